This design comes from an exercise in tuning for small area, a short achievable clock period and few clock cycles on the open sky130 flow, not from production work.
RTL that was checked went through simulation tests only; none was proved equivalent to the original.
Runs are listed by start time; runs that overlapped did not see each other's results, and the first one shown may already differ from the original design.
Not every run is shown, and edits may drop behaviour that the tests do not exercise.
Function not checked in runs 3 and 8: the RTL went through the layout flow alone.
Power figures rest on the tool's default switching activity, not on a simulated workload.

==> flow/design.v <==
module relay_rx (
    input  wire       clk,
    input  wire       rst,
    input  wire       in_valid,
    input  wire [7:0] in_data,
    output wire       in_ready,
    input  wire [7:0] target,
    output wire       frame_ready,
    output wire [7:0] frame_id,
    output wire [7:0] frame_len,
    input  wire [7:0] rd_addr,
    output wire [7:0] rd_data,
    input  wire       frame_release,
    output reg        err_valid,
    output reg  [3:0] err_cause
);
    localparam [7:0] START_MARK = 8'h02;
    localparam [7:0] END_MARK   = 8'h03;
    localparam [7:0] ESC_MARK   = 8'h1B;
    localparam [7:0] ESC_START  = 8'h30;
    localparam [7:0] ESC_END    = 8'h31;
    localparam [7:0] ESC_ESC    = 8'h32;
    localparam [7:0] BIAS       = 8'h20;
    localparam [7:0] LEN_MIN    = 8'd6;
    localparam [7:0] LEN_MAX    = 8'd150;
    localparam [7:0] N_SLAVES   = 8'd32;
    localparam [7:0] ID_OFFSET  = 8'd100;
    localparam       PAY_MAX    = 145;      
    localparam [3:0] E_BAD_ID      = 4'd1;
    localparam [3:0] E_BAD_LEN     = 4'd2;
    localparam [3:0] E_ILLEGAL_ESC = 4'd4;
    localparam [3:0] E_RAW_MARKER  = 4'd5;
    localparam [3:0] E_ESC_AT_END  = 4'd6;
    localparam [3:0] E_BAD_END     = 4'd7;
    localparam [3:0] E_BAD_NIBBLE  = 4'd8;
    localparam [3:0] E_CRC         = 4'd9;
    localparam [3:0] E_NOT_ADDR    = 4'd10;
    localparam [2:0] S_START = 3'd0;
    localparam [2:0] S_ID    = 3'd1;
    localparam [2:0] S_LEN   = 3'd2;
    localparam [2:0] S_PAY   = 3'd3;
    localparam [2:0] S_CRC   = 3'd4;
    localparam [2:0] S_END   = 3'd5;
    localparam [2:0] S_DONE  = 3'd6;
    function [15:0] crc_update;
        input [15:0] c;
        input [7:0]  b;
        integer k;
        reg [15:0] t;
        begin
            t = c ^ {8'h00, b};
            for (k = 0; k < 8; k = k + 1)
                t = t[0] ? ((t >> 1) ^ 16'hA001) : (t >> 1);
            crc_update = t;
        end
    endfunction
    reg [7:0]  pay_buf [0:PAY_MAX-1];
    reg [2:0]  state;
    reg [7:0]  wptr;        
    reg [7:0]  remaining;   
    reg        esc_pend;
    reg [15:0] crc;
    reg        nib_bad;
    reg        crc_bad;
    reg [7:0]  fid;
    wire accept = in_valid;
    assign in_ready    = 1'b1;
    assign frame_ready = (state == S_DONE);
    assign frame_id    = fid;
    assign frame_len   = wptr;
    wire [7:0] hi_byte = rd_addr[4] ? pay_buf[128 + 16] : pay_buf[{4'b1000, rd_addr[3:0]}];
    assign rd_data = rd_addr[7] ? hi_byte : pay_buf[{1'b0, rd_addr[6:0]}];
    wire [7:0] in_v  = in_data - BIAS;
    wire       id_ok = ((in_v >= 8'd1) && (in_v <= N_SLAVES)) ||
                       ((in_v >= ID_OFFSET + 8'd1) && (in_v <= ID_OFFSET + N_SLAVES));
    wire       len_ok = (in_v >= LEN_MIN) && (in_v <= LEN_MAX);
    reg  [7:0] unstuffed;
    always @(*) begin
        if (!esc_pend)
            unstuffed = in_data;
        else if (in_data == ESC_START)
            unstuffed = START_MARK;
        else if (in_data == ESC_END)
            unstuffed = END_MARK;
        else
            unstuffed = ESC_MARK;
    end
    reg  [3:0] crc_nib;
    always @(*) begin
        case (remaining[1:0])
            2'd0: crc_nib = crc[15:12];
            2'd1: crc_nib = crc[11:8];
            2'd2: crc_nib = crc[7:4];
            default: crc_nib = crc[3:0];
        endcase
    end
    wire addressed = (target >= 8'd1) && (target <= N_SLAVES) &&
                     (fid == target + ID_OFFSET);
    integer i;
    always @(posedge clk) begin
        for (i = 0; i < PAY_MAX; i = i + 1)
            if (wptr == i)
                pay_buf[i] <= unstuffed;
    end
    task raise_error;
        input [3:0] cause;
        begin
            err_valid <= 1'b1;
            err_cause <= cause;
            state     <= S_START;
        end
    endtask
    always @(posedge clk) begin
        if (rst) begin
            state     <= S_START;
            wptr      <= 8'd0;
            remaining <= 8'd0;
            esc_pend  <= 1'b0;
            crc       <= 16'h0000;
            nib_bad   <= 1'b0;
            crc_bad   <= 1'b0;
            fid       <= 8'd0;
            err_valid <= 1'b0;
            err_cause <= 4'd0;
        end else begin
            err_valid <= 1'b0;
            if (accept) begin
                case (state)
                    S_START: if (in_data == START_MARK)
                        state <= S_ID;
                    S_ID: begin
                        fid <= in_v;
                        crc <= crc_update(16'h0000, in_data);
                        if (!id_ok)
                            raise_error(E_BAD_ID);
                        else
                            state <= S_LEN;
                    end
                    S_LEN: begin
                        crc       <= crc_update(crc, in_data);
                        remaining <= in_v - 8'd5;
                        esc_pend  <= 1'b0;
                        wptr      <= 8'd0;
                        if (!len_ok)
                            raise_error(E_BAD_LEN);
                        else
                            state <= S_PAY;
                    end
                    S_PAY: begin
                        remaining <= remaining - 8'd1;
                        if (esc_pend) begin
                            if (in_data != ESC_START && in_data != ESC_END && in_data != ESC_ESC)
                                raise_error(E_ILLEGAL_ESC);
                            else begin
                                esc_pend <= 1'b0;
                                crc      <= crc_update(crc, unstuffed);
                                wptr     <= wptr + 8'd1;
                                if (remaining == 8'd1)
                                    state <= S_CRC;
                            end
                        end else if (in_data == ESC_MARK) begin
                            esc_pend <= 1'b1;
                            if (remaining == 8'd1)
                                raise_error(E_ESC_AT_END);
                        end else if (in_data == START_MARK || in_data == END_MARK) begin
                            raise_error(E_RAW_MARKER);
                        end else begin
                            crc  <= crc_update(crc, unstuffed);
                            wptr <= wptr + 8'd1;
                            if (remaining == 8'd1)
                                state <= S_CRC;
                        end
                        nib_bad <= 1'b0;
                        crc_bad <= 1'b0;
                    end
                    S_CRC: begin
                        remaining <= remaining + 8'd1;
                        if (in_data[7:4] != 4'h2)
                            nib_bad <= 1'b1;
                        if (in_data[3:0] != crc_nib)
                            crc_bad <= 1'b1;
                        if (remaining[1:0] == 2'd3)
                            state <= S_END;
                    end
                    S_END: begin
                        if (in_data != END_MARK)
                            raise_error(E_BAD_END);
                        else if (nib_bad)
                            raise_error(E_BAD_NIBBLE);
                        else if (crc_bad)
                            raise_error(E_CRC);
                        else if (!addressed)
                            raise_error(E_NOT_ADDR);
                        else
                            state <= S_DONE;
                    end
                    S_DONE: ;
                    default: state <= S_START;
                endcase
            end
            if (state == S_DONE && frame_release)
                state <= S_START;
        end
    end
endmodule
==> flow/run.sh <==
#!/bin/bash
# synth_recipe.tcl (not shown) runs the flow's synth.tcl, then flattens the netlist and writes it again
# the make line also repeats each setting of config.mk as NAME=value (left out here)
make -C /OpenROAD-flow-scripts/flow DESIGN_CONFIG=/design/flow/config.mk WORK_HOME=/design/flow/orfs CLKGATE_MAP_FILE= SYNTH_SCRIPT=/design/flow/synth_recipe.tcl finish
==> flow/config.mk <==
export PLATFORM = sky130hd
export DESIGN_NAME = relay_rx
export DESIGN_NICKNAME = relay_rx
export VERILOG_FILES = /design/flow/design.v
export SDC_FILE = /design/flow/constraint.sdc
export NUM_CORES = 4
export LEC_CHECK = 0
export CAP_MARGIN = 20
export CORE_MARGIN = 2
export CORE_UTILIZATION = 40
export PLACE_DENSITY = 0.6
export SLEW_MARGIN = 20
==> flow/constraint.sdc <==
create_clock -name core_clock -period 10.0 [get_ports {clk}]
set_input_delay 2.0000 -clock core_clock [delete_from_list [all_inputs] [get_ports {clk}]]
set_output_delay 2.0000 -clock core_clock [all_outputs]
set_load 0.01 [all_outputs]
==> summary.txt, run 1 <==
Syn. warnings: 2
part of the cycle the worst path needs: 0.927
routed via count: 35200
leading area contributor after synthesis: edfxtp_1
Peak Freq: 0.108 GHz
worst-case clock skew: 0.0264 ns
maximum number of pins on one net before global-route repair: 146
async set-or-reset flop fraction in the synthesized netlist: 0
Synth area leaders: edfxtp_1 72%, a22oi_1 4.8%, nor2_1 2.2%
Pwr per Cell Area: 195 nW/um^2
Lkg Pwr: 17.3 nW
max cap viols: 0
Fin. Hold Viols: 0
ANT nets after route: 0
first-pass GRT wire length: 299000 microns
Syn Nets: 3256
share of the synthesized area in the top cell type: 0.720
CTS Buf Count: 131
Max VDD drop: 0.157 mV
Seq/Total Area, Yosys: 0.741
Placement Rows: 127
height of the die: 352 microns
FF+latch count, synth: 1211
detailed-route wire length per cell: 44.7 microns
Power Total: 10.9 mW
Area after DPL: 51900 sq um
final slew viol count: 0
Clk Tree Root Cell: clkbuf_16
Post-synth EDFFs: 1160
Pre-antenna DRT Iters: 8
RSZ-0062 raised after global routing: no
final WL: 227000 microns
drc violations: 0
Crit. End Element: primary output
hold_buf cts: 0
IO Pins: 59
final instance area: 56200 sq um
total track usage: 0.365
starting density of the core: 0.403
worst-path fanout max: 47
area delta synth->final: 16.1%
GR Overflow Total: 0
Least-Margin Pin Slew: 1.33 ns
top_reg_cell synth: edfxtp_1
Clock Latency Late Sink: 0.78 ns
status: no timing/DRC/antenna violations
GP Congestion: 1.13
share of cells above drive strength 1: 0.146
final worst slack: 0.734 ns
Sum Neg Setup Slack: 0 ns
Avg Synthesized Cell Area: 15.1 sq um
HP Class: reg -> reg
clock buffer depth: 3
Cell variety after synth: 89
Worst R2R Path Depth: 8
CTS Sinks: 1211
Max-slew headroom: 0.110
Worst-path clk slew: 0.06 ns
initial antenna violation count: 15
TritonCTS clock tree: done
final setup violation count: 0
core box area: 120000 sq um
H-tree levels: 4
total die area: 124000 sq um
I/O Buffers: 57
# resized after CTS: 0
hold depth: 2
synthesized instance count: 3196
fin crit period: 9.27 ns
vias in the first global route: 32300
final layout net count: 3414
die extent in x: 352 microns
dpl ws: 0.700 ns
crit path kind: in -> out
CP arrival: 7.27 ns
Worst Path Required: 8.00 ns
setup repair bufs after CTS: 0
dpl hpwl: 152000 microns
DR vias/cell: 6.94
Mapped Area: 48400 sq um
critical path startpoint category: input port
DR iter-0 viols: 6996
path summary, 6_finish.rpt:
check | from | to | slack [ns]
max | rd_addr[3] | rd_data[3] | 0.73
min | err_cause[3] | err_cause[3] | 0.45
max reg2reg | esc_pend | crc[15] | 6.61
min reg2reg | err_cause[3] | err_cause[3] | 0.45
cell usage after synthesis (all sizes together), types with 9 or more instances:
library cell and instances:
a211oi 14, a21oi 84, a221oi 51, a222oi 24, a22o 53, a22oi 308
a31oi 14, a32oi 77, and3 19, buf 124, clkbuf 96, dfxtp 51
edfxtp 1160, ha 32, inv 27, mux2 9, mux2i 11, nand2 116
nand2b 12, nand3 120, nand3b 13, nand4 49, nor2 282, nor2b 19
nor3 29, nor4 37, o211ai 14, o21ai 53, o22ai 82, o31ai 9
xnor2 31, xor2 23
cell families after synthesis:
| kind of cell | Yosys count | share of synthesized area |
|---|---|---|
| flip-flops | 1211 | 0.741 |
| AO/OA/AOI/OAI | 852 | 0.131 |
| AND/OR/NAND/NOR | 775 | 0.0809 |
| buffers and inverters | 247 | 0.0228 |
| XOR/XNOR | 58 | 0.0117 |
| adder cells (fa/ha/maj) | 32 | 0.00828 |
| multiplexers | 20 | 0.00437 |
| other | 1 | 0.0000775 |
per-layer routing:
| layer | global-route usage | part of all wire |
|---|---|---|
| met2 | 0.516 | 0.41 |
| met4 | 0.241 | 0.080 |
| met1 | 0.476 | 0.36 |
| met3 | 0.127 | 0.14 |
| met5 | 0.00196 | 0.00081 |
registers in the layout, summed over array words and instances (netlist names):
register	flops
crc	16
crc_bad	1
err_cause	4
err_valid	1
esc_pend	1
fid	8
nib_bad	1
pay_buf	1160
remaining	8
state	3
wptr	8
worst max-delay path, stage by stage:
cell and delay, ns:
buf_2 0.77, and4b_2 0.61, buf_4 0.35, buf_4 0.23
a32oi_1 0.39, nand2_1 0.12, nor4_2 0.72, nand4_1 0.21
nor4b_1 1.01, buf_4 0.24, o31ai_1 0.07, clkdlybuf4s50_1 0.50
cells in the final DEF, fill, tap and decap left out, types with 12 or more instances in the layout:
cell and count:
a221oi_1 50, clkinv_1 31, xnor2_1 31, nor2_1 205, xor2_1 23, o211ai_1 14, edfxtp_1 1160, nor2_4 16
nand3b_1 13, nor2_2 61, clkinv_2 17, nor2b_1 19, nor3_1 28, o21ai_0 52, nor4_1 35, nand4_1 49
a211oi_1 13, a222oi_1 24, a22o_1 53, a22oi_1 307, inv_1 26, ha_1 32, nand2_1 116, nand3_1 119
clkbuf_16 134, dfxtp_1 51, buf_4 176, a31oi_1 13, a21oi_1 84, clkbuf_1 26, a32oi_1 77, o22ai_1 82
nand2b_1 12, clkdlybuf4s50_1 49, and3_1 17
power by group:
part	internal [mW]	switching [mW]
clock network	2.74	2.11
registers	5.55	0.000567
logic	0.136	0.411
total	8.43	2.52
metrics by stage:
step	instances	hold slack, ns	util
after floorplan	3196	0.457	-
after global placement	4827	0.444	0.431
after detailed placement	4830	0.446	0.432
after CTS	5064	0.454	0.467
after global routing	5067	0.497	0.468
final	5073	0.454	0.468
area by class of cell:
| cell class | count | area (sq um) |
|---|---|---|
| repair buffers | 245 | 2070 |
| multi-input cells | 1738 | 11900 |
| well taps | 1612 | 2020 |
| fillers | 10400 | 63800 |
| diodes | 6 | 15.0 |
| inverters | 27 | 104 |
| clock inverters | 74 | 754 |
| flip-flops and latches | 1211 | 35900 |
| clock buffers | 160 | 3450 |
Testbench counts, summed over its fixed seeds: cycles 25,166.
==> inputs of run 2 (changes only) <==
--- a/flow/design.v
+++ b/flow/design.v
@@ -69,6 +69,22 @@
     assign frame_id    = fid;
     assign frame_len   = wptr;
-    wire [7:0] hi_byte = rd_addr[4] ? pay_buf[128 + 16] : pay_buf[{4'b1000, rd_addr[3:0]}];
-    assign rd_data = rd_addr[7] ? hi_byte : pay_buf[{1'b0, rd_addr[6:0]}];
+    wire [15:0] rd_lo;
+    wire [9:0]  rd_hi;
+    relay_rx_dec u_dec (.a(rd_addr), .lo(rd_lo), .hi(rd_hi));
+    genvar gb, gg, gj;
+    generate
+        for (gb = 0; gb < 8; gb = gb + 1) begin : g_bit
+            wire [9:0] grp;
+            for (gg = 0; gg < 9; gg = gg + 1) begin : g_grp
+                wire [15:0] d;
+                for (gj = 0; gj < 16; gj = gj + 1) begin : g_d
+                    assign d[gj] = pay_buf[16 * gg + gj][gb];
+                end
+                relay_rx_sel16 u_sel (.sel(rd_lo), .d(d), .y(grp[gg]));
+            end
+            relay_rx_sel1 u_sel144 (.sel(rd_lo[0]), .d(pay_buf[144][gb]), .y(grp[9]));
+            relay_rx_sel10 u_fin (.sel(rd_hi), .d(grp), .y(rd_data[gb]));
+        end
+    endgenerate
     wire [7:0] in_v  = in_data - BIAS;
     wire       id_ok = ((in_v >= 8'd1) && (in_v <= N_SLAVES)) ||
@@ -204,2 +220,32 @@
     end
 endmodule
+module relay_rx_dec (
+    input  wire [7:0]  a,
+    output wire [15:0] lo,
+    output wire [9:0]  hi
+);
+    assign lo = 16'd1 << a[3:0];
+    wire [15:0] h = 16'd1 << a[7:4];
+    assign hi = h[9:0];
+endmodule
+module relay_rx_sel16 (
+    input  wire [15:0] sel,
+    input  wire [15:0] d,
+    output wire        y
+);
+    assign y = |(sel & d);
+endmodule
+module relay_rx_sel10 (
+    input  wire [9:0] sel,
+    input  wire [9:0] d,
+    output wire       y
+);
+    assign y = |(sel & d);
+endmodule
+module relay_rx_sel1 (
+    input  wire sel,
+    input  wire d,
+    output wire y
+);
+    assign y = sel & d;
+endmodule
--- a/flow/config.mk
+++ b/flow/config.mk
@@ -8,5 +8,11 @@
 export CAP_MARGIN = 20
 export CORE_MARGIN = 2
-export CORE_UTILIZATION = 40
-export PLACE_DENSITY = 0.6
+export CORE_UTILIZATION = 55
+export CTS_BUF_LIST = sky130_fd_sc_hd__clkbuf_8 sky130_fd_sc_hd__clkbuf_16
+export CTS_CLUSTER_DIAMETER = 80
+export CTS_CLUSTER_SIZE = 30
+export PLACE_DENSITY = 0.7
+export SETUP_SLACK_MARGIN = 5
 export SLEW_MARGIN = 20
+export SYNTH_HIERARCHICAL = 1
+export SYNTH_MINIMUM_KEEP_SIZE = 0
==> summary.txt, run 2 <==
status: no timing/DRC/antenna violations
async set-or-reset flop fraction in the synthesized netlist: 0
RR Startpoint: state[1]
Post-synth top cells: 1160 x edfxtp_1, 296 x a221oi_2, 296 x a22o_1
final layout net count: 2884
area delta synth->final: 11.0%
Pwr per Cell Area: 163 nW/um^2
most common cell after layout, fill and taps aside: edfxtp_1
share of cells above drive strength 1: 0.190
Max VDD drop: 0.147 mV
Worst R2R Path Depth: 8
ANT nets after route: 0
Largest Register: pay_buf
Placement Rows: 108
worst-case clock skew: 0.0315 ns
clock buffer depth: 3
Clk Tree Root Cell: clkbuf_16
routed via count: 27800
Max-slew headroom: 0.203
DR iter-0 viols: 3875
DR vias/cell: 6.96
Worst Path Required: 8.00 ns
Lkg Pwr: 16.5 nW
core box area: 86800 sq um
Least-Margin Pin Slew: 1.19 ns
share of the synthesized area in the top cell type: 0.724
Worst-path clk slew: 0.09 ns
Synth area leaders: edfxtp_1 72%, a221oi_2 9.2%, a22o_1 5.4%
Sum Neg Setup Slack: 0 ns
dpl ws: 1.83 ns
number of diodes: 0
top_reg_cell synth: edfxtp_1
initial antenna violation count: 4
CP arrival: 4.44 ns
max cap viols: 0
final WL: 132000 microns
Mapped Area: 48100 sq um
maximum number of pins on one net before global-route repair: 89
detailed-route wire length per cell: 33.0 microns
IO Pins: 59
HP Class: reg -> reg
FF+latch count, synth: 1211
GP Congestion: 0.914
total die area: 89900 sq um
RSZ-0062 raised after global routing: yes
CTS Buf Count: 50
hold_buf cts: 0
worst-path fanout max: 23
first-pass GRT wire length: 188000 microns
die extent in x: 300 microns
fin crit period: 6.44 ns
dpl hpwl: 75400 microns
drc violations: 0
hold depth: 2
final slew viol count: 0
H-tree levels: 2
CTS Sinks: 1211
Seq/Total Area, Yosys: 0.745
most common cell in the netlist: edfxtp_1
synthesized instance count: 2668
most frequent cells in the layout: 1160 x edfxtp_1, 296 x a22o_1, 276 x a221oi_2
Crit. End Element: primary output
Hold Slack: 0.491 ns
crit path kind: in -> out
total track usage: 0.289
leading area contributor after synthesis: edfxtp_1
Syn Nets: 2727
Post-synth EDFFs: 1160
starting density of the core: 0.555
Largest regs: pay_buf (1160), crc (16)
part of the cycle the worst path needs: 0.644
Clock Latency Late Sink: 0.67 ns
Power Total: 8.69 mW
Cell variety after synth: 76
fin util: 0.616
I/O Buffers: 57
vias in the first global route: 26800
max reg flops: 1160
height of the die: 300 microns
Avg Synthesized Cell Area: 18.0 sq um
Pre-antenna DRT Iters: 6
min-delay src: err_cause[3]
Syn. warnings: 9
Peak Freq: 0.155 GHz
Fin. Hold Viols: 0
Worst Setup SP: rd_addr[2]
final worst slack: 3.56 ns
GR Overflow Total: 0
TritonCTS clock tree: done
final setup violation count: 0
critical path startpoint category: input port
==> run 2: per-layer routing <==
layer  vias up  routed length, microns  track usage
met3       201                   14400       0.0503
met4         4                    4560       0.0885
li1      11700                       -            -
met2      1562                   61700        0.457
met1     14400                   51500        0.416
met5         -                      32            0
==> run 2: cell type report <==
| type | count | area [sq um] |
|---|---|---|
| multi-input cells | 1389 | 12500 |
| clock inverters | 20 | 294 |
| inverters | 27 | 105 |
| flip-flops and latches | 1211 | 35900 |
| well taps | 1155 | 1450 |
| clock buffers | 53 | 1330 |
| fillers | 6072 | 33300 |
| repair buffers | 146 | 1860 |
==> run 2: critical path: stages <==
cell,delay [ns]
buf_16,0.13
buf_12,0.13
and4bb_4,0.32
a22o_1,0.30
a221oi_2,0.20
nand4_1,0.28
a221oi_4,0.56
nand4_1,0.28
buf_2,0.22
==> run 2: stage by stage <==
stage	cells	instance area, sq um
global route	4001	53400
global placement	3871	50300
CTS	3986	53100
floorplan	2668	48200
detailed placement	3871	50300
finish	4001	53400
==> run 2: path summary, 6_finish.rpt <==
path                            slack [ns]            to
worst max register to register        6.70      state[1]
worst min register to register        0.49  err_cause[3]
worst min-delay path                  0.49  err_cause[3]
worst max-delay path                  3.56    rd_data[6]
==> run 2: timing repair <==
item | CTS | global route
endpoints found under the setup margin | 215 | 221
cloned | 27 | 4
pin swaps | 50 | 21
hold endpoints to repair | 0 | 0
resized for setup | 176 | 18
setup buffers | 15 | 10
==> run 2: per-module statistics from Yosys (local to each module, per instance) <==
module	copies in the design	flops+latches	cell area [sq um]	cells inside
relay_rx_sel10	8	0	52.6	6
relay_rx_sel1	8	0	6.26	1
relay_rx	1	1211	40000	1930
relay_rx_dec	1	0	360	34
relay_rx_sel16	72	0	101	9
==> run 2: cell families (layout without fill, tap and decap cells) <==
group | count (synthesis) | after routing | share of synthesized area
AO/OA/AOI/OAI | 772 | 772 | 0.171
flip-flops | 1211 | 1211 | 0.745
AND/OR/NAND/NOR | 500 | 518 | 0.0523
multiplexers | 2 | 2 | 0.000416
other | 1 | 1 | 0.0000779
buffers and inverters | 86 | 246 | 0.00936
adder cells (fa/ha/maj) | 31 | 31 | 0.00806
XOR/XNOR | 65 | 65 | 0.0132
==> run 2: power by group <==
part           internal, mW  switching (mW)
sequential             5.54        0.000685
clock                  1.09            1.53
combinational         0.181           0.346
Testbench counts for the RTL of run 2, summed over its fixed seeds: cycles 25,166.
==> inputs of run 3 (changes only) <==
--- a/flow/design.v
+++ b/flow/design.v
@@ -75,14 +75,26 @@
     generate
         for (gb = 0; gb < 8; gb = gb + 1) begin : g_bit
-            wire [9:0] grp;
+            wire [9:0] m;       
+            wire [2:0] q;
             for (gg = 0; gg < 9; gg = gg + 1) begin : g_grp
-                wire [15:0] d;
-                for (gj = 0; gj < 16; gj = gj + 1) begin : g_d
-                    assign d[gj] = pay_buf[16 * gg + gj][gb];
+                wire [5:0] n;   
+                wire [1:0] p;   
+                for (gj = 0; gj < 5; gj = gj + 1) begin : g_tri
+                    relay_rx_aoi222 u_aoi (
+                        .a1(rd_lo[3 * gj]),     .a2(pay_buf[16 * gg + 3 * gj][gb]),
+                        .b1(rd_lo[3 * gj + 1]), .b2(pay_buf[16 * gg + 3 * gj + 1][gb]),
+                        .c1(rd_lo[3 * gj + 2]), .c2(pay_buf[16 * gg + 3 * gj + 2][gb]),
+                        .y(n[gj]));
                 end
-                relay_rx_sel16 u_sel (.sel(rd_lo), .d(d), .y(grp[gg]));
+                relay_rx_nand2 u_15 (.a(rd_lo[15]), .b(pay_buf[16 * gg + 15][gb]), .y(n[5]));
+                relay_rx_nand3 u_p0 (.a(n[0]), .b(n[1]), .c(n[2]), .y(p[0]));
+                relay_rx_nand3 u_p1 (.a(n[3]), .b(n[4]), .c(n[5]), .y(p[1]));
+                relay_rx_oai21 u_g (.a1(p[0]), .a2(p[1]), .b1(rd_hi[gg]), .y(m[gg]));
             end
-            relay_rx_sel1 u_sel144 (.sel(rd_lo[0]), .d(pay_buf[144][gb]), .y(grp[9]));
-            relay_rx_sel10 u_fin (.sel(rd_hi), .d(grp), .y(rd_data[gb]));
+            relay_rx_nand3 u_144 (.a(rd_hi[9]), .b(rd_lo[0]), .c(pay_buf[144][gb]), .y(m[9]));
+            relay_rx_nand4 u_q0 (.a(m[0]), .b(m[1]), .c(m[2]), .d(m[3]), .y(q[0]));
+            relay_rx_nand4 u_q1 (.a(m[4]), .b(m[5]), .c(m[6]), .d(m[7]), .y(q[1]));
+            relay_rx_nand2 u_q2 (.a(m[8]), .b(m[9]), .y(q[2]));
+            relay_rx_or3 u_out (.a(q[0]), .b(q[1]), .c(q[2]), .y(rd_data[gb]));
         end
     endgenerate
@@ -191,5 +203,5 @@
                     end
                     S_CRC: begin
-                        remaining <= remaining + 8'd1;
+                        remaining[1:0] <= remaining[1:0] + 2'd1;
                         if (in_data[7:4] != 4'h2)
                             nib_bad <= 1'b1;
@@ -229,23 +241,38 @@
     assign hi = h[9:0];
 endmodule
-module relay_rx_sel16 (
-    input  wire [15:0] sel,
-    input  wire [15:0] d,
-    output wire        y
-);
-    assign y = |(sel & d);
-endmodule
-module relay_rx_sel10 (
-    input  wire [9:0] sel,
-    input  wire [9:0] d,
-    output wire       y
-);
-    assign y = |(sel & d);
-endmodule
-module relay_rx_sel1 (
-    input  wire sel,
-    input  wire d,
-    output wire y
-);
-    assign y = sel & d;
-endmodule
+module relay_rx_aoi222 (
+    input  wire a1, a2, b1, b2, c1, c2,
+    output wire y
+);
+    assign y = ~((a1 & a2) | (b1 & b2) | (c1 & c2));
+endmodule
+module relay_rx_oai21 (
+    input  wire a1, a2, b1,
+    output wire y
+);
+    assign y = ~((a1 | a2) & b1);
+endmodule
+module relay_rx_nand4 (
+    input  wire a, b, c, d,
+    output wire y
+);
+    assign y = ~(a & b & c & d);
+endmodule
+module relay_rx_nand3 (
+    input  wire a, b, c,
+    output wire y
+);
+    assign y = ~(a & b & c);
+endmodule
+module relay_rx_nand2 (
+    input  wire a, b,
+    output wire y
+);
+    assign y = ~(a & b);
+endmodule
+module relay_rx_or3 (
+    input  wire a, b, c,
+    output wire y
+);
+    assign y = a | b | c;
+endmodule
==> summary.txt, run 3 <==
core box area: 81800 sq um
total die area: 84800 sq um
IO Pins: 59
initial antenna violation count: 2
area delta synth->final: 12.3%
most common cell after layout, fill and taps aside: edfxtp_1
most frequent cells in the layout: 1160 x edfxtp_1, 364 x a222oi_1, 192 x nor2_1
most common cell in the netlist: edfxtp_1
Peak Freq: 0.151 GHz
HP Class: reg -> reg
starting density of the core: 0.555
clock buffer depth: 3
cell internal pwr: 6.71 mW
Fin. Hold Viols: 0
final WL: 134000 microns
Avg Synthesized Cell Area: 17.3 sq um
Sum Neg Setup Slack: 0 ns
TritonCTS clock tree: done
net switching power: 1.85 mW
final layout net count: 2855
Area after DPL: 47500 sq um
vias in the first global route: 27200
I/O Buffers: 57
die extent in x: 291 microns
fin crit period: 6.62 ns
total track usage: 0.312
CP arrival: 4.62 ns
H-tree levels: 2
part of the cycle the worst path needs: 0.662
clock group share of total power: 0.292
Mapped Area: 45400 sq um
Seq/Total Area, Yosys: 0.790
CTS Sinks: 1211
maximum number of pins on one net before global-route repair: 111
fin util: 0.623
Worst Path Required: 8.00 ns
share of cells above drive strength 1: 0.104
Max-slew headroom: 0.186
Clock Latency Late Sink: 0.66 ns
FF+latch count, synth: 1211
sequential power share: 0.649
Crit. End Element: primary output
Sw Ratio: 0.216
ANT nets after route: 0
Combinational Power Share: 0.059
Cell variety after synth: 76
share of the synthesized area in the top cell type: 0.767
Lkg Pwr: 15.8 nW
leading area contributor after synthesis: edfxtp_1
Synth area leaders: edfxtp_1 77%, a222oi_1 8.0%, dfxtp_1 2.2%
RSZ-0062 raised after global routing: yes
max cap viols: 0
final instance area: 51000 sq um
GP Congestion: 0.888
Largest regs: pay_buf (1160), crc (16)
Least-Margin Pin Slew: 1.22 ns
max reg flops: 1160
critical path startpoint category: input port
routed via count: 28500
drc violations: 0
dpl hpwl: 69800 microns
height of the die: 291 microns
async set-or-reset flop fraction in the synthesized netlist: 0
crit path kind: in -> out
CTS Buf Count: 50
detailed-route wire length per cell: 34.5 microns
Pwr per Cell Area: 168 nW/um^2
final setup violation count: 0
GR Overflow Total: 0
synthesized instance count: 2619
status: no timing/DRC/antenna violations
Clk Tree Root Cell: clkbuf_16
Post-synth EDFFs: 1160
Pre-antenna DRT Iters: 9
Largest Register: pay_buf
DR vias/cell: 7.33
worst-case clock skew: 0.0386 ns
first-pass GRT wire length: 191000 microns
Max VDD drop: 0.129 mV
top_reg_cell synth: edfxtp_1
Worst-path clk slew: 0.09 ns
Syn Nets: 2677
Syn. warnings: 9
DR iter-0 viols: 6232
hold_buf cts: 0
worst-path fanout max: 12
Placement Rows: 105
final slew viol count: 0
Post-synth top cells: 1160 x edfxtp_1, 364 x a222oi_1, 200 x nor2_1
[run 3: power groups by stage]
stage          Sequential, mW  Clock [mW]  Combinational (mW)
4_1_cts                  5.55        2.50               0.483
6_report                 5.55        2.49               0.506
3_5_place_dp             5.67           0               0.404
3_3_place_gp             5.67           0               0.393
5_1_grt                  5.55        2.65               0.523
2_1_floorplan            5.67           0               0.236
[run 3: worst max-delay path, cell delays in order]
cell and delay, ns:
buf_16 0.12, nor4_4 0.12, buf_12 0.20, a222oi_1 0.72, nand3_1 0.27, o21ai_2 0.25, nand4_1 0.32, or3_4 0.46
buf_6 0.13
[run 3: layout make-up]
type	count	area (sq um)
Tap cell	1070	1340
Fill cell	5632	30900
Timing Repair inverter	2	12.5
Clock buffer	51	1280
Timing Repair Buffer	168	2460
Inverter	29	113
Clock inverter	14	203
Antenna cell	1	2.50
Multi-Input combinational cell	1335	9720
Sequential cell	1211	35900
[run 3: logic make-up (layout without fill, tap and decap cells)]
kind of cell / count (synthesis) / in the layout / synth area share
xor gates and xnor gates: 58 / 58 / 0.0133
and+or+nand+nor: 647 / 658 / 0.0692
buffers and inverters: 84 / 264 / 0.00838
adders and majority gates: 30 / 30 / 0.00827
DFF: 1211 / 1211 / 0.790
other: 1 / 2 / 0.0000826
muxes: 13 / 13 / 0.00295
AOI/OAI and AO/OA: 575 / 575 / 0.108
[run 3: layer usage]
metal  wire [microns]  GRT usage  share of wire
met5               27          0        0.00020
met4             5400      0.116          0.040
met3            22100     0.0919           0.17
met2            59400      0.468           0.44
met1            46900      0.436           0.35
[run 3: final timing paths]
kind | start | to | slack, ns | cells after the start
worst min register to register | crc[9] | crc[9] | 0.48 | 2
worst max register to register | wptr[2] | pay_buf[86][0] | 6.99 | 3
worst min-delay path | crc[9] | crc[9] | 0.48 | 2
worst max-delay path | rd_addr[2] | rd_data[0] | 3.38 | 9
[run 3: repair_timing]
item / CTS / global route
pin swaps: 130 / 33
cloned: 37 / 2
setup endpoints to repair: 284 / 344
setup buffers: 38 / 4
resized for setup: 194 / 21
[run 3: Yosys stat by module (local to each module, per instance), a selection]
module / copies in the design / cells inside / cell area (sq um)
relay_rx_or3: 8 / 1 / 6.26
relay_rx_nand3: 152 / 1 / 5.00
relay_rx_dec: 1 / 34 / 360
relay_rx_aoi222: 360 / 1 / 10.0
relay_rx_nand4: 16 / 1 / 6.26
relay_rx: 1 / 1897 / 39900
relay_rx_oai21: 72 / 1 / 5.00
[run 3: per-stage QoR]
stage / hold WS [ns] / power, mW / cells / worst slack [ns]
final: 0.483 / 8.55 / 3881 / 3.38
after floorplan: 0.446 / 5.91 / 2619 / 3.24
after global placement: 0.460 / 6.06 / 3732 / 1.92
after CTS: 0.487 / 8.54 / 3872 / 3.58
after global routing: 0.511 / 8.73 / 3880 / 3.47
after detailed placement: 0.474 / 6.07 / 3732 / 1.82
==> inputs of run 4 (changes only) <==
--- a/flow/design.v
+++ b/flow/design.v
@@ -55,5 +55,6 @@
         end
     endfunction
-    reg [7:0]  pay_buf [0:PAY_MAX-1];
+    reg  [8*PAY_MAX-1:0] pay_q;
+    wire [8*PAY_MAX-1:0] pay_d;
     reg [2:0]  state;
     reg [7:0]  wptr;        
@@ -76,5 +77,5 @@
         for (gb = 0; gb < 8; gb = gb + 1) begin : g_bit
             wire [9:0] m;       
-            wire [2:0] q;
+            wire [2:0] q;       
             for (gg = 0; gg < 9; gg = gg + 1) begin : g_grp
                 wire [5:0] n;   
@@ -82,19 +83,19 @@
                 for (gj = 0; gj < 5; gj = gj + 1) begin : g_tri
                     relay_rx_aoi222 u_aoi (
-                        .a1(rd_lo[3 * gj]),     .a2(pay_buf[16 * gg + 3 * gj][gb]),
-                        .b1(rd_lo[3 * gj + 1]), .b2(pay_buf[16 * gg + 3 * gj + 1][gb]),
-                        .c1(rd_lo[3 * gj + 2]), .c2(pay_buf[16 * gg + 3 * gj + 2][gb]),
+                        .a1(rd_lo[3 * gj]),     .a2(pay_q[8 * (16 * gg + 3 * gj) + gb]),
+                        .b1(rd_lo[3 * gj + 1]), .b2(pay_q[8 * (16 * gg + 3 * gj + 1) + gb]),
+                        .c1(rd_lo[3 * gj + 2]), .c2(pay_q[8 * (16 * gg + 3 * gj + 2) + gb]),
                         .y(n[gj]));
                 end
-                relay_rx_nand2 u_15 (.a(rd_lo[15]), .b(pay_buf[16 * gg + 15][gb]), .y(n[5]));
+                relay_rx_nand2 u_15 (.a(rd_lo[15]), .b(pay_q[8 * (16 * gg + 15) + gb]), .y(n[5]));
                 relay_rx_nand3 u_p0 (.a(n[0]), .b(n[1]), .c(n[2]), .y(p[0]));
                 relay_rx_nand3 u_p1 (.a(n[3]), .b(n[4]), .c(n[5]), .y(p[1]));
                 relay_rx_oai21 u_g (.a1(p[0]), .a2(p[1]), .b1(rd_hi[gg]), .y(m[gg]));
             end
-            relay_rx_nand3 u_144 (.a(rd_hi[9]), .b(rd_lo[0]), .c(pay_buf[144][gb]), .y(m[9]));
-            relay_rx_nand4 u_q0 (.a(m[0]), .b(m[1]), .c(m[2]), .d(m[3]), .y(q[0]));
-            relay_rx_nand4 u_q1 (.a(m[4]), .b(m[5]), .c(m[6]), .d(m[7]), .y(q[1]));
-            relay_rx_nand2 u_q2 (.a(m[8]), .b(m[9]), .y(q[2]));
-            relay_rx_or3 u_out (.a(q[0]), .b(q[1]), .c(q[2]), .y(rd_data[gb]));
+            relay_rx_nand3 u_144 (.a(rd_hi[9]), .b(rd_lo[0]), .c(pay_q[8 * (144) + gb]), .y(m[9]));
+            relay_rx_and4 u_q0 (.a(m[0]), .b(m[1]), .c(m[2]), .d(m[3]), .y(q[0]));
+            relay_rx_and4 u_q1 (.a(m[4]), .b(m[5]), .c(m[6]), .d(m[7]), .y(q[1]));
+            relay_rx_and2 u_q2 (.a(m[8]), .b(m[9]), .y(q[2]));
+            relay_rx_nand3 u_out (.a(q[0]), .b(q[1]), .c(q[2]), .y(rd_data[gb]));
         end
     endgenerate
@@ -123,12 +124,20 @@
         endcase
     end
+    wire [15:0] crc_next = crc_update((state == S_ID) ? 16'h0000 : crc, unstuffed);
     wire addressed = (target >= 8'd1) && (target <= N_SLAVES) &&
                      (fid == target + ID_OFFSET);
-    integer i;
-    always @(posedge clk) begin
-        for (i = 0; i < PAY_MAX; i = i + 1)
-            if (wptr == i)
-                pay_buf[i] <= unstuffed;
-    end
+    genvar gk, gw;
+    generate
+        for (gk = 0; gk < PAY_MAX; gk = gk + 1) begin : g_slot
+            wire we  = (wptr == gk);
+            wire nwe = ~we;
+            for (gw = 0; gw < 8; gw = gw + 1) begin : g_wbit
+                relay_rx_hold u_hold (.e(we), .ne(nwe), .d(unstuffed[gw]),
+                                      .q(pay_q[8 * gk + gw]), .y(pay_d[8 * gk + gw]));
+            end
+        end
+    endgenerate
+    always @(posedge clk)
+        pay_q <= pay_d;
     task raise_error;
         input [3:0] cause;
@@ -153,4 +162,6 @@
         end else begin
             err_valid <= 1'b0;
+            if (state == S_START)
+                esc_pend <= 1'b0;
             if (accept) begin
                 case (state)
@@ -159,5 +170,5 @@
                     S_ID: begin
                         fid <= in_v;
-                        crc <= crc_update(16'h0000, in_data);
+                        crc <= crc_next;
                         if (!id_ok)
                             raise_error(E_BAD_ID);
@@ -166,5 +177,5 @@
                     end
                     S_LEN: begin
-                        crc       <= crc_update(crc, in_data);
+                        crc       <= crc_next;
                         remaining <= in_v - 8'd5;
                         esc_pend  <= 1'b0;
@@ -182,5 +193,5 @@
                             else begin
                                 esc_pend <= 1'b0;
-                                crc      <= crc_update(crc, unstuffed);
+                                crc      <= crc_next;
                                 wptr     <= wptr + 8'd1;
                                 if (remaining == 8'd1)
@@ -194,5 +205,5 @@
                             raise_error(E_RAW_MARKER);
                         end else begin
-                            crc  <= crc_update(crc, unstuffed);
+                            crc  <= crc_next;
                             wptr <= wptr + 8'd1;
                             if (remaining == 8'd1)
@@ -241,4 +252,10 @@
     assign hi = h[9:0];
 endmodule
+module relay_rx_hold (
+    input  wire e, ne, d, q,
+    output wire y
+);
+    assign y = (e & d) | (ne & q);
+endmodule
 module relay_rx_aoi222 (
     input  wire a1, a2, b1, b2, c1, c2,
@@ -253,10 +270,4 @@
     assign y = ~((a1 | a2) & b1);
 endmodule
-module relay_rx_nand4 (
-    input  wire a, b, c, d,
-    output wire y
-);
-    assign y = ~(a & b & c & d);
-endmodule
 module relay_rx_nand3 (
     input  wire a, b, c,
@@ -271,8 +282,14 @@
     assign y = ~(a & b);
 endmodule
-module relay_rx_or3 (
-    input  wire a, b, c,
-    output wire y
-);
-    assign y = a | b | c;
-endmodule
+module relay_rx_and4 (
+    input  wire a, b, c, d,
+    output wire y
+);
+    assign y = a & b & c & d;
+endmodule
+module relay_rx_and2 (
+    input  wire a, b,
+    output wire y
+);
+    assign y = a & b;
+endmodule
--- a/flow/config.mk
+++ b/flow/config.mk
@@ -13,5 +13,5 @@
 export CTS_CLUSTER_SIZE = 30
 export PLACE_DENSITY = 0.7
-export SETUP_SLACK_MARGIN = 5
+export SETUP_SLACK_MARGIN = 4.5
 export SLEW_MARGIN = 20
 export SYNTH_HIERARCHICAL = 1
==> summary.txt, run 4 <==
status: no timing/DRC/antenna violations
Post-synth EDFFs: 0
cell internal pwr: 5.97 mW
final slew viol count: 0
most frequent cells in the layout: 1211 x dfxtp_1, 1161 x a22o_1, 364 x a222oi_1
FF+latch count, synth: 1211
RSZ-0062 raised after global routing: yes
Area after DPL: 46500 sq um
hold_buf cts: 0
IO Pins: 59
drc violations: 0
total die area: 82700 sq um
area delta synth->final: 13.3%
clock buffer depth: 3
HP Class: reg -> reg
Avg Synthesized Cell Area: 11.3 sq um
fin crit period: 6.31 ns
final worst slack: 3.69 ns
Pwr per Cell Area: 155 nW/um^2
final layout net count: 4136
leading area contributor after synthesis: dfxtp_1
crit path kind: in -> out
DR iter-0 viols: 6297
share of cells above drive strength 1: 0.0835
Peak Freq: 0.158 GHz
synthesized instance count: 3901
GR Overflow Total: 0
first-pass GRT wire length: 224000 microns
Lkg Pwr: 19.9 nW
Crit. End Element: primary output
GP Congestion: 1.01
CTS Buf Count: 50
CTS Sinks: 1211
Max VDD drop: 0.149 mV
worst-case clock skew: 0.0404 ns
async set-or-reset flop fraction in the synthesized netlist: 0
Worst Path Required: 8.00 ns
Clk Tree Root Cell: clkbuf_16
Sw Ratio: 0.231
clock group share of total power: 0.334
Max-slew headroom: 0.240
vias in the first global route: 34700
Placement Rows: 103
dpl hpwl: 87200 microns
net switching power: 1.79 mW
Pre-antenna DRT Iters: 8
maximum number of pins on one net before global-route repair: 148
height of the die: 288 microns
share of the synthesized area in the top cell type: 0.548
Post-synth top cells: 1211 x dfxtp_1, 1161 x a22o_1, 364 x a222oi_1
max cap viols: 0
worst-path fanout max: 27
Combinational Power Share: 0.043
Largest Register: pay_q
Synth area leaders: dfxtp_1 55%, a22o_1 23%, a222oi_1 8.2%
max reg flops: 1160
Sum Neg Setup Slack: 0 ns
Mapped Area: 44200 sq um
part of the cycle the worst path needs: 0.631
DR vias/cell: 7.28
Hold Slack: 0.481 ns
top_reg_cell synth: dfxtp_1
routed via count: 37600
most common cell in the netlist: dfxtp_1
TritonCTS clock tree: done
Largest regs: pay_q (1160), crc (16)
critical path startpoint category: input port
H-tree levels: 2
Clock Latency Late Sink: 0.68 ns
final instance area: 50100 sq um
Worst-path clk slew: 0.11 ns
ANT nets after route: 0
dpl ws: 2.11 ns
total track usage: 0.349
sequential power share: 0.623
CP arrival: 4.31 ns
core box area: 79300 sq um
final WL: 153000 microns
Cell variety after synth: 72
die extent in x: 288 microns
Fin. Hold Viols: 0
I/O Buffers: 57
initial antenna violation count: 1
most common cell after layout, fill and taps aside: dfxtp_1
Syn. warnings: 7
starting density of the core: 0.558
Seq/Total Area, Yosys: 0.548
final setup violation count: 0
Syn Nets: 3947
detailed-route wire length per cell: 29.6 microns
Least-Margin Pin Slew: 1.14 ns
run 4: critical path: stages:
cell and delay [ns]:
buf_16 0.10, buf_4 0.12, nor4b_4 0.05, buf_4 0.17, bufbuf_16 0.32, a222oi_1 0.42, nand3_1 0.24, o21ai_2 0.32
and4_1 0.28, nand3_4 0.13, buf_6 0.15
run 4: cells by family (layout without fill, tap and decap cells):
group                      Yosys count  in the layout  share of synthesized area
DFF                               1211           1211                      0.548
xor gates and xnor gates            54             54                     0.0112
buffers and inverters              234            431                     0.0210
and+or+nand+nor                    651            661                     0.0727
other                                1              2                  0.0000848
adders and majority gates           18             18                    0.00509
muxes                                9              9                    0.00207
AOI/OAI and AO/OA                 1723           1723                      0.339
run 4: layer usage:
layer	vias to the layer above	share of wire	GRT usage
met1	18400	0.41	0.499
met3	397	0.10	0.0560
li1	16400	-	-
met4	0	0.053	0.170
met5	-	0	0
met2	2326	0.43	0.513
run 4: stage by stage:
stage | cells | utilization | power [mW]
2_1_floorplan | 3901 | - | 5.08
3_3_place_gp | 4998 | 0.587 | 5.19
3_5_place_dp | 4998 | 0.587 | 5.19
4_1_cts | 5138 | 0.627 | 7.75
5_1_grt | 5158 | 0.632 | 7.95
6_report | 5159 | 0.632 | 7.76
run 4: Yosys stat by module, one instance, submodules excluded:
| module | area, sq um | copies in the design |
|---|---|---|
| relay_rx_oai21 | 5.00 | 72 |
| relay_rx_dec | 360 | 1 |
| relay_rx_nand3 | 5.00 | 160 |
| relay_rx_aoi222 | 10.0 | 360 |
| relay_rx_nand2 | 3.75 | 72 |
| relay_rx_and2 | 6.26 | 8 |
| relay_rx_hold | 8.76 | 1160 |
| relay_rx_and4 | 8.76 | 16 |
| relay_rx | 28500 | 1 |
run 4: layout make-up:
cell class / count / area, sq um
sequential: 1211 / 24200
timing repair buffer: 192 / 2600
clock buffer: 56 / 1370
fill: 6359 / 29200
clock inverter: 14 / 188
antenna: 1 / 2.50
inverter: 169 / 634
tap: 1050 / 1310
multi-input combinational: 2466 / 19800
run 4: path summary, 6_finish.rpt:
path	start	to	slack, ns	depth (start not counted)
min	pay_q[782]	pay_q[782]	0.48	1
max reg2reg	wptr[0]	pay_q[905]	6.95	5
min reg2reg	pay_q[782]	pay_q[782]	0.48	1
max	rd_addr[3]	rd_data[6]	3.69	11
run 4: power by group through the flow:
stage | clock (mW) | sequential [mW] | combinational, mW
after floorplan | 0 | 4.94 | 0.143
after global placement | 0 | 4.94 | 0.252
after detailed placement | 0 | 4.94 | 0.253
after CTS | 2.62 | 4.83 | 0.308
after global routing | 2.78 | 4.83 | 0.341
final | 2.59 | 4.83 | 0.333
run 4: what timing repair did:
action                     CTS  global route
resized for setup          209            38
gates cloned                30             8
pin swaps                  169            89
setup endpoints to repair    8             8
setup buffers               40            12
Testbench counts for the RTL of run 4, summed over its fixed seeds: cycles 25,166.
==> inputs of run 5 (changes only) <==
--- a/flow/config.mk
+++ b/flow/config.mk
@@ -8,9 +8,9 @@
 export CAP_MARGIN = 20
 export CORE_MARGIN = 2
-export CORE_UTILIZATION = 55
+export CORE_UTILIZATION = 65
 export CTS_BUF_LIST = sky130_fd_sc_hd__clkbuf_8 sky130_fd_sc_hd__clkbuf_16
 export CTS_CLUSTER_DIAMETER = 80
 export CTS_CLUSTER_SIZE = 30
-export PLACE_DENSITY = 0.7
+export PLACE_DENSITY = 0.75
 export SETUP_SLACK_MARGIN = 4.5
 export SLEW_MARGIN = 20
==> summary.txt, run 5 <==
worst-case clock skew: 0.0294 ns
IO Pins: 59
Worst path max stage delay: 0.51 ns
Post-synth top cells: 1211 x dfxtp_1, 1161 x a22o_1, 364 x a222oi_1
Largest regs: pay_q (1160), crc (16)
worst-path fanout max: 7
starting density of the core: 0.657
maximum number of pins on one net before global-route repair: 148
DR vias/cell: 7.83
R2R Setup Slk: 6.06 ns
CTS Buf Count: 49
Mapped Area: 44200 sq um
area delta synth->final: 12.0%
total track usage: 0.424
leading area contributor after synthesis: dfxtp_1
Syn. warnings: 7
CP Cell Sequence: buf_16 > buf_12 > nor4_4 > buf_6 > buf_12 > clkbuf_16 > a222oi_1 > nand3_1 > o21ai_2 > and4_4 > nand3_4 > buf_6
Max VDD drop: 0.135 mV
detailed-route wire length per cell: 31.4 microns
max cap viols: 0
worst hold endpoint: pay_q[827]
share of cells above drive strength 1: 0.0801
FF+latch count, synth: 1211
hold_buf cts: 0
Avg Synthesized Cell Area: 11.3 sq um
most common cell after layout, fill and taps aside: dfxtp_1
Worst R2R Path Depth: 5
crit-path leading delay family: simple AND/OR/NAND/NOR gates
final slew viol count: 0
RR Startpoint: esc_pend
Synth area leaders: dfxtp_1 55%, a22o_1 23%, a222oi_1 8.2%
HP Class: reg -> reg
Worst-path clk slew: 0.11 ns
ANT nets after route: 0
Clk Tree Root Cell: clkbuf_16
final layout net count: 4129
Pwr per Cell Area: 154 nW/um^2
final WL: 156000 microns
part of the cycle the worst path needs: 0.641
H-tree levels: 2
Seq/Total Area, Yosys: 0.548
Least-Margin Pin Slew: 1.26 ns
slowest stage cell, crit path: a222oi_1
fin util: 0.736
hold depth: 1
max reg flops: 1160
synthesized instance count: 3901
die extent in x: 265 microns
WP buf/inv: 6
first-pass GRT wire length: 231000 microns
Crit. End Element: primary output
dpl hpwl: 91800 microns
Cell variety after synth: 72
Layout fillers: 4684
core box area: 67300 sq um
worst reg2reg endpoint: pay_q[337]
Lkg Pwr: 19.7 nW
Fin. Hold Viols: 0
total die area: 70100 sq um
Syn Nets: 3947
Worst Path Required: 8.00 ns
most common cell in the netlist: dfxtp_1
final setup violation count: 0
Peak Freq: 0.156 GHz
Placement Rows: 95
GR Overflow Total: 0
routed via count: 38900
crit path kind: in -> out
vias in the first global route: 37100
I/O Buffers: 57
RSZ-0062 raised after global routing: yes
top_reg_cell synth: dfxtp_1
Clock Latency Late Sink: 0.66 ns
TritonCTS clock tree: done
Post-synth EDFFs: 0
status: no timing/DRC/antenna violations
most frequent cells in the layout: 1211 x dfxtp_1, 1161 x a22o_1, 364 x a222oi_1
Largest Register: pay_q
drc violations: 0
DR iter-0 viols: 7810
Pre-antenna DRT Iters: 14
height of the die: 265 microns
min-delay src: pay_q[827]
critical path startpoint category: input port
CTS Sinks: 1211
async set-or-reset flop fraction in the synthesized netlist: 0
GP Congestion: 1.02
fin crit period: 6.41 ns
Sum Neg Setup Slack: 0 ns
initial antenna violation count: 2
Max-slew headroom: 0.159
CP arrival: 4.41 ns
clock buffer depth: 3
share of the synthesized area in the top cell type: 0.548
[run 5: per-module statistics from Yosys (local to each module, per instance)]
module,cell area [sq um],times used,flops+latches
relay_rx,28500,1,1211
relay_rx_and2,6.26,8,0
relay_rx_and4,8.76,16,0
relay_rx_aoi222,10.0,360,0
relay_rx_dec,360,1,0
relay_rx_hold,8.76,1160,0
relay_rx_nand2,3.75,72,0
relay_rx_nand3,5.00,160,0
relay_rx_oai21,5.00,72,0
[run 5: per-layer routing]
| layer | wire length [microns] | up-vias | part of all wire | GRT usage |
|---|---|---|---|---|
| met5 | 0 | - | 0 | 0 |
| met4 | 11200 | 0 | 0.072 | 0.266 |
| met3 | 21100 | 606 | 0.13 | 0.110 |
| met2 | 65400 | 2967 | 0.42 | 0.620 |
| met1 | 58600 | 19000 | 0.37 | 0.561 |
| li1 | - | 16400 | - | - |
[run 5: worst max path at each step]
stage | slack [ns] | cells past startpoint | end | from
detailed placement | 1.95 | 9 | rd_data[7] | rd_addr[3]
floorplan | 3.21 | 7 | rd_data[0] | rd_addr[3]
finish | 3.59 | 12 | rd_data[4] | rd_addr[0]
CTS | 3.74 | 11 | rd_data[2] | rd_addr[0]
global route | 3.69 | 12 | rd_data[3] | rd_addr[0]
global placement | 2.04 | 9 | rd_data[7] | rd_addr[2]
[run 5: worst register-to-register path: stages, from the launching register on]
cell     delay [ns]
dfxtp_1        0.98
inv_1          0.47
nand2_4        0.44
buf_4          0.85
buf_4          0.85
a22o_1         0.30
[run 5: where the power goes]
group,internal (mW),switching [mW],total (mW)
Clock,0.940,1.52,2.46
Combinational,0.0989,0.236,0.335
Sequential,4.83,0.00334,4.83
[run 5: cell families after synthesis]
group,synth area share
buffers and inverters,0.0210
AND/OR/NAND/NOR,0.0727
XOR/XNOR,0.0112
flip-flops,0.548
multiplexers,0.00207
adder cells (fa/ha/maj),0.00509
other,0.0000848
AO/OA/AOI/OAI,0.339
[run 5: area by class of cell]
type	count	area, sq um	area share
diodes	1	2.50	0.0000505
clock buffers	52	1270	0.0256
clock inverters	13	141	0.00285
inverters	169	634	0.0128
multi-input cells	2465	19700	0.398
flip-flops and latches	1211	24200	0.489
well taps	873	1090	0.0221
repair buffers	187	2430	0.0491
[run 5: through the flow]
step / cell area (sq um) / cells / hold WS (ns) / power (mW) / setup WS (ns)
after detailed placement: 46300 / 4826 / 0.452 / 5.19 / 1.95
after CTS: 49300 / 4956 / 0.483 / 7.60 / 3.74
after global placement: 46300 / 4826 / 0.451 / 5.19 / 2.04
after global routing: 49500 / 4970 / 0.494 / 7.79 / 3.69
final: 49500 / 4971 / 0.482 / 7.62 / 3.59
after floorplan: 44400 / 3901 / 0.438 / 5.08 / 3.21
[run 5: repair_timing]
action                                  in CTS  in global routing
endpoints found under the hold margin        0                  0
setup buffers                               39                  8
pin swaps                                  109                 47
cloned                                      26                  5
endpoints found under the setup margin       8                 10
gates resized for setup                    210                 13
==> inputs of run 6 (changes only) <==
--- a/flow/config.mk
+++ b/flow/config.mk
@@ -8,10 +8,10 @@
 export CAP_MARGIN = 20
 export CORE_MARGIN = 2
-export CORE_UTILIZATION = 65
+export CORE_UTILIZATION = 55
 export CTS_BUF_LIST = sky130_fd_sc_hd__clkbuf_8 sky130_fd_sc_hd__clkbuf_16
 export CTS_CLUSTER_DIAMETER = 80
 export CTS_CLUSTER_SIZE = 30
-export PLACE_DENSITY = 0.75
-export SETUP_SLACK_MARGIN = 4.5
+export PLACE_DENSITY = 0.7
+export SETUP_SLACK_MARGIN = 5
 export SLEW_MARGIN = 20
 export SYNTH_HIERARCHICAL = 1
==> summary.txt, run 6 <==
dpl hpwl: 92300 microns
GR Overflow Total: 0
CP arrival: 4.45 ns
Lkg Pwr: 19.2 nW
slowest stage cell, crit path: a222oi_1
RR Startpoint: wptr[1]
die extent in x: 288 microns
TritonCTS clock tree: done
leading area contributor after synthesis: dfxtp_1
Placement Rows: 103
area delta synth->final: 10.6%
Worst R2R Path Depth: 6
core box area: 79300 sq um
starting density of the core: 0.558
final worst slack: 3.55 ns
Cell variety after synth: 72
async set-or-reset flop fraction in the synthesized netlist: 0
Seq/Total Area, Yosys: 0.548
most frequent cells in the layout: 1211 x dfxtp_1, 1161 x a22o_1, 364 x a222oi_1
total track usage: 0.349
Worst path max stage delay: 0.61 ns
crit path kind: in -> out
CP Cell Sequence: buf_16 > nor4b_4 > buf_12 > a222oi_1 > nand3_1 > o21ai_1 > and4_2 > nand3_4 > buf_6
maximum number of pins on one net before global-route repair: 147
RSZ-0062 raised after global routing: yes
fin crit period: 6.45 ns
Worst Path Required: 8.00 ns
CTS Sinks: 1211
routed via count: 37300
critical path startpoint category: input port
clock buffer depth: 3
share of cells above drive strength 1: 0.0648
synthesized instance count: 3901
CTS Buf Count: 49
Clk Tree Root Cell: clkbuf_16
vias in the first global route: 34200
Critical Path Sink: rd_data[1]
Clock Latency Late Sink: 0.66 ns
DR iter-0 viols: 6799
H-tree levels: 2
drc violations: 0
Max VDD drop: 0.166 mV
Peak Freq: 0.155 GHz
Avg Synthesized Cell Area: 11.3 sq um
Pwr per Cell Area: 156 nW/um^2
worst reg2reg endpoint: pay_q[128]
Least-Margin Pin Slew: 1.36 ns
part of the cycle the worst path needs: 0.645
most common cell after layout, fill and taps aside: dfxtp_1
Largest Register: pay_q
dpl ws: 2.07 ns
most common cell in the netlist: dfxtp_1
status: no timing/DRC/antenna violations
max cap viols: 0
Synth area leaders: dfxtp_1 55%, a22o_1 23%, a222oi_1 8.2%
first-pass GRT wire length: 223000 microns
I/O Buffers: 57
worst-path fanout max: 27
final layout net count: 4074
height of the die: 288 microns
final slew viol count: 0
hold_buf cts: 0
DR vias/cell: 7.31
Power Total: 7.65 mW
max reg flops: 1160
share of the synthesized area in the top cell type: 0.548
Worst-path clk slew: 0.11 ns
Syn. warnings: 7
HP Class: reg -> reg
placed cell count: 4997
Mapped Area: 44200 sq um
Post-synth top cells: 1211 x dfxtp_1, 1161 x a22o_1, 364 x a222oi_1
Non-Filler Instances: 5096
Max-slew headroom: 0.0961
GP Congestion: 0.971
final setup violation count: 0
initial antenna violation count: 5
Syn Nets: 3947
Largest regs: pay_q (1160), crc (16)
Sum Neg Setup Slack: 0 ns
total die area: 82700 sq um
final WL: 152000 microns
Pre-antenna DRT Iters: 10
Crit. End Element: primary output
R2R Setup Slk: 6.86 ns
ANT nets after route: 0
Fin. Hold Viols: 0
top_reg_cell synth: dfxtp_1
Post-synth EDFFs: 0
worst-case clock skew: 0.0336 ns
Worst Setup SP: rd_addr[1]
FF+latch count, synth: 1211
IO Pins: 59
detailed-route wire length per cell: 29.8 microns
-- run 6: cell counts after synthesis --
Identical to the previous run, type by type.
-- run 6: where the power goes --
part / switching [mW] / internal, mW / leakage [nW]
Clock: 1.54 / 0.982 / 0.716
Combinational: 0.223 / 0.0788 / 8.78
Sequential: 0.00379 / 4.83 / 9.75
Total: 1.77 / 5.89 / 19.2
-- run 6: logic make-up after synthesis --
kind of cell               Yosys count  share of synthesized area
DFF                               1211                      0.548
xor gates and xnor gates            54                     0.0112
buffers and inverters              234                     0.0210
muxes                                9                    0.00207
other                                1                  0.0000848
AOI/OAI and AO/OA                 1723                      0.339
and+or+nand+nor                    651                     0.0727
adders and majority gates           18                    0.00509
-- run 6: what timing repair did --
item,CTS,global route
pin swaps,78,60
setup endpoints to repair,152,10
setup buffers,11,1
cloned,13,4
gates resized for setup,154,30
-- run 6: worst min path at each step --
stage | startpoint | to | slack, ns | depth (start not counted)
2_1_floorplan | pay_q[1072] | pay_q[1072] | 0.44 | 1
3_3_place_gp | pay_q[971] | pay_q[971] | 0.45 | 1
3_5_place_dp | pay_q[925] | pay_q[925] | 0.45 | 1
4_1_cts | remaining[6] | remaining[6] | 0.48 | 2
5_1_grt | pay_q[748] | pay_q[748] | 0.49 | 1
6_report | remaining[6] | remaining[6] | 0.48 | 2
-- run 6: cell type report --
class | instances | area (sq um)
clock buffer | 50 | 1240
sequential | 1211 | 24200
clock inverter | 16 | 204
tap | 1050 | 1310
fill | 6489 | 30300
multi-input combinational | 2465 | 19600
timing repair buffer | 132 | 1640
antenna | 3 | 7.51
inverter | 169 | 634
-- run 6: Yosys stat by module, one instance, submodules excluded --
module           cells  area, sq um  flip-flops and latches
relay_rx          2019        28500                    1211
relay_rx_dec        34          360                       0
relay_rx_aoi222      1         10.0                       0
relay_rx_and2        1         6.26                       0
relay_rx_nand2       1         3.75                       0
relay_rx_nand3       1         5.00                       0
relay_rx_hold        1         8.76                       0
relay_rx_and4        1         8.76                       0
relay_rx_oai21       1         5.00                       0
-- run 6: worst max-delay path, delay by kind of cell --
| kind | cells | cell delay (ns) |
|---|---|---|
| simple gates | 4 | 0.99 |
| buf+inv | 3 | 0.45 |
| compound gates | 2 | 0.92 |
-- run 6: metal layers --
layer	GRT usage	wire length (microns)	up-vias
met5	0	25	-
li1	-	-	16300
met1	0.485	61200	18100
met3	0.0576	15900	441
met4	0.182	8830	4
met2	0.523	65800	2356
-- run 6: stage by stage --
step	hold slack (ns)	util	area, sq um
2_1_floorplan	0.438	-	44400
3_3_place_gp	0.451	0.586	46500
3_5_place_dp	0.452	0.586	46500
4_1_cts	0.482	0.613	48600
5_1_grt	0.491	0.617	48900
6_report	0.478	0.617	48900
==> inputs of run 7 (changes only) <==
--- a/flow/config.mk
+++ b/flow/config.mk
@@ -13,5 +13,5 @@
 export CTS_CLUSTER_SIZE = 30
 export PLACE_DENSITY = 0.7
-export SETUP_SLACK_MARGIN = 5
+export SETUP_SLACK_MARGIN = 3.8
 export SLEW_MARGIN = 20
 export SYNTH_HIERARCHICAL = 1
==> summary.txt, run 7 <==
most common cell after layout, fill and taps aside: dfxtp_1
Sw Ratio: 0.232
final slew viol count: 0
most frequent cells in the layout: 1211 x dfxtp_1, 1161 x a22o_1, 364 x a222oi_1
Syn. warnings: 7
Avg Synthesized Cell Area: 11.3 sq um
worst-path fanout max: 53
CP arrival: 4.31 ns
vias in the first global route: 33900
Seq/Total Area, Yosys: 0.548
max reg flops: 1160
max cap viols: 0
final setup violation count: 0
GP Congestion: 0.948
Hold Slack: 0.478 ns
Layout fillers: 6428
critical path startpoint category: input port
Least-Margin Pin Slew: 1.23 ns
Sum Neg Setup Slack: 0 ns
Placement Rows: 103
Mapped Area: 44200 sq um
I/O Buffers: 57
H-tree levels: 2
drc violations: 0
Worst Path Required: 8.00 ns
leading area contributor after synthesis: dfxtp_1
Pre-antenna DRT Iters: 14
Sequential Area: 24200 sq um
final layout net count: 4094
clock group share of total power: 0.336
Power Total: 7.75 mW
fin crit period: 6.31 ns
CP Cell Sequence: buf_16 > nor4_4 > buf_8 > buf_8 > a222oi_1 > nand3_1 > o21ai_2 > and4_4 > nand3_4 > buf_6
status: no timing/DRC/antenna violations
core box area: 79300 sq um
area delta synth->final: 11.9%
hold depth: 2
net switching power: 1.80 mW
Clock Latency Late Sink: 0.68 ns
number of diodes: 0
share of cells above drive strength 1: 0.0735
Worst path max stage delay: 0.48 ns
Crit. End Element: primary output
IO Pins: 59
dpl hpwl: 87200 microns
Pwr per Cell Area: 157 nW/um^2
GR Overflow Total: 0
DR vias/cell: 7.26
worst-case clock skew: 0.0346 ns
Largest Register: pay_q
CTS Sinks: 1211
starting density of the core: 0.558
die extent in x: 288 microns
Combinational Power Share: 0.041
ANT nets after route: 0
Syn Nets: 3947
Cell variety after synth: 72
HP Class: reg -> reg
async set-or-reset flop fraction in the synthesized netlist: 0
CTS Buf Count: 50
height of the die: 288 microns
Max-slew headroom: 0.177
Worst-path clk slew: 0.09 ns
Fin. Hold Viols: 0
most common cell in the netlist: dfxtp_1
total die area: 82700 sq um
routed via count: 37200
initial antenna violation count: 4
first-pass GRT wire length: 219000 microns
Clk Tree Root Cell: clkbuf_16
total track usage: 0.342
maximum number of pins on one net before global-route repair: 147
RSZ-0062 raised after global routing: yes
crit path kind: in -> out
Synth area leaders: dfxtp_1 55%, a22o_1 23%, a222oi_1 8.2%
hold_buf cts: 0
Post-synth EDFFs: 0
Peak Freq: 0.158 GHz
share of the synthesized area in the top cell type: 0.548
sequential power share: 0.623
Largest regs: pay_q (1160), crc (16)
top_reg_cell synth: dfxtp_1
slowest stage cell, crit path: a222oi_1
Lkg Pwr: 19.6 nW
DR iter-0 viols: 6673
part of the cycle the worst path needs: 0.631
synthesized instance count: 3901
clock buffer depth: 3
Worst R2R Path Depth: 5
FF+latch count, synth: 1211
final WL: 150000 microns
Post-synth top cells: 1211 x dfxtp_1, 1161 x a22o_1, 364 x a222oi_1
CP most frequent cell: buf_8
TritonCTS clock tree: done
Max VDD drop: 0.123 mV
cell internal pwr: 5.95 mW
detailed-route wire length per cell: 29.4 microns
multi-input gate area in the final layout: 19600 sq um
[run 7: cell count changes in the layout (fill, tap and decap cells not counted), sizes merged, moves of 2 or more]
cell	delta
clkinv	+2
and4b	-2
clkdlybuf4s15	-3
buf	+20
inv	-3
bufbuf	-2
diode	-3
dlygate4sd2	+2
clkbuf	+14
clkinvlp	+3
and4bb	-2
dlymetal6s2s	-2
[run 7: metrics by stage]
stage | cells | utilization | setup slack (ns) | cell area, sq um
detailed placement | 4994 | 0.586 | 2.08 | 46500
floorplan | 3901 | - | 3.21 | 44300
CTS | 5090 | 0.616 | 3.64 | 48800
global route | 5118 | 0.624 | 3.74 | 49500
finish | 5118 | 0.624 | 3.69 | 49500
global placement | 4994 | 0.586 | 2.10 | 46500
[run 7: power by group through the flow]
stage / combinational (mW) / sequential, mW / clock [mW]
after CTS: 0.282 / 4.83 / 2.63
after floorplan: 0.142 / 4.94 / 0
after global placement: 0.253 / 4.94 / 0
after detailed placement: 0.254 / 4.94 / 0
after global routing: 0.321 / 4.83 / 2.80
final: 0.314 / 4.83 / 2.60
[run 7: path summary, 6_finish.rpt]
check	from	endpoint	slack [ns]
setup / recovery	rd_addr[3]	rd_data[2]	3.69
setup reg to reg	esc_pend	pay_q[553]	6.02
hold reg to reg	remaining[6]	remaining[6]	0.48
hold / removal	remaining[6]	remaining[6]	0.48
[run 7: logic make-up after synthesis]
logic type | synth area share
flops | 0.548
simple gates | 0.0727
buf+inv | 0.0210
other cells | 0.0000848
mux | 0.00207
fa+ha+maj | 0.00509
compound gates | 0.339
xor+xnor | 0.0112
[run 7: layer usage]
metal | routed length (microns) | track usage | part of all wire | vias up
li1 | - | - | - | 16300
met1 | 62500 | 0.492 | 0.42 | 18100
met2 | 63400 | 0.502 | 0.42 | 2369
met5 | 0 | 0 | 0 | -
met3 | 17600 | 0.0599 | 0.12 | 335
met4 | 6870 | 0.148 | 0.046 | 0
[run 7: what timing repair did]
item                       in CTS  in global routing
setup buffers                   9                 10
pin swaps                      84                 80
setup endpoints to repair       8                  8
gates resized for setup       173                 41
gates cloned                   15                 17
[run 7: area by class of cell]
| cell class | instances | share of cell area |
|---|---|---|
| clock buffers | 55 | 0.0274 |
| flip-flops and latches | 1211 | 0.490 |
| clock inverters | 17 | 0.00417 |
| multi-input cells | 2460 | 0.397 |
| well taps | 1050 | 0.0266 |
| repair buffers | 156 | 0.0418 |
| inverters | 169 | 0.0128 |
[run 7: Yosys stat by module, one instance, submodules excluded]
| module | cell area, sq um | copies in the design |
|---|---|---|
| relay_rx_and2 | 6.26 | 8 |
| relay_rx_oai21 | 5.00 | 72 |
| relay_rx_hold | 8.76 | 1160 |
| relay_rx_nand3 | 5.00 | 160 |
| relay_rx_nand2 | 3.75 | 72 |
| relay_rx | 28500 | 1 |
| relay_rx_and4 | 8.76 | 16 |
| relay_rx_aoi222 | 10.0 | 360 |
| relay_rx_dec | 360 | 1 |
[run 7: worst max-delay path, delay by kind of cell]
family | cells | cell delay [ns]
and+or+nand+nor | 4 | 0.78
AOI/OAI and AO/OA | 2 | 0.77
buffers and inverters | 4 | 0.71
==> inputs of run 8 (changes only) <==
--- a/flow/design.v
+++ b/flow/design.v
@@ -70,7 +70,22 @@
     assign frame_id    = fid;
     assign frame_len   = wptr;
-    wire [15:0] rd_lo;
+    wire [3:0]  rd_a_n;
+    wire [3:0]  rd_p01, rd_p23;
+    wire [15:0] rd_lo_n;
     wire [9:0]  rd_hi;
-    relay_rx_dec u_dec (.a(rd_addr), .lo(rd_lo), .hi(rd_hi));
+    genvar gd;
+    generate
+        for (gd = 0; gd < 4; gd = gd + 1) begin : g_dec
+            relay_rx_inv u_inv (.a(rd_addr[gd]), .y(rd_a_n[gd]));
+            relay_rx_nor2 u_p01 (.a(gd[0] ? rd_a_n[0] : rd_addr[0]),
+                                 .b(gd[1] ? rd_a_n[1] : rd_addr[1]), .y(rd_p01[gd]));
+            relay_rx_nor2 u_p23 (.a(gd[0] ? rd_a_n[2] : rd_addr[2]),
+                                 .b(gd[1] ? rd_a_n[3] : rd_addr[3]), .y(rd_p23[gd]));
+        end
+        for (gd = 0; gd < 16; gd = gd + 1) begin : g_lo
+            relay_rx_nand2 u_lo (.a(rd_p01[gd % 4]), .b(rd_p23[gd / 4]), .y(rd_lo_n[gd]));
+        end
+    endgenerate
+    relay_rx_dec u_dec (.a(rd_addr[7:4]), .hi(rd_hi));
     genvar gb, gg, gj;
     generate
@@ -79,19 +94,22 @@
             wire [2:0] q;       
             for (gg = 0; gg < 9; gg = gg + 1) begin : g_grp
-                wire [5:0] n;   
-                wire [1:0] p;   
-                for (gj = 0; gj < 5; gj = gj + 1) begin : g_tri
-                    relay_rx_aoi222 u_aoi (
-                        .a1(rd_lo[3 * gj]),     .a2(pay_q[8 * (16 * gg + 3 * gj) + gb]),
-                        .b1(rd_lo[3 * gj + 1]), .b2(pay_q[8 * (16 * gg + 3 * gj + 1) + gb]),
-                        .c1(rd_lo[3 * gj + 2]), .c2(pay_q[8 * (16 * gg + 3 * gj + 2) + gb]),
-                        .y(n[gj]));
+                wire [7:0] x;   
+                wire [3:0] n;   
+                wire       p;   
+                for (gj = 0; gj < 8; gj = gj + 1) begin : g_pair
+                    relay_rx_oai22 u_oai (
+                        .a1(rd_lo_n[2 * gj]),     .a2(pay_q[8 * (16 * gg + 2 * gj) + gb]),
+                        .b1(rd_lo_n[2 * gj + 1]), .b2(pay_q[8 * (16 * gg + 2 * gj + 1) + gb]),
+                        .y(x[gj]));
                 end
-                relay_rx_nand2 u_15 (.a(rd_lo[15]), .b(pay_q[8 * (16 * gg + 15) + gb]), .y(n[5]));
-                relay_rx_nand3 u_p0 (.a(n[0]), .b(n[1]), .c(n[2]), .y(p[0]));
-                relay_rx_nand3 u_p1 (.a(n[3]), .b(n[4]), .c(n[5]), .y(p[1]));
-                relay_rx_oai21 u_g (.a1(p[0]), .a2(p[1]), .b1(rd_hi[gg]), .y(m[gg]));
+                for (gj = 0; gj < 4; gj = gj + 1) begin : g_nor
+                    relay_rx_nor2 u_nor (.a(x[2 * gj]), .b(x[2 * gj + 1]), .y(n[gj]));
+                end
+                relay_rx_nand4 u_p (.a(n[0]), .b(n[1]), .c(n[2]), .d(n[3]), .y(p));
+                relay_rx_nand2 u_g (.a(rd_hi[gg]), .b(p), .y(m[gg]));
             end
-            relay_rx_nand3 u_144 (.a(rd_hi[9]), .b(rd_lo[0]), .c(pay_q[8 * (144) + gb]), .y(m[9]));
+            wire t144;
+            relay_rx_nor2 u_t144 (.a(rd_lo_n[0]), .b(pay_q[8 * 144 + gb]), .y(t144));
+            relay_rx_nand2 u_144 (.a(rd_hi[9]), .b(t144), .y(m[9]));
             relay_rx_and4 u_q0 (.a(m[0]), .b(m[1]), .c(m[2]), .d(m[3]), .y(q[0]));
             relay_rx_and4 u_q1 (.a(m[4]), .b(m[5]), .c(m[6]), .d(m[7]), .y(q[1]));
@@ -133,5 +151,5 @@
             wire nwe = ~we;
             for (gw = 0; gw < 8; gw = gw + 1) begin : g_wbit
-                relay_rx_hold u_hold (.e(we), .ne(nwe), .d(unstuffed[gw]),
+                relay_rx_hold u_hold (.e(we), .ne(nwe), .d(~unstuffed[gw]),
                                       .q(pay_q[8 * gk + gw]), .y(pay_d[8 * gk + gw]));
             end
@@ -244,29 +262,21 @@
 endmodule
 module relay_rx_dec (
-    input  wire [7:0]  a,
-    output wire [15:0] lo,
-    output wire [9:0]  hi
+    input  wire [3:0] a,
+    output wire [9:0] hi
 );
-    assign lo = 16'd1 << a[3:0];
-    wire [15:0] h = 16'd1 << a[7:4];
+    wire [15:0] h = 16'd1 << a;
     assign hi = h[9:0];
 endmodule
-module relay_rx_hold (
-    input  wire e, ne, d, q,
+module relay_rx_inv (
+    input  wire a,
     output wire y
 );
-    assign y = (e & d) | (ne & q);
-endmodule
-module relay_rx_aoi222 (
-    input  wire a1, a2, b1, b2, c1, c2,
-    output wire y
-);
-    assign y = ~((a1 & a2) | (b1 & b2) | (c1 & c2));
+    assign y = ~a;
 endmodule
-module relay_rx_oai21 (
-    input  wire a1, a2, b1,
+module relay_rx_hold (
+    input  wire e, ne, d, q,
     output wire y
 );
-    assign y = ~((a1 | a2) & b1);
+    assign y = (e & d) | (ne & q);
 endmodule
 module relay_rx_nand3 (
@@ -294,2 +304,20 @@
     assign y = a & b;
 endmodule
+module relay_rx_oai22 (
+    input  wire a1, a2, b1, b2,
+    output wire y
+);
+    assign y = ~((a1 | a2) & (b1 | b2));
+endmodule
+module relay_rx_nand4 (
+    input  wire a, b, c, d,
+    output wire y
+);
+    assign y = ~(a & b & c & d);
+endmodule
+module relay_rx_nor2 (
+    input  wire a, b,
+    output wire y
+);
+    assign y = ~(a | b);
+endmodule
--- a/flow/config.mk
+++ b/flow/config.mk
@@ -13,5 +13,5 @@
 export CTS_CLUSTER_SIZE = 30
 export PLACE_DENSITY = 0.7
-export SETUP_SLACK_MARGIN = 3.8
+export SETUP_SLACK_MARGIN = 4.5
 export SLEW_MARGIN = 20
 export SYNTH_HIERARCHICAL = 1
==> summary.txt, run 8 <==
status: no timing/DRC/antenna violations
RSZ-0062 raised after global routing: yes
Worst Setup SP: rd_addr[3]
final setup violation count: 0
worst-path fanout max: 7
ANT nets after route: 0
fin crit period: 6.33 ns
FF+latch count, synth: 1211
total die area: 83400 sq um
Peak Freq: 0.158 GHz
CP Depth: 13
CP Cell Sequence: buf_12 > clkinv_8 > nor2_4 > buf_12 > buf_16 > nand2_4 > o22ai_1 > nor2_2 > nand4_1 > nand2_1 > and4_4 > nand3_4 > buf_6
most common cell in the netlist: dfxtp_1
final slew viol count: 0
Max-slew headroom: 0.105
initial antenna violation count: 8
fin util: 0.672
slowest stage cell, crit path: nand4_1
Synth area leaders: dfxtp_1 54%, a22o_1 23%, o22ai_1 8.2%
maximum number of pins on one net before global-route repair: 148
crit-path leading delay family: simple AND/OR/NAND/NOR gates
CTS Sinks: 1211
H-tree levels: 2
Largest Register: pay_q
leading area contributor after synthesis: dfxtp_1
most common cell after layout, fill and taps aside: dfxtp_1
worst-case clock skew: 0.0273 ns
hold depth: 2
Avg Synthesized Cell Area: 10.5 sq um
Pre-antenna DRT Iters: 12
Crit. End Element: primary output
CP most frequent cell: buf_12
Clk Tree Root Cell: clkbuf_16
synthesized instance count: 4260
Placement Rows: 104
starting density of the core: 0.555
core box area: 80400 sq um
async set-or-reset flop fraction in the synthesized netlist: 0
critical path startpoint category: input port
TritonCTS clock tree: done
Syn. warnings: 7
drc violations: 0
Fin. Hold Viols: 0
Syn Nets: 4306
WP buf/inv: 5
most frequent cells in the layout: 1211 x dfxtp_1, 1160 x a22o_1, 515 x o22ai_1
share of cells above drive strength 1: 0.143
RR Startpoint: esc_pend
total track usage: 0.435
Critical Path Sink: rd_data[4]
R2R Setup Slk: 6.59 ns
I/O Buffers: 57
Cell variety after synth: 74
final layout net count: 4726
Mapped Area: 44600 sq um
HP Class: reg -> reg
part of the cycle the worst path needs: 0.633
die extent in x: 289 microns
Largest regs: pay_q (1160), crc (16)
first-pass GRT wire length: 267000 microns
Post-synth top cells: 1211 x dfxtp_1, 1160 x a22o_1, 584 x o22ai_1
max cap viols: 0
Worst R2R Path Depth: 4
clock buffer depth: 3
final WL: 189000 microns
DR vias/cell: 7.24
GP Congestion: 0.912
Worst Path Required: 8.00 ns
Max VDD drop: 0.118 mV
Lkg Pwr: 21.7 nW
top_reg_cell synth: dfxtp_1
dpl hpwl: 85300 microns
CTS Buf Count: 49
hold_buf cts: 0
routed via count: 41800
Sum Neg Setup Slack: 0 ns
Pwr per Cell Area: 156 nW/um^2
height of the die: 289 microns
Clock Latency Late Sink: 0.67 ns
GR Overflow Total: 0
IO Pins: 59
max reg flops: 1160
vias in the first global route: 38200
DR iter-0 viols: 6473
Seq/Total Area, Yosys: 0.544
detailed-route wire length per cell: 32.7 microns
crit path kind: in -> out
area delta synth->final: 21.1%
Worst path max stage delay: 0.45 ns
share of the synthesized area in the top cell type: 0.544
Post-synth EDFFs: 0
Worst-path clk slew: 0.10 ns
Least-Margin Pin Slew: 1.34 ns
worst reg2reg endpoint: pay_q[148]
CP arrival: 4.33 ns
## run 8: where the power goes
| part | switching (mW) | internal (mW) | total [mW] | leakage, nW |
|---|---|---|---|---|
| clock | 1.58 | 1.06 | 2.64 | 0.761 |
| sequential | 0.0255 | 4.85 | 4.88 | 9.76 |
| combinational | 0.612 | 0.318 | 0.930 | 11.2 |
## run 8: kinds of logic (layout without fill, tap and decap cells)
logic type,count (synthesis),after routing,synth area share
fa+ha+maj,18,18,0.00505
other cells,1,7,0.0000841
compound gates,1853,1853,0.326
simple gates,870,944,0.0889
buf+inv,241,605,0.0216
mux,13,13,0.00295
xor+xnor,53,53,0.0121
flops,1211,1211,0.544
## run 8: modules after synthesis (local to each module, per instance)
module	flip-flops and latches	cells inside	times used	area (sq um)
relay_rx_dec	0	14	1	199
relay_rx_and4	0	1	16	8.76
relay_rx_and2	0	1	8	6.26
relay_rx_nand4	0	1	72	6.26
relay_rx	1211	2002	1	28400
relay_rx_oai22	0	1	576	6.26
relay_rx_nand3	0	1	8	5.00
relay_rx_nand2	0	1	96	3.75
relay_rx_inv	0	1	4	3.75
relay_rx_hold	0	1	1160	8.76
relay_rx_nor2	0	1	304	3.75
## run 8: repair_timing
item / 4_1_cts / 5_1_grt
pin swaps: 166 / 70
hold endpoints to repair: 0 / 0
gates resized for setup: 347 / 50
setup buffers: 199 / 67
gates cloned: 75 / 3
endpoints found under the setup margin: 8 / 8
## run 8: through the flow
step	cell area [sq um]	total power [mW]	setup slack, ns	hold slack [ns]	std cells
final	54000	8.45	3.67	0.479	5764
after global routing	54000	8.61	3.76	0.490	5759
after CTS	53200	8.35	4.03	0.478	5688
after detailed placement	46900	5.60	2.54	0.453	5345
after global placement	46900	5.60	2.55	0.452	5345
after floorplan	44900	5.35	3.97	0.440	4260
## run 8: worst min path at each step
| stage | start | slack, ns | endpoint |
|---|---|---|---|
| after global routing | pay_q[857] | 0.49 | pay_q[857] |
| final | err_cause[3] | 0.48 | err_cause[3] |
| after global placement | pay_q[179] | 0.45 | pay_q[179] |
| after floorplan | pay_q[1024] | 0.44 | pay_q[1024] |
| after CTS | err_cause[3] | 0.48 | err_cause[3] |
| after detailed placement | pay_q[80] | 0.45 | pay_q[80] |
## run 8: worst min-delay path, cell delays in order, from the launching register on
cell and delay [ns]:
dfxtp_1 0.32, o21ai_0 0.07, a21oi_1 0.06
## run 8: layout make-up
cell class | instances | area (sq um)
inverter | 177 | 718
antenna | 6 | 15.0
clock buffer | 52 | 1290
timing repair buffer | 359 | 4180
tap | 1060 | 1330
sequential | 1211 | 24200
fill | 6115 | 26400
clock inverter | 17 | 246
multi-input combinational | 2882 | 22000
## run 8: metal layers
metal / up-vias / track usage / wire, microns
met2: 3266 / 0.604 / 73700
li1: 17700 / - / -
met4: 8 / 0.325 / 18700
met3: 896 / 0.142 / 26600
met1: 19900 / 0.561 / 69600
met5: - / 0 / 46
==> inputs of run 9 (changes only) <==
==> flow/design.v: back to that of run 4 <==
--- a/flow/config.mk
+++ b/flow/config.mk
@@ -8,10 +8,10 @@
 export CAP_MARGIN = 20
 export CORE_MARGIN = 2
-export CORE_UTILIZATION = 55
+export CORE_UTILIZATION = 60
 export CTS_BUF_LIST = sky130_fd_sc_hd__clkbuf_8 sky130_fd_sc_hd__clkbuf_16
 export CTS_CLUSTER_DIAMETER = 80
 export CTS_CLUSTER_SIZE = 30
-export PLACE_DENSITY = 0.7
-export SETUP_SLACK_MARGIN = 4.5
+export PLACE_DENSITY = 0.72
+export SETUP_SLACK_MARGIN = 3.8
 export SLEW_MARGIN = 20
 export SYNTH_HIERARCHICAL = 1
==> summary.txt, run 9 <==
status: no timing/DRC/antenna violations
hold depth: 1
GP Congestion: 0.932
Peak Freq: 0.156 GHz
sequential power share: 0.625
worst reg2reg endpoint: pay_q[673]
part of the cycle the worst path needs: 0.642
max reg flops: 1160
Mapped Area: 44200 sq um
total die area: 75900 sq um
crit path kind: in -> out
critical path startpoint category: input port
fin util: 0.673
Placement Rows: 99
starting density of the core: 0.606
IO Pins: 59
ANT nets after route: 0
DR vias/cell: 7.58
Lkg Pwr: 19.4 nW
top_reg_cell synth: dfxtp_1
die extent in x: 275 microns
final setup violation count: 0
worst-case clock skew: 0.0452 ns
Seq/Total Area, Yosys: 0.548
Post-synth EDFFs: 0
Worst R2R Path Depth: 4
detailed-route wire length per cell: 30.5 microns
Clock Latency Late Sink: 0.68 ns
vias in the first global route: 35900
max cap viols: 0
Pwr per Cell Area: 157 nW/um^2
Worst Path Required: 8.00 ns
leading area contributor after synthesis: dfxtp_1
async set-or-reset flop fraction in the synthesized netlist: 0
RR Startpoint: esc_pend
Least-Margin Pin Slew: 1.24 ns
slowest stage cell, crit path: a222oi_1
net switching power: 1.78 mW
dpl hpwl: 92200 microns
drc violations: 0
I/O Buffers: 57
fin crit period: 6.42 ns
HP Class: reg -> reg
Clk Tree Root Cell: clkbuf_16
share of cells above drive strength 1: 0.0683
synthesized instance count: 3901
RSZ-0062 raised after global routing: yes
DR iter-0 viols: 6846
clock buffer depth: 3
most common cell after layout, fill and taps aside: dfxtp_1
routed via count: 38100
initial antenna violation count: 4
height of the die: 275 microns
CTS Buf Count: 49
Synth area leaders: dfxtp_1 55%, a22o_1 23%, a222oi_1 8.2%
final layout net count: 4092
Fin. Hold Viols: 0
min-delay src: pay_q[94]
Largest Register: pay_q
H-tree levels: 2
final WL: 154000 microns
Power Total: 7.73 mW
Cell variety after synth: 72
share of the synthesized area in the top cell type: 0.548
Syn. warnings: 7
Worst-path clk slew: 0.11 ns
cell internal pwr: 5.95 mW
core box area: 73000 sq um
final slew viol count: 0
most common cell in the netlist: dfxtp_1
Avg Synthesized Cell Area: 11.3 sq um
CP Cell Sequence: clkbuf_16 > nor4b_4 > buf_4 > clkbuf_16 > a222oi_1 > nand3_1 > o21ai_2 > and4_4 > nand3_2 > dlygate4sd2_1
Max-slew headroom: 0.170
maximum number of pins on one net before global-route repair: 147
Syn Nets: 3947
worst-path fanout max: 14
R2R Setup Slk: 6.47 ns
most frequent cells in the layout: 1211 x dfxtp_1, 1161 x a22o_1, 364 x a222oi_1
Largest regs: pay_q (1160), crc (16)
CTS Sinks: 1211
FF+latch count, synth: 1211
Pre-antenna DRT Iters: 12
hold_buf cts: 0
Sw Ratio: 0.231
Post-synth top cells: 1211 x dfxtp_1, 1161 x a22o_1, 364 x a222oi_1
CP most frequent cell: clkbuf_16
Crit. End Element: primary output
area delta synth->final: 11.1%
GR Overflow Total: 0
worst hold endpoint: pay_q[94]
Combinational Power Share: 0.041
clock group share of total power: 0.334
Sum Neg Setup Slack: 0 ns
CP arrival: 4.42 ns
TritonCTS clock tree: done
total track usage: 0.381
Max VDD drop: 0.198 mV
Worst path max stage delay: 0.45 ns
first-pass GRT wire length: 223000 microns
run 9: worst max path at each step:
stage                       to        from
floorplan           rd_data[0]  rd_addr[3]
global placement    rd_data[1]  rd_addr[1]
detailed placement  rd_data[4]  rd_addr[2]
CTS                 rd_data[4]  rd_addr[1]
global route        rd_data[1]  rd_addr[0]
finish              rd_data[2]  rd_addr[1]
run 9: per-module statistics from Yosys, one instance, submodules excluded:
module | cell area (sq um) | cells inside | flops+latches | copies in the design
relay_rx | 28500 | 2019 | 1211 | 1
relay_rx_dec | 360 | 34 | 0 | 1
relay_rx_aoi222 | 10.0 | 1 | 0 | 360
relay_rx_and4 | 8.76 | 1 | 0 | 16
relay_rx_hold | 8.76 | 1 | 0 | 1160
relay_rx_and2 | 6.26 | 1 | 0 | 8
relay_rx_nand3 | 5.00 | 1 | 0 | 160
relay_rx_oai21 | 5.00 | 1 | 0 | 72
relay_rx_nand2 | 3.75 | 1 | 0 | 72
run 9: logic make-up (layout without fill, tap and decap cells):
group,after synthesis,after routing,synth area share
AO/OA/AOI/OAI,1723,1723,0.339
flip-flops,1211,1211,0.548
AND/OR/NAND/NOR,651,660,0.0727
buffers and inverters,234,392,0.0210
XOR/XNOR,54,54,0.0112
adder cells (fa/ha/maj),18,18,0.00509
multiplexers,9,9,0.00207
other,1,3,0.0000848
run 9: metal layers:
| layer | vias up | share of wire | GRT usage |
|---|---|---|---|
| met2 | 2636 | 0.43 | 0.571 |
| met3 | 506 | 0.12 | 0.0758 |
| met4 | 4 | 0.059 | 0.208 |
| met5 | - | 0.00017 | 0 |
| li1 | 16400 | - | - |
| met1 | 18600 | 0.39 | 0.517 |
run 9: per-stage QoR:
step / area [sq um] / hold WS [ns] / setup WS (ns) / instances
3_3_place_gp: 46400 / 0.451 / 2.05 / 4902
2_1_floorplan: 44300 / 0.438 / 3.21 / 3901
5_1_grt: 49100 / 0.491 / 3.64 / 5027
6_report: 49100 / 0.480 / 3.58 / 5029
3_5_place_dp: 46400 / 0.452 / 2.14 / 4903
4_1_cts: 48500 / 0.482 / 3.60 / 4994
run 9: critical path, delay by kind of cell:
kind,cells,cell delay (ns)
AOI/OAI and AO/OA,2,0.71
buffers and inverters,4,0.82
and+or+nand+nor,4,0.87
run 9: timing repair:
action                                  in CTS  in global routing
gates resized for setup                    132                 48
cloned                                      11                 13
setup buffers                                7                 19
pin swaps                                   73                 64
endpoints found under the setup margin       8                  8
run 9: layout make-up:
| class | count | area [sq um] |
|---|---|---|
| multi-input combinational | 2465 | 19600 |
| clock buffer | 55 | 1330 |
| timing repair buffer | 150 | 1880 |
| inverter | 169 | 634 |
| antenna | 2 | 5.00 |
| clock inverter | 18 | 204 |
| fill | 5539 | 23800 |
| tap | 959 | 1200 |
| sequential | 1211 | 24200 |
run 9: power groups by stage:
| stage | sequential, mW | combinational, mW | clock, mW |
|---|---|---|---|
| final | 4.83 | 0.316 | 2.58 |
| after global routing | 4.83 | 0.322 | 2.75 |
| after CTS | 4.83 | 0.280 | 2.59 |
| after detailed placement | 4.94 | 0.258 | 0 |
| after global placement | 4.94 | 0.253 | 0 |
| after floorplan | 4.94 | 0.142 | 0 |
Testbench counts for the RTL of run 9, summed over its fixed seeds: cycles 25,166.
==> inputs of run 10 (changes only) <==
--- a/flow/design.v
+++ b/flow/design.v
@@ -127,9 +127,14 @@
     wire addressed = (target >= 8'd1) && (target <= N_SLAVES) &&
                      (fid == target + ID_OFFSET);
+    wire [15:0] wr_lo = 16'd1 << wptr[3:0];
+    wire [15:0] wr_hi = 16'd1 << wptr[7:4];
+    wire [15:0] wr_lo_n = ~wr_lo;
+    wire [15:0] wr_hi_n = ~wr_hi;
     genvar gk, gw;
     generate
         for (gk = 0; gk < PAY_MAX; gk = gk + 1) begin : g_slot
-            wire we  = (wptr == gk);
-            wire nwe = ~we;
+            wire we, nwe;
+            relay_rx_nor2 u_we (.a(wr_lo_n[gk % 16]), .b(wr_hi_n[gk / 16]), .y(we));
+            relay_rx_nand2 u_nwe (.a(wr_lo[gk % 16]), .b(wr_hi[gk / 16]), .y(nwe));
             for (gw = 0; gw < 8; gw = gw + 1) begin : g_wbit
                 relay_rx_hold u_hold (.e(we), .ne(nwe), .d(unstuffed[gw]),
@@ -294,2 +299,8 @@
     assign y = a & b;
 endmodule
+module relay_rx_nor2 (
+    input  wire a, b,
+    output wire y
+);
+    assign y = ~(a | b);
+endmodule
--- a/flow/config.mk
+++ b/flow/config.mk
@@ -8,9 +8,9 @@
 export CAP_MARGIN = 20
 export CORE_MARGIN = 2
-export CORE_UTILIZATION = 60
+export CORE_UTILIZATION = 55
 export CTS_BUF_LIST = sky130_fd_sc_hd__clkbuf_8 sky130_fd_sc_hd__clkbuf_16
 export CTS_CLUSTER_DIAMETER = 80
 export CTS_CLUSTER_SIZE = 30
-export PLACE_DENSITY = 0.72
+export PLACE_DENSITY = 0.7
 export SETUP_SLACK_MARGIN = 3.8
 export SLEW_MARGIN = 20
==> summary.txt, run 10 <==
drc violations: 0
most common cell after layout, fill and taps aside: dfxtp_1
height of the die: 287 microns
Clock Latency Late Sink: 0.69 ns
Syn. warnings: 7
ANT nets after route: 0
final WL: 169000 microns
CP arrival: 4.36 ns
Sw Ratio: 0.234
Worst Path Required: 8.00 ns
worst-case clock skew: 0.0343 ns
H-tree levels: 2
CTS Buf Count: 49
worst-path fanout max: 8
dpl hpwl: 96000 microns
min-delay src: crc[13]
Cell variety after synth: 74
final layout net count: 4173
Post-synth EDFFs: 0
Max VDD drop: 0.163 mV
max reg flops: 1160
Largest regs: pay_q (1160), crc (16)
TritonCTS clock tree: done
Pre-antenna DRT Iters: 10
Seq/Total Area, Yosys: 0.549
net switching power: 1.84 mW
vias in the first global route: 36300
Syn Nets: 3953
hold_buf cts: 0
final slew viol count: 0
clock group share of total power: 0.332
top_reg_cell synth: dfxtp_1
crit path kind: in -> out
IO Pins: 59
async set-or-reset flop fraction in the synthesized netlist: 0
part of the cycle the worst path needs: 0.636
Mapped Area: 44100 sq um
final setup violation count: 0
Lkg Pwr: 18.6 nW
Worst Setup SP: rd_addr[1]
DR vias/cell: 7.56
FF+latch count, synth: 1211
total die area: 82500 sq um
first-pass GRT wire length: 243000 microns
leading area contributor after synthesis: dfxtp_1
share of the synthesized area in the top cell type: 0.549
RR Startpoint: wptr[3]
GP Congestion: 0.980
Peak Freq: 0.157 GHz
status: no timing/DRC/antenna violations
most common cell in the netlist: dfxtp_1
core box area: 79300 sq um
cell internal pwr: 6.00 mW
Avg Synthesized Cell Area: 11.3 sq um
final instance area: 50000 sq um
max cap viols: 0
starting density of the core: 0.557
GR Overflow Total: 0
Max-slew headroom: 0.188
Layout fillers: 6398
synthesized instance count: 3905
most frequent cells in the layout: 1211 x dfxtp_1, 1160 x a22o_1, 364 x a222oi_1
Fin. Hold Viols: 0
Pwr per Cell Area: 157 nW/um^2
Synth area leaders: dfxtp_1 55%, a22o_1 23%, a222oi_1 8.3%
share of cells above drive strength 1: 0.0806
routed via count: 39300
sequential power share: 0.621
Combinational Power Share: 0.047
CTS Sinks: 1211
Post-synth top cells: 1211 x dfxtp_1, 1160 x a22o_1, 364 x a222oi_1
fin crit period: 6.36 ns
Largest Register: pay_q
initial antenna violation count: 7
Worst-path clk slew: 0.11 ns
DR iter-0 viols: 7716
Crit. End Element: primary output
die extent in x: 287 microns
RSZ-0062 raised after global routing: yes
Sum Neg Setup Slack: 0 ns
maximum number of pins on one net before global-route repair: 147
clock buffer depth: 3
Placement Rows: 103
area delta synth->final: 13.2%
Clk Tree Root Cell: clkbuf_16
critical path startpoint category: input port
Least-Margin Pin Slew: 1.22 ns
HP Class: reg -> reg
detailed-route wire length per cell: 32.5 microns
total track usage: 0.386
I/O Buffers: 57
Area after DPL: 46500 sq um
-- run 10: cells by family after synthesis --
kind of cell | Yosys count | share of synthesized area
AND/OR/NAND/NOR | 812 | 0.0855
flip-flops | 1211 | 0.549
adder cells (fa/ha/maj) | 20 | 0.00567
AO/OA/AOI/OAI | 1718 | 0.339
buffers and inverters | 88 | 0.00834
XOR/XNOR | 55 | 0.0120
other | 1 | 0.0000850
-- run 10: power by group through the flow --
stage	Combinational, mW	Sequential, mW	Clock [mW]
5_1_grt	0.371	4.88	2.77
6_report	0.367	4.87	2.60
3_3_place_gp	0.281	4.98	0
2_1_floorplan	0.164	4.97	0
4_1_cts	0.331	4.87	2.61
3_5_place_dp	0.284	4.98	0
-- run 10: final timing paths --
path	to	slack [ns]	cells after the start
worst min-delay path	crc[13]	0.48	2
worst max-delay path	rd_data[0]	3.64	11
worst max register to register	pay_q[328]	6.23	5
worst min register to register	crc[13]	0.48	2
-- run 10: timing repair --
item | in CTS | in global routing
gates cloned | 28 | 10
resized for setup | 188 | 53
endpoints found under the hold margin | 0 | 0
endpoints found under the setup margin | 8 | 8
setup buffers | 22 | 24
pin swaps | 134 | 96
-- run 10: worst max-delay path, stage by stage --
cell	delay [ns]
buf_16	0.11
nor4b_4	0.13
buf_12	0.15
buf_8	0.13
buf_12	0.13
a222oi_1	0.72
nand3_1	0.18
o21ai_1	0.20
and4_4	0.33
nand3_4	0.11
buf_6	0.14
-- run 10: routing by layer --
metal | GRT usage | vias up | wire length [microns]
li1 | - | 16700 | -
met3 | 0.0936 | 603 | 23000
met4 | 0.213 | 4 | 11300
met1 | 0.531 | 19100 | 64900
met5 | 0 | - | 76
met2 | 0.555 | 2946 | 69900
-- run 10: modules after synthesis, one instance, submodules excluded --
module / cell area (sq um) / cells inside / flops+latches / copies in the design
relay_rx_oai21: 5.00 / 1 / 0 / 72
relay_rx_nand2: 3.75 / 1 / 0 / 217
relay_rx: 27300 / 1733 / 1211 / 1
relay_rx_aoi222: 10.0 / 1 / 0 / 360
relay_rx_and2: 6.26 / 1 / 0 / 8
relay_rx_dec: 360 / 34 / 0 / 1
relay_rx_hold: 8.76 / 1 / 0 / 1160
relay_rx_and4: 8.76 / 1 / 0 / 16
relay_rx_nor2: 3.75 / 1 / 0 / 145
relay_rx_nand3: 5.00 / 1 / 0 / 160
-- run 10: cell type report --
type,instances,area (sq um),area share
antenna,6,15.0,0.000301
clock buffer,52,1290,0.0258
clock inverter,17,223,0.00446
inverter,48,185,0.00371
multi-input combinational,2618,20100,0.403
sequential,1211,24200,0.485
tap,1050,1310,0.0263
timing repair buffer,197,2550,0.0511
-- run 10: per-stage QoR --
step	utilization	hold WS [ns]	power, mW	setup slack [ns]	std cells
3_3_place_gp	0.587	0.451	5.26	2.17	5040
5_1_grt	0.630	0.489	8.02	3.65	5193
3_5_place_dp	0.587	0.452	5.26	2.15	5040
2_1_floorplan	-	0.438	5.14	3.21	3905
6_report	0.630	0.478	7.84	3.64	5199
4_1_cts	0.622	0.476	7.81	3.71	5159
Testbench counts for the RTL of run 10, summed over its fixed seeds: cycles 25,166.

[separate check: timing with driven ports]
How much do the figures lean on ideal ports? The routed layouts below were timed once more, with nothing changed but the port constraints. Step 1 sets driving cells, clkbuf_16 on the clock port and buf_2 on the other inputs (assumed; they add their load-dependent delay and slew). Step 2 also shifts input and output timing later by t, the mid clock arrival at the registers, as if the neighbouring blocks saw the same clock. a / b / c = ideal ports / drivers / drivers and shift; a / b = the first two.
run	shift t [ns]	slack for setup (ns)	latest minus earliest clock arrival (ns)
run 1	0.839	0.734 / 0.691 / 0.691	0.032 / 0.031
run 2	0.717	3.562 / 3.318 / 3.318	0.038 / 0.038
run 3	0.715	3.376 / 3.092 / 3.092	0.052 / 0.052
run 4	0.720	3.686 / 3.468 / 3.468	0.053 / 0.052
run 5	0.706	3.589 / 3.408 / 3.408	0.029 / 0.030
run 6	0.714	3.548 / 3.403 / 3.403	0.035 / 0.035
run 7	0.722	3.690 / 3.427 / 3.427	0.040 / 0.041
run 8	0.734	3.673 / 3.623 / 3.623	0.040 / 0.041
run 9	0.721	3.577 / 3.438 / 3.438	0.047 / 0.048
run 10	0.738	3.640 / 3.474 / 3.474	0.045 / 0.046
After both steps setup and hold are still met in every run listed. The setup slack of run 3, which loses most, moves by -0.284 ns with the drivers and by -0.284 ns with both steps.
